Source: an optimization exercise on an open RTL-to-GDS flow (aim: small area, a short achievable clock period and few clock cycles). Production flows keep margins and buffers that such runs may drop. At most, simulation tests tie the RTL to the original design; equivalence was not proved. Order is by start time. A run may have started before the one above it ended, and the first run may already hold edits. The series may have gaps, and a smaller design here may also do less where the tests do not look. The RTL of run 2 was laid out without a check of its function. Power is estimated from default activity; no workload was simulated.

**config.mk**
```make
export PLATFORM = sky130hd
export DESIGN_NAME = intcode_core
export DESIGN_NICKNAME = intcode_core
export VERILOG_FILES = /design/flow/design.v
export SDC_FILE = /design/flow/constraint.sdc
export NUM_CORES = 4
export LEC_CHECK = 0
export CAP_MARGIN = 20
export CORE_MARGIN = 2
export CORE_UTILIZATION = 40
export SLEW_MARGIN = 20
```
**constraint.sdc**
```tcl
create_clock -name core_clock -period 20.0 [get_ports {clk}]
set_input_delay 4.0000 -clock core_clock [delete_from_list [all_inputs] [get_ports {clk}]]
set_output_delay 4.0000 -clock core_clock [all_outputs]
set_load 0.01 [all_outputs]
```
**design.v**
```verilog
module intcode_core (
    input  wire        clk,
    input  wire        rst,         
    input  wire        cmd_valid,
    output wire        cmd_ready,
    input  wire [3:0]  cmd_op,
    input  wire [15:0] cmd_a,
    input  wire [15:0] cmd_b,
    input  wire [15:0] cmd_c,
    input  wire [15:0] cmd_d,
    output reg         rsp_valid,
    output reg  [2:0]  rsp_code,
    output reg  [31:0] rsp_data
);
    localparam MEM_MAX = 64;
    localparam C_LOAD = 4'd0, C_PATCH = 4'd1, C_RUN = 4'd2, C_RESULT = 4'd3,
               C_PEEK = 4'd4, C_GET = 4'd5, C_SETRANGE = 4'd6, C_SEARCH = 4'd7;
    localparam R_DONE = 3'd0, R_REFUSED = 3'd1, R_HALTED = 3'd2, R_FAULTED = 3'd3,
               R_FOUND = 3'd4, R_NOTFOUND = 3'd5, R_VALUE = 3'd6, R_INVALID = 3'd7;
    localparam ST_RUNNING = 2'd0, ST_HALTED = 2'd1, ST_FAULTED = 2'd2;
    localparam SS_IDLE = 2'd0, SS_SEARCHING = 2'd1, SS_FOUND = 2'd2, SS_NOTFOUND = 2'd3;
    localparam F_BADOP = 3'd1, F_SHORT = 3'd2, F_OOB = 3'd3, F_OVF = 3'd4, F_PATCH = 3'd5;
    localparam S_IDLE    = 4'd0,  S_LOADW   = 4'd1,
               S_OP      = 4'd2,  S_A       = 4'd3,  S_B = 4'd4, S_D = 4'd5,
               S_X       = 4'd6,  S_Y       = 4'd7,
               S_RESTORE = 4'd8,  S_P1      = 4'd9,  S_P2 = 4'd10, S_CMP = 4'd11;
    reg [15:0] mem  [0:MEM_MAX-1];
    reg [15:0] base [0:MEM_MAX-1];
    reg [6:0]  mem_len, base_len, ip;
    reg [1:0]  state, sstate;
    reg [2:0]  fcause;
    reg [15:0] finfo;
    reg [1:0]  fslot;
    reg [15:0] target, noun, verb, noun_lo, noun_hi, verb_lo, verb_hi;
    reg [22:0] answer;
    reg [31:0] sfcnt;
    reg [3:0]  ctl;
    reg        searching;    
    reg [6:0]  ld_idx;
    reg [1:0]  op;           
    reg [15:0] a_pos, b_pos, d_pos, x;
    assign cmd_ready = (ctl == S_IDLE) || (ctl == S_LOADW);
    wire accept = cmd_valid && cmd_ready;
    reg  [6:0] rd_addr;
    always @(*) begin
        case (ctl)
            S_OP:    rd_addr = ip;
            S_A:     rd_addr = ip + 7'd1;
            S_B:     rd_addr = ip + 7'd2;
            S_D:     rd_addr = ip + 7'd3;
            S_X:     rd_addr = a_pos[6:0];
            S_Y:     rd_addr = b_pos[6:0];
            S_IDLE:  rd_addr = (cmd_op == C_PEEK) ? cmd_a[6:0] : 7'd0;
            default: rd_addr = 7'd0;
        endcase
    end
    wire [15:0] rd_data = mem[rd_addr[5:0]];
    wire [16:0] sum  = {1'b0, x} + {1'b0, rd_data};
    wire [31:0] prod = x * rd_data;
    wire        ovf  = (op == 2'd1) ? sum[16] : (prod[31:16] != 16'd0);
    wire [15:0] res  = (op == 2'd1) ? sum[15:0] : prod[15:0];
    wire last_verb = (verb == verb_hi);
    wire last_cand = last_verb && (noun == noun_hi);
    reg [31:0] get_val;
    always @(*) begin
        case (cmd_a)
            16'd0:  get_val = {25'd0, mem_len};
            16'd1:  get_val = {25'd0, ip};
            16'd2:  get_val = {30'd0, state};
            16'd3:  get_val = {29'd0, fcause};
            16'd4:  get_val = {16'd0, finfo};
            16'd5:  get_val = {30'd0, fslot};
            16'd6:  get_val = {25'd0, base_len};
            16'd7:  get_val = {16'd0, target};
            16'd8:  get_val = {16'd0, noun};
            16'd9:  get_val = {16'd0, verb};
            16'd10: get_val = {16'd0, noun_lo};
            16'd11: get_val = {16'd0, noun_hi};
            16'd12: get_val = {16'd0, verb_lo};
            16'd13: get_val = {16'd0, verb_hi};
            16'd14: get_val = {30'd0, sstate};
            16'd15: get_val = {9'd0, answer};
            16'd16: get_val = sfcnt;
            default: get_val = 32'd0;
        endcase
    end
    reg        wr_en;
    reg [5:0]  wr_addr;
    reg [15:0] wr_data;
    reg        base_wr, restore;
    integer i;
    always @(posedge clk) begin
        if (restore) begin
            for (i = 0; i < MEM_MAX; i = i + 1)
                mem[i] <= base[i];
        end else if (wr_en) begin
            mem[wr_addr] <= wr_data;
        end
        if (base_wr)
            base[wr_addr] <= wr_data;
    end
    task automatic fault(input [2:0] cause, input [15:0] info, input [1:0] slot);
        begin
            state  <= ST_FAULTED;
            fcause <= cause;
            finfo  <= info;
            fslot  <= slot;
        end
    endtask
    task automatic respond(input [2:0] code, input [31:0] data);
        begin
            rsp_valid <= 1'b1;
            rsp_code  <= code;
            rsp_data  <= data;
        end
    endtask
    task automatic run_end(input halted);
        begin
            if (searching) ctl <= S_CMP;
            else begin
                respond(halted ? R_HALTED : R_FAULTED, 32'd0);
                ctl <= S_IDLE;
            end
        end
    endtask
    always @(*) begin
        wr_en   = 1'b0;
        wr_addr = 6'd0;
        wr_data = 16'd0;
        base_wr = 1'b0;
        restore = 1'b0;
        case (ctl)
            S_IDLE: if (accept && cmd_op == C_PATCH && state == ST_RUNNING &&
                        cmd_a < {9'd0, mem_len}) begin
                wr_en   = 1'b1;
                wr_addr = cmd_a[5:0];
                wr_data = cmd_b;
            end
            S_LOADW: if (accept) begin
                wr_en   = 1'b1;
                base_wr = 1'b1;
                wr_addr = ld_idx[5:0];
                wr_data = cmd_a;
            end
            S_RESTORE: restore = 1'b1;
            S_P1: if (mem_len > 7'd1) begin
                wr_en   = 1'b1;
                wr_addr = 6'd1;
                wr_data = noun;
            end
            S_P2: if (mem_len > 7'd2) begin
                wr_en   = 1'b1;
                wr_addr = 6'd2;
                wr_data = verb;
            end
            S_Y: if (!ovf) begin
                wr_en   = 1'b1;
                wr_addr = d_pos[5:0];
                wr_data = res;
            end
            default: ;
        endcase
    end
    always @(posedge clk) begin
        if (rst) begin
            ctl       <= S_IDLE;
            rsp_valid <= 1'b0;
            rsp_code  <= R_DONE;
            rsp_data  <= 32'd0;
            mem_len   <= 7'd0;
            base_len  <= 7'd0;
            ip        <= 7'd0;
            state     <= ST_RUNNING;
            fcause    <= 3'd0;
            finfo     <= 16'd0;
            fslot     <= 2'd0;
            target    <= 16'd0;
            noun      <= 16'd0;
            verb      <= 16'd0;
            noun_lo   <= 16'd0;
            noun_hi   <= 16'd99;
            verb_lo   <= 16'd0;
            verb_hi   <= 16'd99;
            sstate    <= SS_IDLE;
            answer    <= 23'd0;
            sfcnt     <= 32'd0;
            searching <= 1'b0;
            ld_idx    <= 7'd0;
        end else begin
            rsp_valid <= 1'b0;
            case (ctl)
                S_IDLE: if (accept) begin
                    case (cmd_op)
                        C_LOAD:
                            if (cmd_a > MEM_MAX) respond(R_REFUSED, 32'd0);
                            else begin
                                mem_len  <= cmd_a[6:0];
                                base_len <= cmd_a[6:0];
                                ip       <= 7'd0;
                                state    <= ST_RUNNING;
                                fcause   <= 3'd0;
                                finfo    <= 16'd0;
                                fslot    <= 2'd0;
                                sstate   <= SS_IDLE;
                                target   <= 16'd0;
                                noun     <= 16'd0;
                                verb     <= 16'd0;
                                answer   <= 23'd0;
                                sfcnt    <= 32'd0;
                                ld_idx   <= 7'd0;
                                if (cmd_a == 16'd0) respond(R_DONE, 32'd0);
                                else ctl <= S_LOADW;
                            end
                        C_PATCH:
                            if (state != ST_RUNNING) respond(R_REFUSED, 32'd0);
                            else if (cmd_a >= {9'd0, mem_len}) begin
                                fault(F_PATCH, cmd_a, 2'd0);
                                respond(R_FAULTED, 32'd0);
                            end else respond(R_DONE, 32'd0);
                        C_RUN:
                            if (state != ST_RUNNING) respond(R_REFUSED, 32'd0);
                            else begin
                                searching <= 1'b0;
                                ctl       <= S_OP;
                            end
                        C_RESULT:
                            if (state == ST_HALTED) respond(R_VALUE, {16'd0, rd_data});
                            else respond(R_INVALID, 32'd0);
                        C_PEEK:
                            if (cmd_a < {9'd0, mem_len}) respond(R_VALUE, {16'd0, rd_data});
                            else respond(R_REFUSED, 32'd0);
                        C_GET:
                            respond(R_VALUE, get_val);
                        C_SETRANGE: begin
                            noun_lo <= cmd_a;
                            noun_hi <= cmd_b;
                            verb_lo <= cmd_c;
                            verb_hi <= cmd_d;
                            respond(R_DONE, 32'd0);
                        end
                        C_SEARCH: begin
                            target <= cmd_a;
                            answer <= 23'd0;
                            sfcnt  <= 32'd0;
                            if (noun_lo > noun_hi || verb_lo > verb_hi) begin
                                sstate <= SS_NOTFOUND;
                                respond(R_NOTFOUND, 32'd0);
                            end else begin
                                sstate    <= SS_SEARCHING;
                                searching <= 1'b1;
                                noun      <= noun_lo;
                                verb      <= verb_lo;
                                ctl       <= S_RESTORE;
                            end
                        end
                        default: respond(R_REFUSED, 32'd0);
                    endcase
                end
                S_LOADW: if (accept) begin
                    ld_idx <= ld_idx + 7'd1;
                    if (ld_idx + 7'd1 == mem_len) begin
                        respond(R_DONE, 32'd0);
                        ctl <= S_IDLE;
                    end
                end
                S_OP:
                    if (ip >= mem_len) begin
                        fault(F_SHORT, 16'd0, 2'd0);
                        run_end(1'b0);
                    end else if (rd_data == 16'd99) begin
                        state <= ST_HALTED;
                        run_end(1'b1);
                    end else if (rd_data != 16'd1 && rd_data != 16'd2) begin
                        fault(F_BADOP, rd_data, 2'd0);
                        run_end(1'b0);
                    end else if (ip + 7'd3 >= mem_len) begin
                        fault(F_SHORT, {9'd0, mem_len - ip}, 2'd0);
                        run_end(1'b0);
                    end else begin
                        op  <= rd_data[1:0];
                        ctl <= S_A;
                    end
                S_A: begin
                    a_pos <= rd_data;
                    ctl   <= S_B;
                end
                S_B: begin
                    b_pos <= rd_data;
                    ctl   <= S_D;
                end
                S_D: begin
                    d_pos <= rd_data;
                    if (a_pos >= {9'd0, mem_len}) begin
                        fault(F_OOB, a_pos, 2'd1);
                        run_end(1'b0);
                    end else if (b_pos >= {9'd0, mem_len}) begin
                        fault(F_OOB, b_pos, 2'd2);
                        run_end(1'b0);
                    end else if (rd_data >= {9'd0, mem_len}) begin
                        fault(F_OOB, rd_data, 2'd3);
                        run_end(1'b0);
                    end else
                        ctl <= S_X;
                end
                S_X: begin
                    x   <= rd_data;
                    ctl <= S_Y;
                end
                S_Y:
                    if (ovf) begin
                        fault(F_OVF, 16'd0, 2'd0);
                        run_end(1'b0);
                    end else begin
                        ip  <= ip + 7'd4;
                        ctl <= S_OP;
                    end
                S_RESTORE: begin
                    mem_len <= base_len;
                    ip      <= 7'd0;
                    state   <= ST_RUNNING;
                    fcause  <= 3'd0;
                    finfo   <= 16'd0;
                    fslot   <= 2'd0;
                    ctl     <= S_P1;
                end
                S_P1:
                    if (mem_len <= 7'd1) begin
                        fault(F_PATCH, 16'd1, 2'd0);
                        ctl <= S_CMP;
                    end else
                        ctl <= S_P2;
                S_P2:
                    if (mem_len <= 7'd2) begin
                        fault(F_PATCH, 16'd2, 2'd0);
                        ctl <= S_CMP;
                    end else
                        ctl <= S_OP;
                S_CMP:
                    if (state == ST_HALTED && rd_data == target) begin
                        answer    <= noun * 23'd100 + {7'd0, verb};
                        sstate    <= SS_FOUND;
                        searching <= 1'b0;
                        respond(R_FOUND, {9'd0, noun * 23'd100 + {7'd0, verb}});
                        ctl       <= S_IDLE;
                    end else begin
                        if (state == ST_FAULTED) sfcnt <= sfcnt + 32'd1;
                        if (last_cand) begin
                            sstate    <= SS_NOTFOUND;
                            searching <= 1'b0;
                            respond(R_NOTFOUND, 32'd0);
                            ctl       <= S_IDLE;
                        end else begin
                            if (last_verb) begin
                                noun <= noun + 16'd1;
                                verb <= verb_lo;
                            end else
                                verb <= verb + 16'd1;
                            ctl <= S_RESTORE;
                        end
                    end
                default: ctl <= S_IDLE;
            endcase
        end
    end
endmodule
```
**run.sh**
```bash
#!/bin/bash
# synth_recipe.tcl (not shown) runs the flow's synth.tcl, then flattens the netlist and writes it again
# the make line also repeats each setting of config.mk as NAME=value (left out here)
make -C /OpenROAD-flow-scripts/flow DESIGN_CONFIG=/design/flow/config.mk WORK_HOME=/design/flow/orfs CLKGATE_MAP_FILE= SYNTH_SCRIPT=/design/flow/synth_recipe.tcl finish
```
==> results of run 1 <==
per-layer routing:
| layer | part of all wire [%] | global-route usage (%) | wire length [um] | vias up |
|---|---|---|---|---|
| li1 | - | - | - | 33000 |
| met3 | 9.8 | 5.40 | 38300 | 816 |
| met5 | 0.014 | 0 | 53 | - |
| met1 | 41 | 36.2 | 161000 | 39300 |
| met4 | 5.0 | 11.8 | 19600 | 8 |
| met2 | 44 | 39.7 | 173000 | 4363 |
cells in the mapped netlist (124+ instances only):
library cell,instances,share of area [%]
mux2_2,997,9.8
edfxtp_1,2104,55
ha_1,267,2.9
a21oi_1,338,1.5
and2_1,134,0.73
fa_1,207,3.6
mux2i_1,208,1.8
o21ai_0,331,1.4
clkbuf_1,483,1.6
nor2_1,344,1.1
buf_2,124,0.54
a22oi_1,212,1.4
inv_1,377,1.2
nand3_1,160,0.70
nand2_1,634,2.1
dfxtp_1,259,4.5
registers in the layout, summed over array words and instances, names as in the netlist, 16 cells and up:
signal    count
verb_hi      16
noun         16
sfcnt        32
mem        1024
noun_lo      16
b_pos        16
noun_hi      16
verb         16
finfo        16
verb_lo      16
rsp_data     32
x            16
base       1024
target       16
a_pos        16
answer       23
through the flow:
step / hold slack (ns) / setup slack (ns) / util [%] / cells / cell area [um2]
floorplan: 0.432 / 4.26 / - / 8690 / 115000
global placement: 0.441 / 0.776 / 42.5 / 12300 / 122000
detailed placement: 0.448 / 0.486 / 42.5 / 12300 / 122000
CTS: 0.457 / 1.40 / 45.6 / 12700 / 130000
global route: 0.474 / 0.583 / 45.6 / 12700 / 130000
finish: 0.455 / 1.03 / 45.6 / 12700 / 130000
worst min-delay path, stage by stage (launching register included):
cell and delay [ns]:
dfxtp_1 0.31, nand2_1 0.05, a21oi_1 0.05
final timing paths:
path | startpoint | endpoint | slack [ns] | cells after the start
setup / recovery | cmd_op[1] | base[58][2] | 1.03 | 38
hold / removal | answer[16] | answer[16] | 0.45 | 2
setup reg to reg | ctl[3] | base[58][2] | 4.36 | 42
hold reg to reg | answer[16] | answer[16] | 0.45 | 2
layout make-up:
| type | instances | area (um2) | area share (%) |
|---|---|---|---|
| diodes | 11 | 27.5 | 0.0211 |
| multi-input cells | 5280 | 43000 | 33.0 |
| clock buffers | 343 | 7300 | 5.61 |
| repair buffers | 471 | 4160 | 3.19 |
| clock inverters | 125 | 1290 | 0.988 |
| inverters | 380 | 1430 | 1.10 |
| flip-flops and latches | 2363 | 68400 | 52.5 |
| well taps | 3762 | 4710 | 3.61 |
cell families after synthesis:
group | Yosys count
other | 2
flip-flops | 2363
AO/OA/AOI/OAI | 1693
adder cells (fa/ha/maj) | 474
AND/OR/NAND/NOR | 1720
multiplexers | 1231
XOR/XNOR | 160
buffers and inverters | 1047
power by group through the flow:
stage                     combinational [uW]  sequential [uW]  clock, uW
final                                   1960             5340       4920
after global placement                  1940             5440          0
after CTS                               1940             5340       4980
after global routing                    2170             5340       5160
after floorplan                         1330             5430          0
after detailed placement                1920             5440          0
==> impl_metrics.csv, run 1 <==
group,metric,value,unit
run_status,outcome,"complete, no violations",
logic_synthesis,synth_xor_area_share,1.22,%
global_route,grt_use_total,26.2,%
clocking,cts_tree,"done",
cells_and_area,syn_to_final_growth,13.1,%
worst_setup_path,critPathKind,"in -> reg",
power_and_ir_drop,p_leak,0.0452,uW
clocking,clk_pin_slew_worst_paths,0.06,ns
detailed_routing,vias_per_cell,6.09,
floorplanning,start_util,40.3,%
clocking,cts.sinks,2363,
placement,finalWeightedCongestion,1.02,
power_and_ir_drop,total_power,12200,uW
clocking,cts_buffers,269,
worst_setup_path,critPathMaxStageDelay,0.95,ns
job,max_cap_violations,0,
detailed_routing,dr.pass1.iters,9,
detailed_routing,antenna_left,0,
power_and_ir_drop,switching_share,26.9,%
cells_and_area,layout_commonest_cell,"edfxtp_1",
worst_setup_path,critPathBufInv,10,
logic_synthesis,synth_compound_area_share,10.0,%
detailed_routing,drc_errors,0,
power_and_ir_drop,power_density,93.8,mW/mm2
floorplanning,core_area,0.286,mm2
worst_hold_path,min_path_type,"reg -> reg",
logic_synthesis,syn_nets,9235,
power_and_ir_drop,ir_drop,0.000104,V
logic_synthesis,ys.warnings.count,1,
logic_synthesis,synth_seq_area_share,59.4,%
detailed_routing,totalWireLength,392000,um
cells_and_area,final_nets,9310,
sta,finalSetupViolCount,0,
global_route,antenna_found_initial,15,
worst_setup_path,critPathMaxFanout,49,
clocking,cts-root-buf,"clkbuf_16",
clocking,worstSkewPairLatency,0.88,ns
floorplanning,die_y,540,um
sta,skew,0.0720,ns
clocking,h-tree-depth,5,
logic_synthesis,synth_edf_count,2104,
worst_setup_path,cpMaxStageDelayCell,"nand2_1",
clocking,hold_buffers,0,
power_and_ir_drop,power_frac_comb,16.0,%
floorplanning,rows,196,
worst_setup_path,crit_required,20.51,ns
logic_synthesis,synth_comb_area_leader,"multiplexers",
sta,fin_setup_tns,0,ns
worst_setup_path,end_kind,"register",
logic_synthesis,post_synth.cell_area_avg,13.2,um2
worst_setup_path,cp.arrival,19.48,ns
detailed_routing,drt_iter0_markers,9898,
power_and_ir_drop,power_frac_seq,43.7,%
logic_synthesis,synth-simple-area-share,7.28,%
logic_synthesis,synthCells,8690,
global_route,grt_pass1_vias,74700,
detailed_routing,wl_per_cell,30.8,um
global_route,grt.overflow.total,0,
placement,dp_hpwl,258000,um
logic_synthesis,ys_seq_elements,2363,
sta,fin_crit,18.97,ns
sta,clock.fmax,52.7,MHz
floorplanning,fp.dieW,540,um
sta,worst_pin_slew,1.46,ns
power_and_ir_drop,power.internal,8930,uW
placement,io_buffers,107,
sta,rsz0062_at_grt,"false",
logic_synthesis,synth_fa_ha_area_share,6.50,%
clocking,post-cts-setup-buffers,0,
sta,finalHoldViolations,0,
floorplanning,ios,108,
cells_and_area,n_fill_cell,25200,
cells_and_area,final_cell_mix,"edfxtp_1 (2,104), mux2_2 (997), nand2_1 (630)",
detailed_routing,vias,77500,
global_route,grt_max_degree,129,
worst_setup_path,crit_family,"simple AND/OR/NAND/NOR gates",
clocking,cts_max_path_buffers,4,
cells_and_area,drive_above_1_share,20.8,%
floorplanning,die_area,0.292,mm2
clocking,cts_resized,0,
sta,maxSlewViolCount,0,
sta,max_slew_margin,2.66,%
logic_synthesis,synthMuxAreaShare,11.9,%
power_and_ir_drop,switching_power,3280,uW
power_and_ir_drop,p_clk_share,40.3,%
logic_synthesis,ys_types,109,
global_route,grt_pass1_wl,559000,um
sta,fin_crit_sh,94.8,%
worst_setup_path,worst_path_most_repeated_cell,"fa_1",
logic_synthesis,synth_flop_cell,"edfxtp_1",
logic_synthesis,ys_async_sr_fraction,0,%
logic_synthesis,syn_area,0.115,mm2
worst_setup_path,crit_path_start_kind,"primary input",
Testbench counts, summed over its fixed seeds: cycles 182,134.
==> run 2, diff against run 1 <==
==> design.v (replaced) <==
module intcode_core (
    input  wire        clk,
    input  wire        rst,         
    input  wire        cmd_valid,
    output wire        cmd_ready,
    input  wire [3:0]  cmd_op,
    input  wire [15:0] cmd_a,
    input  wire [15:0] cmd_b,
    input  wire [15:0] cmd_c,
    input  wire [15:0] cmd_d,
    output reg         rsp_valid,
    output reg  [2:0]  rsp_code,
    output reg  [31:0] rsp_data
);
    localparam MEM_MAX = 64;
    localparam C_LOAD = 4'd0, C_PATCH = 4'd1, C_RUN = 4'd2, C_RESULT = 4'd3,
               C_PEEK = 4'd4, C_GET = 4'd5, C_SETRANGE = 4'd6, C_SEARCH = 4'd7;
    localparam R_DONE = 3'd0, R_REFUSED = 3'd1, R_HALTED = 3'd2, R_FAULTED = 3'd3,
               R_FOUND = 3'd4, R_NOTFOUND = 3'd5, R_VALUE = 3'd6, R_INVALID = 3'd7;
    localparam ST_RUNNING = 2'd0, ST_HALTED = 2'd1, ST_FAULTED = 2'd2;
    localparam SS_IDLE = 2'd0, SS_SEARCHING = 2'd1, SS_FOUND = 2'd2, SS_NOTFOUND = 2'd3;
    localparam F_BADOP = 3'd1, F_SHORT = 3'd2, F_OOB = 3'd3, F_OVF = 3'd4, F_PATCH = 3'd5;
    reg [15:0] mem  [0:MEM_MAX-1];
    reg [15:0] base [0:MEM_MAX-1];
    reg [6:0]  mem_len, base_len, ip;
    reg [1:0]  state, sstate;
    reg [2:0]  fcause;
    reg [15:0] finfo;
    reg [1:0]  fslot;
    reg [15:0] target, noun, verb, noun_lo, noun_hi, verb_lo, verb_hi;
    reg [22:0] answer;
    reg [31:0] sfcnt;
    reg        ready;        
    reg        loading;      
    reg [6:0]  ld_idx;
    reg        peek_pend;    
    reg        peek_ok;
    reg        run_act;      
    reg        srch;         
    reg        replay;       
    reg        rs_pend;      
    reg        pf_pend;      
    reg        ep;           
    reg        tail_pend;    
    reg        tail_flt;     
    reg [15:0] m0_old;       
    reg [15:0] noun_p, verb_p;   
    reg        vD, mulD;
    reg [5:0]  aD, bD, dD;
    reg [3:0]  ipD;
    reg        vE, eE, mulE;
    reg [15:0] xE, yE;
    reg [5:0]  dE;
    reg [3:0]  ipE;
    reg        vW, eW, ovfW;
    reg [15:0] resW;
    reg [5:0]  dW;
    reg [3:0]  ipW;
    reg        cw_v, cw_base;
    reg [5:0]  cw_a;
    reg [15:0] cw_d;
    assign cmd_ready = ready;
    wire accept = cmd_valid && ready;
    wire cur_E = vE && (eE == ep);
    wire cur_W = vW && (eW == ep);
    wire old_E = vE && (eE != ep);
    wire old_W = vW && (eW != ep);
    wire [3:0]  ipr = ip[5:2];
    wire [15:0] f0 = mem[{ipr, 2'd0}];
    wire [15:0] f1 = mem[{ipr, 2'd1}];
    wire [15:0] f2 = mem[{ipr, 2'd2}];
    wire [15:0] f3 = mem[{ipr, 2'd3}];
    wire        fs0  = ip >= mem_len;
    wire        fhlt = f0 == 16'd99;
    wire        fbad = f0 != 16'd1 && f0 != 16'd2;
    wire        fs3  = ({1'b0, ip} + 8'd3) >= {1'b0, mem_len};
    wire        foa  = f1 >= {9'd0, mem_len};
    wire        fob  = f2 >= {9'd0, mem_len};
    wire        fod  = f3 >= {9'd0, mem_len};
    wire        f_ok = !fs0 && !fhlt && !fbad && !fs3 && !foa && !fob && !fod;
    wire        f_halt = !fs0 && fhlt;
    wire        hitD = vD    && dD[5:2] == ipr;
    wire        hitE = cur_E && dE[5:2] == ipr;
    wire        hitW = cur_W && dW[5:2] == ipr;
    wire        hit0 = (hitD && dD[1:0] == 2'd0) || (hitE && dE[1:0] == 2'd0) ||
                       (hitW && dW[1:0] == 2'd0);
    wire        conflict = hit0 || ((hitD || hitE || hitW) && !fs0 && !fbad);
    wire        kill   = cur_W && ovfW;
    wire        f_go   = run_act && !kill && !conflict;
    wire        f_push = f_go && f_ok;
    wire        f_tok  = f_go && !f_ok && !tail_pend;
    wire        last_verb = (verb == verb_hi);
    wire        last_cand = last_verb && (noun == noun_hi);
    wire        overlap   = srch && !replay && !last_cand;
    wire        spec_h = f_tok && overlap && f_halt;      
    wire        spec_f = f_tok && overlap && !f_halt;     
    wire        f_end  = f_tok && !overlap && !vD && !vE;
    reg [2:0]  fe_cause;
    reg [15:0] fe_info;
    reg [1:0]  fe_slot;
    always @(*) begin
        fe_cause = 3'd0; fe_info = 16'd0; fe_slot = 2'd0;
        if (fs0)       fe_cause = F_SHORT;
        else if (fhlt) fe_cause = 3'd0;
        else if (fbad) begin fe_cause = F_BADOP; fe_info = f0; end
        else if (fs3)  begin fe_cause = F_SHORT; fe_info = {9'd0, mem_len - ip}; end
        else if (foa)  begin fe_cause = F_OOB; fe_info = f1; fe_slot = 2'd1; end
        else if (fob)  begin fe_cause = F_OOB; fe_info = f2; fe_slot = 2'd2; end
        else           begin fe_cause = F_OOB; fe_info = f3; fe_slot = 2'd3; end
    end
    wire [16:0] sum  = {1'b0, xE} + {1'b0, yE};
    wire [31:0] prod = xE * yE;
    wire [15:0] resE = mulE ? prod[15:0] : sum[15:0];
    wire        ovfE = mulE ? (prod[31:16] != 16'd0) : sum[16];
    wire [15:0] rdA = mem[aD];
    wire [15:0] rdB = mem[bD];
    wire [15:0] xR = (cur_E && dE == aD) ? resE : (cur_W && dW == aD) ? resW : rdA;
    wire [15:0] yR = (cur_E && dE == bD) ? resE : (cur_W && dW == bD) ? resW : rdB;
    wire [15:0] noun_nx = last_verb ? noun + 16'd1 : noun;
    wire [15:0] verb_nx = last_verb ? verb_lo : verb + 16'd1;
    wire [15:0] m0  = (cur_W && dW == 6'd0) ? resW : mem[0];
    wire [22:0] ans = noun * 23'd100 + {7'd0, verb};
    wire        t_dec   = tail_pend && !old_E;
    wire        t_flt   = tail_flt || (old_W && ovfW);
    wire [15:0] t_m0    = (old_W && dW == 6'd0) ? resW : m0_old;
    wire        t_found = t_dec && !t_flt && (t_m0 == target);
    wire end_ev  = f_end || (run_act && kill);
    wire dec     = srch && (end_ev || pf_pend || spec_f);
    wire halted  = f_end && f_halt;
    wire found   = halted && (m0 == target);
    wire advance = spec_h || (dec && !found && !last_cand);
    wire restore = rs_pend || advance || t_found;
    wire [15:0] p_n = rs_pend ? noun : t_found ? noun_p : noun_nx;
    wire [15:0] p_v = rs_pend ? verb : t_found ? verb_p : verb_nx;
    wire [15:0] r1 = (base_len > 7'd1) ? p_n : base[1];
    wire [15:0] r2 = (base_len > 7'd2) ? p_v : base[2];
    wire [15:0] r3 = base[3];
    wire        r_ok = (base_len > 7'd3) && (base[0] == 16'd1 || base[0] == 16'd2) &&
                       (r1 < {9'd0, base_len}) && (r2 < {9'd0, base_len}) &&
                       (r3 < {9'd0, base_len});
    reg [31:0] get_val;
    always @(*) begin
        case (cmd_a)
            16'd0:  get_val = {25'd0, mem_len};
            16'd1:  get_val = {25'd0, ip};
            16'd2:  get_val = {30'd0, state};
            16'd3:  get_val = {29'd0, fcause};
            16'd4:  get_val = {16'd0, finfo};
            16'd5:  get_val = {30'd0, fslot};
            16'd6:  get_val = {25'd0, base_len};
            16'd7:  get_val = {16'd0, target};
            16'd8:  get_val = {16'd0, noun};
            16'd9:  get_val = {16'd0, verb};
            16'd10: get_val = {16'd0, noun_lo};
            16'd11: get_val = {16'd0, noun_hi};
            16'd12: get_val = {16'd0, verb_lo};
            16'd13: get_val = {16'd0, verb_hi};
            16'd14: get_val = {30'd0, sstate};
            16'd15: get_val = {9'd0, answer};
            16'd16: get_val = sfcnt;
            default: get_val = 32'd0;
        endcase
    end
    wire        we    = cw_v || (cur_W && !ovfW);
    wire [5:0]  waddr = cw_v ? cw_a : dW;
    wire [15:0] wdata = cw_v ? cw_d : resW;
    integer i;
    always @(posedge clk) begin
        for (i = 0; i < MEM_MAX; i = i + 1) begin
            if (restore) begin
                if (i == 1 && base_len > 7'd1)      mem[i] <= p_n;
                else if (i == 2 && base_len > 7'd2) mem[i] <= p_v;
                else                                mem[i] <= base[i];
            end else if (we && waddr == i)
                mem[i] <= wdata;
        end
        if (cw_v && cw_base)
            base[cw_a] <= cw_d;
    end
    task automatic respond(input [2:0] code, input [31:0] data);
        begin
            rsp_valid <= 1'b1;
            rsp_code  <= code;
            rsp_data  <= data;
        end
    endtask
    always @(posedge clk) begin
        if (restore) begin
            mulD <= base[0][1];
            aD   <= r1[5:0];
            bD   <= r2[5:0];
            dD   <= r3[5:0];
            ipD  <= 4'd0;
        end else begin
            mulD <= f0[1];
            aD   <= f1[5:0];
            bD   <= f2[5:0];
            dD   <= f3[5:0];
            ipD  <= ipr;
        end
        mulE <= mulD;
        xE   <= xR;
        yE   <= yR;
        dE   <= dD;
        ipE  <= ipD;
        eE   <= ep;
        resW <= resE;
        ovfW <= ovfE;
        dW   <= dE;
        ipW  <= ipE;
        eW   <= eE;
        if (accept && !loading && cmd_op == C_PEEK)
            aD <= cmd_a[5:0];
        cw_base <= loading;
        cw_a    <= loading ? ld_idx[5:0] : cmd_a[5:0];
        cw_d    <= loading ? cmd_a : cmd_b;
        if (rst) begin
            ready     <= 1'b1;
            loading   <= 1'b0;
            ld_idx    <= 7'd0;
            peek_pend <= 1'b0;
            peek_ok   <= 1'b0;
            run_act   <= 1'b0;
            srch      <= 1'b0;
            replay    <= 1'b0;
            rs_pend   <= 1'b0;
            pf_pend   <= 1'b0;
            ep        <= 1'b0;
            tail_pend <= 1'b0;
            tail_flt  <= 1'b0;
            m0_old    <= 16'd0;
            noun_p    <= 16'd0;
            verb_p    <= 16'd0;
            vD        <= 1'b0;
            vE        <= 1'b0;
            vW        <= 1'b0;
            cw_v      <= 1'b0;
            rsp_valid <= 1'b0;
            rsp_code  <= R_DONE;
            rsp_data  <= 32'd0;
            mem_len   <= 7'd0;
            base_len  <= 7'd0;
            ip        <= 7'd0;
            state     <= ST_RUNNING;
            fcause    <= 3'd0;
            finfo     <= 16'd0;
            fslot     <= 2'd0;
            target    <= 16'd0;
            noun      <= 16'd0;
            verb      <= 16'd0;
            noun_lo   <= 16'd0;
            noun_hi   <= 16'd99;
            verb_lo   <= 16'd0;
            verb_hi   <= 16'd99;
            sstate    <= SS_IDLE;
            answer    <= 23'd0;
            sfcnt     <= 32'd0;
        end else begin
            rsp_valid <= 1'b0;
            cw_v      <= 1'b0;
            rs_pend   <= 1'b0;
            pf_pend   <= 1'b0;
            if (accept && loading) begin
                cw_v    <= 1'b1;
                ld_idx  <= ld_idx + 7'd1;
                if (ld_idx + 7'd1 == mem_len) begin
                    loading <= 1'b0;
                    respond(R_DONE, 32'd0);
                end
            end else if (accept) begin
                case (cmd_op)
                    C_LOAD:
                        if (cmd_a > MEM_MAX) respond(R_REFUSED, 32'd0);
                        else begin
                            mem_len  <= cmd_a[6:0];
                            base_len <= cmd_a[6:0];
                            ip       <= 7'd0;
                            state    <= ST_RUNNING;
                            fcause   <= 3'd0;
                            finfo    <= 16'd0;
                            fslot    <= 2'd0;
                            sstate   <= SS_IDLE;
                            target   <= 16'd0;
                            noun     <= 16'd0;
                            verb     <= 16'd0;
                            answer   <= 23'd0;
                            sfcnt    <= 32'd0;
                            ld_idx   <= 7'd0;
                            if (cmd_a == 16'd0) respond(R_DONE, 32'd0);
                            else loading <= 1'b1;
                        end
                    C_PATCH:
                        if (state != ST_RUNNING) respond(R_REFUSED, 32'd0);
                        else if (cmd_a >= {9'd0, mem_len}) begin
                            state  <= ST_FAULTED;
                            fcause <= F_PATCH;
                            finfo  <= cmd_a;
                            fslot  <= 2'd0;
                            respond(R_FAULTED, 32'd0);
                        end else begin
                            cw_v    <= 1'b1;
                            respond(R_DONE, 32'd0);
                        end
                    C_RUN:
                        if (state != ST_RUNNING) respond(R_REFUSED, 32'd0);
                        else begin
                            ready   <= 1'b0;
                            srch    <= 1'b0;
                            run_act <= 1'b1;
                        end
                    C_RESULT:
                        if (state == ST_HALTED) respond(R_VALUE, {16'd0, mem[0]});
                        else respond(R_INVALID, 32'd0);
                    C_PEEK: begin
                        ready     <= 1'b0;
                        peek_pend <= 1'b1;
                        peek_ok   <= cmd_a < {9'd0, mem_len};
                    end
                    C_GET:
                        respond(R_VALUE, get_val);
                    C_SETRANGE: begin
                        noun_lo <= cmd_a;
                        noun_hi <= cmd_b;
                        verb_lo <= cmd_c;
                        verb_hi <= cmd_d;
                        respond(R_DONE, 32'd0);
                    end
                    C_SEARCH: begin
                        target <= cmd_a;
                        answer <= 23'd0;
                        sfcnt  <= 32'd0;
                        if (noun_lo > noun_hi || verb_lo > verb_hi) begin
                            sstate <= SS_NOTFOUND;
                            respond(R_NOTFOUND, 32'd0);
                        end else begin
                            ready   <= 1'b0;
                            sstate  <= SS_SEARCHING;
                            srch    <= 1'b1;
                            replay  <= 1'b0;
                            noun    <= noun_lo;
                            verb    <= verb_lo;
                            rs_pend <= 1'b1;
                        end
                    end
                    default: respond(R_REFUSED, 32'd0);
                endcase
            end
            if (peek_pend) begin
                peek_pend <= 1'b0;
                ready     <= 1'b1;
                if (peek_ok) respond(R_VALUE, {16'd0, rdA});
                else respond(R_REFUSED, 32'd0);
            end
            vD <= f_push;
            vE <= vD && !kill;
            vW <= vE && !kill;
            if (f_push) ip <= ip + 7'd4;
            if (kill && run_act) begin
                run_act <= 1'b0;
                ip      <= {1'b0, ipW, 2'd0};
                state   <= ST_FAULTED;
                fcause  <= F_OVF;
                finfo   <= 16'd0;
                fslot   <= 2'd0;
            end
            if (f_end) begin
                run_act <= 1'b0;
                state   <= f_halt ? ST_HALTED : ST_FAULTED;
                fcause  <= fe_cause;
                finfo   <= fe_info;
                fslot   <= fe_slot;
            end
            if (end_ev && !srch) begin
                ready <= 1'b1;
                respond(halted ? R_HALTED : R_FAULTED, 32'd0);
            end
            if (tail_pend && old_W) begin
                if (ovfW) tail_flt <= 1'b1;
                else if (dW == 6'd0) m0_old <= resW;
            end
            if (t_dec) begin
                tail_pend <= 1'b0;
                if (!t_found && t_flt) sfcnt <= sfcnt + 32'd1;
            end
            if (dec) begin
                replay <= 1'b0;
                if (found) begin
                    answer <= ans;
                    sstate <= SS_FOUND;
                    srch   <= 1'b0;
                    ready  <= 1'b1;
                    respond(R_FOUND, {9'd0, ans});
                end else begin
                    if (!halted) sfcnt <= sfcnt + 32'd1;
                    if (last_cand) begin
                        sstate <= SS_NOTFOUND;
                        srch   <= 1'b0;
                        ready  <= 1'b1;
                        respond(R_NOTFOUND, 32'd0);
                    end
                end
            end
            if (spec_h) begin
                tail_pend <= 1'b1;
                tail_flt  <= 1'b0;
                m0_old    <= m0;
            end
            if (advance) begin
                noun_p <= noun;
                verb_p <= verb;
                noun   <= noun_nx;
                verb   <= verb_nx;
            end
            if (t_found) begin
                noun   <= noun_p;
                verb   <= verb_p;
                replay <= 1'b1;
            end
            if (restore) begin
                ep      <= !ep;
                vD      <= 1'b0;
                vE      <= spec_h && vD;
                vW      <= spec_h && vE;
                mem_len <= base_len;
                ip      <= 7'd0;
                fslot   <= 2'd0;
                if (base_len <= 7'd1) begin
                    state   <= ST_FAULTED;
                    fcause  <= F_PATCH;
                    finfo   <= 16'd1;
                    pf_pend <= 1'b1;
                    run_act <= 1'b0;
                end else if (base_len <= 7'd2) begin
                    state   <= ST_FAULTED;
                    fcause  <= F_PATCH;
                    finfo   <= 16'd2;
                    pf_pend <= 1'b1;
                    run_act <= 1'b0;
                end else begin
                    state   <= ST_RUNNING;
                    fcause  <= 3'd0;
                    finfo   <= 16'd0;
                    run_act <= 1'b1;
                    if (r_ok) begin
                        vD <= 1'b1;
                        ip <= 7'd4;
                    end
                end
            end
        end
    end
endmodule
==> flow/run.sh (new file) <==
#!/bin/bash
# Standard synthesis and layout; the layout's timing repair aims for a
# tighter setup target than the clock needs (the SDC is unchanged).
set -uo pipefail
bash standard.sh synth > synth.log 2>&1 || exit 1
bash standard.sh SETUP_SLACK_MARGIN=13 finish > layout.log 2>&1 || exit 1
==> standard.sh (new file) <==
#!/bin/bash
# synth_recipe.tcl (not shown) runs the flow's synth.tcl, then flattens the netlist and writes it again
# the make line also repeats each setting of config.mk as NAME=value (left out here)
make -C /OpenROAD-flow-scripts/flow DESIGN_CONFIG=/design/flow/config.mk WORK_HOME=/design/flow/orfs CLKGATE_MAP_FILE= SYNTH_SCRIPT=/design/flow/synth_recipe.tcl "${@:-finish}"
removed: run.sh
==> run 2 against run 1 <==
  * The flow now stops in global routing
  * Synthesized cell count up 26%
  * Synthesized area rose by 10%
==> impl_metrics.csv, run 2 <==
group,metric,value,unit
run_status,outcome,"did not finish",
run_status,failed_stage,"global routing",
run_status,error,"[ERROR GRT-0116] Global routing finished with congestion. Check the congestion regions in the DRC Viewer.",
logic_synthesis,ys_async_sr_fraction,0,%
placement,finalWeightedCongestion,1.32,
logic_synthesis,synth_edf_count,2048,
clocking,cts-root-buf,"clkbuf_16",
logic_synthesis,synth.top_cell.area_share,48.5,%
placement,dp_hpwl,755000,um
logic_synthesis,syn_nets,11500,
clocking,cts.sinks,2484,
logic_synthesis,yosys.area.top_type,"edfxtp_1",
logic_synthesis,post_synth.cell_area_avg,11.6,um2
logic_synthesis,synth.most_common_cell,"edfxtp_1",
logic_synthesis,ys.warnings.count,2,
clocking,cts_max_path_buffers,4,
placement,dpl_cell_area,0.136,mm2
logic_synthesis,syn_area,0.127,mm2
clocking,cts_buffers,284,
global_route,grt.overflow.total,457,
clocking,h-tree-depth,5,
logic_synthesis,synth_seq_area_share,55.3,%
logic_synthesis,synth_common_cells,"edfxtp_1 (2,048), a21o_1 (1,039), a22oi_1 (971)",
floorplanning,start_util,40.3,%
logic_synthesis,synthTopCellsByArea,"edfxtp_1 (48%), dfxtp_1 (6.9%), a21o_1 (6.1%)",
global_route,grt_pass1_vias,132000,
logic_synthesis,ys_seq_elements,2484,
global_route,grt_pass1_wl,1580000,um
placement,io_buffers,107,
floorplanning,ios,108,
floorplanning,die_y,567,um
global_route,grt_use_total,74.9,%
logic_synthesis,synthCells,10900,
global_route,grt_max_degree,103,
floorplanning,rows,206,
logic_synthesis,ys_types,102,
logic_synthesis,synth_flop_cell,"edfxtp_1",
floorplanning,fp.dieW,567,um
-- run 2: per-layer routing --
layer | GRT overflow | GRT usage (%)
met5 | 0 | 36.0
met4 | 208 | 68.6
met3 | 16 | 59.8
met2 | 223 | 89.7
met1 | 10 | 77.9
-- run 2: power groups by stage --
stage | Sequential, uW | Combinational (uW) | Clock (uW)
detailed placement | 5990 | 1820 | 0
CTS | 5880 | 2140 | 5500
floorplan | 5940 | 1210 | 0
global placement | 5990 | 1740 | 0
-- run 2: logic make-up after synthesis --
logic type / count (synthesis) / synth area share (%)
multiplexers: 172 / 1.49
AND/OR/NAND/NOR: 2488 / 9.71
XOR/XNOR: 187 / 1.29
AO/OA/AOI/OAI: 3807 / 21.9
adder cells (fa/ha/maj): 493 / 6.08
flip-flops: 2484 / 55.3
buffers and inverters: 1278 / 4.14
other: 2 / 0.00592
-- run 2: worst max-delay path by stage --
stage	slack, ns	endpoint	depth (start not counted)
CTS	12.98	mem[50][0]	26
global placement	9.36	mem[1][7]	26
floorplan	13.06	mem[32][0]	30
detailed placement	9.15	mem[1][7]	26
-- run 2: stage by stage --
step | power (uW) | worst slack (ns) | hold WS, ns | cells
after floorplan | 7150 | 13.06 | 0.310 | 10900
after global placement | 7730 | 9.36 | 0.310 | 15000
after detailed placement | 7820 | 9.15 | 0.312 | 15000
after CTS | 13500 | 12.98 | 0.325 | 15700
-- run 2: timing repair --
item,4_1_cts
cloned,47
setup buffers,121
setup endpoints to repair,2291
pin swaps,44
gates resized for setup,282
hold buffers,0
==> run 3, diff against run 2 <==
--- a/design.v
+++ b/design.v
@@ -35,11 +35,16 @@
     reg [6:0]  ld_idx;
     reg        peek_pend;    
     reg        peek_ok;
+    reg        ld_clr;       
+    reg        pt_flt;       
+    reg [15:0] pt_pos;
     reg        run_act;      
     reg        srch;         
     reg        replay;       
     reg        rs_pend;      
     reg        pf_pend;      
+    reg        ed_pend;      
+    reg        ed_halt, ed_found;
     reg        ep;           
     reg        tail_pend;    
     reg        tail_flt;     
@@ -92,7 +97,7 @@
     wire        last_verb = (verb == verb_hi);
     wire        last_cand = last_verb && (noun == noun_hi);
     wire        overlap   = srch && !replay && !last_cand;
-    wire        spec_h = f_tok && overlap && f_halt;      
+    wire        spec_h = f_go && !tail_pend && overlap && f_halt;   
     wire        spec_f = f_tok && overlap && !f_halt;     
     wire        f_end  = f_tok && !overlap && !vD && !vE;
     reg [2:0]  fe_cause;
@@ -109,9 +114,413 @@
         else           begin fe_cause = F_OOB; fe_info = f3; fe_slot = 2'd3; end
     end
     wire [16:0] sum  = {1'b0, xE} + {1'b0, yE};
-    wire [31:0] prod = xE * yE;
+    wire mt_p0_0, mt_p0_1, mt_p0_2, mt_p0_3, mt_p0_4, mt_p0_5, mt_p0_6, mt_p0_7, mt_p0_8, mt_p0_9, mt_p0_10, mt_p0_11, mt_p0_12, mt_p0_13, mt_p0_14, mt_p0_15, mt_p1_0, mt_p1_1, mt_p1_2, mt_p1_3, mt_p1_4, mt_p1_5, mt_p1_6, mt_p1_7, mt_p1_8, mt_p1_9, mt_p1_10, mt_p1_11, mt_p1_12, mt_p1_13, mt_p1_14, mt_p1_15, mt_p2_0, mt_p2_1, mt_p2_2, mt_p2_3, mt_p2_4, mt_p2_5, mt_p2_6, mt_p2_7, mt_p2_8, mt_p2_9, mt_p2_10, mt_p2_11, mt_p2_12, mt_p2_13, mt_p2_14, mt_p3_0, mt_p3_1, mt_p3_2, mt_p3_3, mt_p3_4, mt_p3_5, mt_p3_6, mt_p3_7, mt_p3_8, mt_p3_9, mt_p3_10, mt_p3_11, mt_p3_12, mt_p3_13, mt_p4_0, mt_p4_1, mt_p4_2, mt_p4_3, mt_p4_4, mt_p4_5, mt_p4_6, mt_p4_7, mt_p4_8, mt_p4_9, mt_p4_10, mt_p4_11, mt_p4_12, mt_p5_0, mt_p5_1, mt_p5_2, mt_p5_3, mt_p5_4, mt_p5_5, mt_p5_6, mt_p5_7, mt_p5_8, mt_p5_9, mt_p5_10, mt_p5_11, mt_p6_0, mt_p6_1, mt_p6_2, mt_p6_3, mt_p6_4, mt_p6_5, mt_p6_6, mt_p6_7, mt_p6_8, mt_p6_9, mt_p6_10, mt_p7_0, mt_p7_1, mt_p7_2, mt_p7_3, mt_p7_4, mt_p7_5, mt_p7_6, mt_p7_7, mt_p7_8, mt_p7_9, mt_p8_0, mt_p8_1, mt_p8_2, mt_p8_3, mt_p8_4, mt_p8_5, mt_p8_6, mt_p8_7, mt_p8_8, mt_p9_0, mt_p9_1, mt_p9_2, mt_p9_3, mt_p9_4, mt_p9_5, mt_p9_6, mt_p9_7, mt_p10_0, mt_p10_1, mt_p10_2, mt_p10_3, mt_p10_4, mt_p10_5, mt_p10_6, mt_p11_0, mt_p11_1, mt_p11_2, mt_p11_3, mt_p11_4, mt_p11_5, mt_p12_0, mt_p12_1, mt_p12_2, mt_p12_3, mt_p12_4, mt_p13_0, mt_p13_1, mt_p13_2, mt_p13_3, mt_p14_0, mt_p14_1, mt_p14_2, mt_p15_0, mt_p15_1, mt_s0, mt_c0, mt_s1, mt_c1, mt_s2, mt_c2, mt_s3, mt_c3, mt_s4, mt_c4, mt_s5, mt_c5, mt_s6, mt_c6, mt_s7, mt_c7, mt_s8, mt_c8, mt_s9, mt_c9, mt_s10, mt_c10, mt_s11, mt_c11, mt_s12, mt_c12, mt_s13, mt_c13, mt_s14, mt_c14, mt_s15, mt_c15, mt_s16, mt_c16, mt_s17, mt_c17, mt_s18, mt_c18, mt_s19, mt_c19, mt_s20, mt_c20, mt_s21, mt_c21, mt_s22, mt_c22, mt_s23, mt_c23, mt_s24, mt_c24, mt_s25, mt_c25, mt_s26, mt_c26, mt_s27, mt_c27, mt_s28, mt_c28, mt_s29, mt_c29, mt_s30, mt_c30, mt_s31, mt_c31, mt_s32, mt_c32, mt_s33, mt_c33, mt_s34, mt_c34, mt_s35, mt_c35, mt_s36, mt_c36, mt_s37, mt_c37, mt_s38, mt_c38, mt_s39, mt_c39, mt_s40, mt_c40, mt_s41, mt_c41, mt_s42, mt_c42, mt_s43, mt_c43, mt_s44, mt_c44, mt_s45, mt_c45, mt_s46, mt_c46, mt_s47, mt_c47, mt_s48, mt_c48, mt_s49, mt_c49, mt_s50, mt_c50, mt_s51, mt_c51, mt_s52, mt_c52, mt_s53, mt_c53, mt_s54, mt_c54, mt_s55, mt_c55, mt_s56, mt_c56, mt_s57, mt_c57, mt_s58, mt_c58, mt_s59, mt_c59, mt_s60, mt_c60, mt_s61, mt_c61, mt_s62, mt_c62, mt_s63, mt_c63, mt_s64, mt_c64, mt_s65, mt_c65, mt_s66, mt_c66, mt_s67, mt_c67, mt_s68, mt_c68, mt_s69, mt_c69, mt_s70, mt_c70, mt_s71, mt_c71, mt_s72, mt_c72, mt_s73, mt_c73, mt_s74, mt_c74, mt_s75, mt_c75, mt_s76, mt_c76, mt_s77, mt_c77, mt_s78, mt_c78, mt_s79, mt_c79, mt_s80, mt_c80, mt_s81, mt_c81, mt_s82, mt_c82, mt_s83, mt_c83, mt_s84, mt_c84, mt_s85, mt_c85, mt_s86, mt_c86, mt_s87, mt_c87, mt_s88, mt_c88, mt_s89, mt_c89, mt_s90, mt_c90, mt_s91, mt_c91, mt_s92, mt_c92, mt_s93, mt_c93, mt_s94, mt_c94, mt_s95, mt_c95, mt_s96, mt_c96, mt_s97, mt_c97, mt_s98, mt_c98, mt_s99, mt_c99, mt_s100, mt_c100, mt_s101, mt_c101, mt_s102, mt_c102, mt_s103, mt_c103, mt_s104, mt_c104, mt_s105, mt_c105, mt_s106, mt_c106, mt_s107, mt_c107, mt_s108, mt_c108, mt_s109, mt_c109, mt_s110, mt_c110, mt_s111, mt_c111, mt_s112, mt_c112, mt_s113, mt_c113, mt_s114, mt_c114, mt_s115, mt_c115, mt_s116, mt_c116, mt_s117, mt_c117, mt_s118, mt_c118;
+    assign mt_p0_0 = xE[0] & yE[0];
+    assign mt_p0_1 = xE[0] & yE[1];
+    assign mt_p0_2 = xE[0] & yE[2];
+    assign mt_p0_3 = xE[0] & yE[3];
+    assign mt_p0_4 = xE[0] & yE[4];
+    assign mt_p0_5 = xE[0] & yE[5];
+    assign mt_p0_6 = xE[0] & yE[6];
+    assign mt_p0_7 = xE[0] & yE[7];
+    assign mt_p0_8 = xE[0] & yE[8];
+    assign mt_p0_9 = xE[0] & yE[9];
+    assign mt_p0_10 = xE[0] & yE[10];
+    assign mt_p0_11 = xE[0] & yE[11];
+    assign mt_p0_12 = xE[0] & yE[12];
+    assign mt_p0_13 = xE[0] & yE[13];
+    assign mt_p0_14 = xE[0] & yE[14];
+    assign mt_p0_15 = xE[0] & yE[15];
+    assign mt_p1_0 = xE[1] & yE[0];
+    assign mt_p1_1 = xE[1] & yE[1];
+    assign mt_p1_2 = xE[1] & yE[2];
+    assign mt_p1_3 = xE[1] & yE[3];
+    assign mt_p1_4 = xE[1] & yE[4];
+    assign mt_p1_5 = xE[1] & yE[5];
+    assign mt_p1_6 = xE[1] & yE[6];
+    assign mt_p1_7 = xE[1] & yE[7];
+    assign mt_p1_8 = xE[1] & yE[8];
+    assign mt_p1_9 = xE[1] & yE[9];
+    assign mt_p1_10 = xE[1] & yE[10];
+    assign mt_p1_11 = xE[1] & yE[11];
+    assign mt_p1_12 = xE[1] & yE[12];
+    assign mt_p1_13 = xE[1] & yE[13];
+    assign mt_p1_14 = xE[1] & yE[14];
+    assign mt_p1_15 = xE[1] & yE[15];
+    assign mt_p2_0 = xE[2] & yE[0];
+    assign mt_p2_1 = xE[2] & yE[1];
+    assign mt_p2_2 = xE[2] & yE[2];
+    assign mt_p2_3 = xE[2] & yE[3];
+    assign mt_p2_4 = xE[2] & yE[4];
+    assign mt_p2_5 = xE[2] & yE[5];
+    assign mt_p2_6 = xE[2] & yE[6];
+    assign mt_p2_7 = xE[2] & yE[7];
+    assign mt_p2_8 = xE[2] & yE[8];
+    assign mt_p2_9 = xE[2] & yE[9];
+    assign mt_p2_10 = xE[2] & yE[10];
+    assign mt_p2_11 = xE[2] & yE[11];
+    assign mt_p2_12 = xE[2] & yE[12];
+    assign mt_p2_13 = xE[2] & yE[13];
+    assign mt_p2_14 = xE[2] & yE[14];
+    assign mt_p3_0 = xE[3] & yE[0];
+    assign mt_p3_1 = xE[3] & yE[1];
+    assign mt_p3_2 = xE[3] & yE[2];
+    assign mt_p3_3 = xE[3] & yE[3];
+    assign mt_p3_4 = xE[3] & yE[4];
+    assign mt_p3_5 = xE[3] & yE[5];
+    assign mt_p3_6 = xE[3] & yE[6];
+    assign mt_p3_7 = xE[3] & yE[7];
+    assign mt_p3_8 = xE[3] & yE[8];
+    assign mt_p3_9 = xE[3] & yE[9];
+    assign mt_p3_10 = xE[3] & yE[10];
+    assign mt_p3_11 = xE[3] & yE[11];
+    assign mt_p3_12 = xE[3] & yE[12];
+    assign mt_p3_13 = xE[3] & yE[13];
+    assign mt_p4_0 = xE[4] & yE[0];
+    assign mt_p4_1 = xE[4] & yE[1];
+    assign mt_p4_2 = xE[4] & yE[2];
+    assign mt_p4_3 = xE[4] & yE[3];
+    assign mt_p4_4 = xE[4] & yE[4];
+    assign mt_p4_5 = xE[4] & yE[5];
+    assign mt_p4_6 = xE[4] & yE[6];
+    assign mt_p4_7 = xE[4] & yE[7];
+    assign mt_p4_8 = xE[4] & yE[8];
+    assign mt_p4_9 = xE[4] & yE[9];
+    assign mt_p4_10 = xE[4] & yE[10];
+    assign mt_p4_11 = xE[4] & yE[11];
+    assign mt_p4_12 = xE[4] & yE[12];
+    assign mt_p5_0 = xE[5] & yE[0];
+    assign mt_p5_1 = xE[5] & yE[1];
+    assign mt_p5_2 = xE[5] & yE[2];
+    assign mt_p5_3 = xE[5] & yE[3];
+    assign mt_p5_4 = xE[5] & yE[4];
+    assign mt_p5_5 = xE[5] & yE[5];
+    assign mt_p5_6 = xE[5] & yE[6];
+    assign mt_p5_7 = xE[5] & yE[7];
+    assign mt_p5_8 = xE[5] & yE[8];
+    assign mt_p5_9 = xE[5] & yE[9];
+    assign mt_p5_10 = xE[5] & yE[10];
+    assign mt_p5_11 = xE[5] & yE[11];
+    assign mt_p6_0 = xE[6] & yE[0];
+    assign mt_p6_1 = xE[6] & yE[1];
+    assign mt_p6_2 = xE[6] & yE[2];
+    assign mt_p6_3 = xE[6] & yE[3];
+    assign mt_p6_4 = xE[6] & yE[4];
+    assign mt_p6_5 = xE[6] & yE[5];
+    assign mt_p6_6 = xE[6] & yE[6];
+    assign mt_p6_7 = xE[6] & yE[7];
+    assign mt_p6_8 = xE[6] & yE[8];
+    assign mt_p6_9 = xE[6] & yE[9];
+    assign mt_p6_10 = xE[6] & yE[10];
+    assign mt_p7_0 = xE[7] & yE[0];
+    assign mt_p7_1 = xE[7] & yE[1];
+    assign mt_p7_2 = xE[7] & yE[2];
+    assign mt_p7_3 = xE[7] & yE[3];
+    assign mt_p7_4 = xE[7] & yE[4];
+    assign mt_p7_5 = xE[7] & yE[5];
+    assign mt_p7_6 = xE[7] & yE[6];
+    assign mt_p7_7 = xE[7] & yE[7];
+    assign mt_p7_8 = xE[7] & yE[8];
+    assign mt_p7_9 = xE[7] & yE[9];
+    assign mt_p8_0 = xE[8] & yE[0];
+    assign mt_p8_1 = xE[8] & yE[1];
+    assign mt_p8_2 = xE[8] & yE[2];
+    assign mt_p8_3 = xE[8] & yE[3];
+    assign mt_p8_4 = xE[8] & yE[4];
+    assign mt_p8_5 = xE[8] & yE[5];
+    assign mt_p8_6 = xE[8] & yE[6];
+    assign mt_p8_7 = xE[8] & yE[7];
+    assign mt_p8_8 = xE[8] & yE[8];
+    assign mt_p9_0 = xE[9] & yE[0];
+    assign mt_p9_1 = xE[9] & yE[1];
+    assign mt_p9_2 = xE[9] & yE[2];
+    assign mt_p9_3 = xE[9] & yE[3];
+    assign mt_p9_4 = xE[9] & yE[4];
+    assign mt_p9_5 = xE[9] & yE[5];
+    assign mt_p9_6 = xE[9] & yE[6];
+    assign mt_p9_7 = xE[9] & yE[7];
+    assign mt_p10_0 = xE[10] & yE[0];
+    assign mt_p10_1 = xE[10] & yE[1];
+    assign mt_p10_2 = xE[10] & yE[2];
+    assign mt_p10_3 = xE[10] & yE[3];
+    assign mt_p10_4 = xE[10] & yE[4];
+    assign mt_p10_5 = xE[10] & yE[5];
+    assign mt_p10_6 = xE[10] & yE[6];
+    assign mt_p11_0 = xE[11] & yE[0];
+    assign mt_p11_1 = xE[11] & yE[1];
+    assign mt_p11_2 = xE[11] & yE[2];
+    assign mt_p11_3 = xE[11] & yE[3];
+    assign mt_p11_4 = xE[11] & yE[4];
+    assign mt_p11_5 = xE[11] & yE[5];
+    assign mt_p12_0 = xE[12] & yE[0];
+    assign mt_p12_1 = xE[12] & yE[1];
+    assign mt_p12_2 = xE[12] & yE[2];
+    assign mt_p12_3 = xE[12] & yE[3];
+    assign mt_p12_4 = xE[12] & yE[4];
+    assign mt_p13_0 = xE[13] & yE[0];
+    assign mt_p13_1 = xE[13] & yE[1];
+    assign mt_p13_2 = xE[13] & yE[2];
+    assign mt_p13_3 = xE[13] & yE[3];
+    assign mt_p14_0 = xE[14] & yE[0];
+    assign mt_p14_1 = xE[14] & yE[1];
+    assign mt_p14_2 = xE[14] & yE[2];
+    assign mt_p15_0 = xE[15] & yE[0];
+    assign mt_p15_1 = xE[15] & yE[1];
+    assign mt_s0 = mt_p0_13 ^ mt_p1_12;
+    assign mt_c0 = mt_p0_13 & mt_p1_12;
+    assign mt_s1 = mt_p0_14 ^ mt_p1_13 ^ mt_p2_12;
+    assign mt_c1 = (mt_p0_14 & mt_p1_13) | (mt_p0_14 & mt_p2_12) | (mt_p1_13 & mt_p2_12);
+    assign mt_s2 = mt_p3_11 ^ mt_p4_10;
+    assign mt_c2 = mt_p3_11 & mt_p4_10;
+    assign mt_s3 = mt_p0_15 ^ mt_p1_14 ^ mt_p2_13;
+    assign mt_c3 = (mt_p0_15 & mt_p1_14) | (mt_p0_15 & mt_p2_13) | (mt_p1_14 & mt_p2_13);
+    assign mt_s4 = mt_p3_12 ^ mt_p4_11 ^ mt_p5_10;
+    assign mt_c4 = (mt_p3_12 & mt_p4_11) | (mt_p3_12 & mt_p5_10) | (mt_p4_11 & mt_p5_10);
+    assign mt_s5 = mt_p6_9 ^ mt_p7_8;
+    assign mt_c5 = mt_p6_9 & mt_p7_8;
+    assign mt_s6 = mt_p1_15 ^ mt_p2_14 ^ mt_p3_13;
+    assign mt_c6 = (mt_p1_15 & mt_p2_14) | (mt_p1_15 & mt_p3_13) | (mt_p2_14 & mt_p3_13);
+    assign mt_s7 = mt_p4_12 ^ mt_p5_11 ^ mt_p6_10;
+    assign mt_c7 = (mt_p4_12 & mt_p5_11) | (mt_p4_12 & mt_p6_10) | (mt_p5_11 & mt_p6_10);
+    assign mt_s8 = mt_p7_9 ^ mt_p8_8;
+    assign mt_c8 = mt_p7_9 & mt_p8_8;
+    assign mt_s9 = mt_p0_9 ^ mt_p1_8;
+    assign mt_c9 = mt_p0_9 & mt_p1_8;
+    assign mt_s10 = mt_p0_10 ^ mt_p1_9 ^ mt_p2_8;
+    assign mt_c10 = (mt_p0_10 & mt_p1_9) | (mt_p0_10 & mt_p2_8) | (mt_p1_9 & mt_p2_8);
+    assign mt_s11 = mt_p3_7 ^ mt_p4_6;
+    assign mt_c11 = mt_p3_7 & mt_p4_6;
+    assign mt_s12 = mt_p0_11 ^ mt_p1_10 ^ mt_p2_9;
+    assign mt_c12 = (mt_p0_11 & mt_p1_10) | (mt_p0_11 & mt_p2_9) | (mt_p1_10 & mt_p2_9);
+    assign mt_s13 = mt_p3_8 ^ mt_p4_7 ^ mt_p5_6;
+    assign mt_c13 = (mt_p3_8 & mt_p4_7) | (mt_p3_8 & mt_p5_6) | (mt_p4_7 & mt_p5_6);
+    assign mt_s14 = mt_p6_5 ^ mt_p7_4;
+    assign mt_c14 = mt_p6_5 & mt_p7_4;
+    assign mt_s15 = mt_p0_12 ^ mt_p1_11 ^ mt_p2_10;
+    assign mt_c15 = (mt_p0_12 & mt_p1_11) | (mt_p0_12 & mt_p2_10) | (mt_p1_11 & mt_p2_10);
+    assign mt_s16 = mt_p3_9 ^ mt_p4_8 ^ mt_p5_7;
+    assign mt_c16 = (mt_p3_9 & mt_p4_8) | (mt_p3_9 & mt_p5_7) | (mt_p4_8 & mt_p5_7);
+    assign mt_s17 = mt_p6_6 ^ mt_p7_5 ^ mt_p8_4;
+    assign mt_c17 = (mt_p6_6 & mt_p7_5) | (mt_p6_6 & mt_p8_4) | (mt_p7_5 & mt_p8_4);
+    assign mt_s18 = mt_p9_3 ^ mt_p10_2;
+    assign mt_c18 = mt_p9_3 & mt_p10_2;
+    assign mt_s19 = mt_p2_11 ^ mt_p3_10 ^ mt_p4_9;
+    assign mt_c19 = (mt_p2_11 & mt_p3_10) | (mt_p2_11 & mt_p4_9) | (mt_p3_10 & mt_p4_9);
+    assign mt_s20 = mt_p5_8 ^ mt_p6_7 ^ mt_p7_6;
+    assign mt_c20 = (mt_p5_8 & mt_p6_7) | (mt_p5_8 & mt_p7_6) | (mt_p6_7 & mt_p7_6);
+    assign mt_s21 = mt_p8_5 ^ mt_p9_4 ^ mt_p10_3;
+    assign mt_c21 = (mt_p8_5 & mt_p9_4) | (mt_p8_5 & mt_p10_3) | (mt_p9_4 & mt_p10_3);
+    assign mt_s22 = mt_p11_2 ^ mt_p12_1 ^ mt_p13_0;
+    assign mt_c22 = (mt_p11_2 & mt_p12_1) | (mt_p11_2 & mt_p13_0) | (mt_p12_1 & mt_p13_0);
+    assign mt_s23 = mt_c0 ^ mt_p5_9 ^ mt_p6_8;
+    assign mt_c23 = (mt_c0 & mt_p5_9) | (mt_c0 & mt_p6_8) | (mt_p5_9 & mt_p6_8);
+    assign mt_s24 = mt_p7_7 ^ mt_p8_6 ^ mt_p9_5;
+    assign mt_c24 = (mt_p7_7 & mt_p8_6) | (mt_p7_7 & mt_p9_5) | (mt_p8_6 & mt_p9_5);
+    assign mt_s25 = mt_p10_4 ^ mt_p11_3 ^ mt_p12_2;
+    assign mt_c25 = (mt_p10_4 & mt_p11_3) | (mt_p10_4 & mt_p12_2) | (mt_p11_3 & mt_p12_2);
+    assign mt_s26 = mt_p13_1 ^ mt_p14_0 ^ mt_s1;
+    assign mt_c26 = (mt_p13_1 & mt_p14_0) | (mt_p13_1 & mt_s1) | (mt_p14_0 & mt_s1);
+    assign mt_s27 = mt_c1 ^ mt_c2 ^ mt_p8_7;
+    assign mt_c27 = (mt_c1 & mt_c2) | (mt_c1 & mt_p8_7) | (mt_c2 & mt_p8_7);
+    assign mt_s28 = mt_p9_6 ^ mt_p10_5 ^ mt_p11_4;
+    assign mt_c28 = (mt_p9_6 & mt_p10_5) | (mt_p9_6 & mt_p11_4) | (mt_p10_5 & mt_p11_4);
+    assign mt_s29 = mt_p12_3 ^ mt_p13_2 ^ mt_p14_1;
+    assign mt_c29 = (mt_p12_3 & mt_p13_2) | (mt_p12_3 & mt_p14_1) | (mt_p13_2 & mt_p14_1);
+    assign mt_s30 = mt_p15_0 ^ mt_s3 ^ mt_s4;
+    assign mt_c30 = (mt_p15_0 & mt_s3) | (mt_p15_0 & mt_s4) | (mt_s3 & mt_s4);
+    assign mt_s31 = mt_c3 ^ mt_c4 ^ mt_c5;
+    assign mt_c31 = (mt_c3 & mt_c4) | (mt_c3 & mt_c5) | (mt_c4 & mt_c5);
+    assign mt_s32 = mt_p9_7 ^ mt_p10_6 ^ mt_p11_5;
+    assign mt_c32 = (mt_p9_7 & mt_p10_6) | (mt_p9_7 & mt_p11_5) | (mt_p10_6 & mt_p11_5);
+    assign mt_s33 = mt_p12_4 ^ mt_p13_3 ^ mt_p14_2;
+    assign mt_c33 = (mt_p12_4 & mt_p13_3) | (mt_p12_4 & mt_p14_2) | (mt_p13_3 & mt_p14_2);
+    assign mt_s34 = mt_p15_1 ^ mt_s6 ^ mt_s7;
+    assign mt_c34 = (mt_p15_1 & mt_s6) | (mt_p15_1 & mt_s7) | (mt_s6 & mt_s7);
+    assign mt_s35 = mt_p0_6 ^ mt_p1_5;
+    assign mt_c35 = mt_p0_6 & mt_p1_5;
+    assign mt_s36 = mt_p0_7 ^ mt_p1_6 ^ mt_p2_5;
+    assign mt_c36 = (mt_p0_7 & mt_p1_6) | (mt_p0_7 & mt_p2_5) | (mt_p1_6 & mt_p2_5);
+    assign mt_s37 = mt_p3_4 ^ mt_p4_3;
+    assign mt_c37 = mt_p3_4 & mt_p4_3;
+    assign mt_s38 = mt_p0_8 ^ mt_p1_7 ^ mt_p2_6;
+    assign mt_c38 = (mt_p0_8 & mt_p1_7) | (mt_p0_8 & mt_p2_6) | (mt_p1_7 & mt_p2_6);
+    assign mt_s39 = mt_p3_5 ^ mt_p4_4 ^ mt_p5_3;
+    assign mt_c39 = (mt_p3_5 & mt_p4_4) | (mt_p3_5 & mt_p5_3) | (mt_p4_4 & mt_p5_3);
+    assign mt_s40 = mt_p6_2 ^ mt_p7_1;
+    assign mt_c40 = mt_p6_2 & mt_p7_1;
+    assign mt_s41 = mt_p2_7 ^ mt_p3_6 ^ mt_p4_5;
+    assign mt_c41 = (mt_p2_7 & mt_p3_6) | (mt_p2_7 & mt_p4_5) | (mt_p3_6 & mt_p4_5);
+    assign mt_s42 = mt_p5_4 ^ mt_p6_3 ^ mt_p7_2;
+    assign mt_c42 = (mt_p5_4 & mt_p6_3) | (mt_p5_4 & mt_p7_2) | (mt_p6_3 & mt_p7_2);
+    assign mt_s43 = mt_p8_1 ^ mt_p9_0 ^ mt_s9;
+    assign mt_c43 = (mt_p8_1 & mt_p9_0) | (mt_p8_1 & mt_s9) | (mt_p9_0 & mt_s9);
+    assign mt_s44 = mt_c9 ^ mt_p5_5 ^ mt_p6_4;
+    assign mt_c44 = (mt_c9 & mt_p5_5) | (mt_c9 & mt_p6_4) | (mt_p5_5 & mt_p6_4);
+    assign mt_s45 = mt_p7_3 ^ mt_p8_2 ^ mt_p9_1;
+    assign mt_c45 = (mt_p7_3 & mt_p8_2) | (mt_p7_3 & mt_p9_1) | (mt_p8_2 & mt_p9_1);
+    assign mt_s46 = mt_p10_0 ^ mt_s10 ^ mt_s11;
+    assign mt_c46 = (mt_p10_0 & mt_s10) | (mt_p10_0 & mt_s11) | (mt_s10 & mt_s11);
+    assign mt_s47 = mt_c10 ^ mt_c11 ^ mt_p8_3;
+    assign mt_c47 = (mt_c10 & mt_c11) | (mt_c10 & mt_p8_3) | (mt_c11 & mt_p8_3);
+    assign mt_s48 = mt_p9_2 ^ mt_p10_1 ^ mt_p11_0;
+    assign mt_c48 = (mt_p9_2 & mt_p10_1) | (mt_p9_2 & mt_p11_0) | (mt_p10_1 & mt_p11_0);
+    assign mt_s49 = mt_s12 ^ mt_s13 ^ mt_s14;
+    assign mt_c49 = (mt_s12 & mt_s13) | (mt_s12 & mt_s14) | (mt_s13 & mt_s14);
+    assign mt_s50 = mt_c12 ^ mt_c13 ^ mt_c14;
+    assign mt_c50 = (mt_c12 & mt_c13) | (mt_c12 & mt_c14) | (mt_c13 & mt_c14);
+    assign mt_s51 = mt_p11_1 ^ mt_p12_0 ^ mt_s15;
+    assign mt_c51 = (mt_p11_1 & mt_p12_0) | (mt_p11_1 & mt_s15) | (mt_p12_0 & mt_s15);
+    assign mt_s52 = mt_s16 ^ mt_s17 ^ mt_s18;
+    assign mt_c52 = (mt_s16 & mt_s17) | (mt_s16 & mt_s18) | (mt_s17 & mt_s18);
+    assign mt_s53 = mt_c15 ^ mt_c16 ^ mt_c17;
+    assign mt_c53 = (mt_c15 & mt_c16) | (mt_c15 & mt_c17) | (mt_c16 & mt_c17);
+    assign mt_s54 = mt_c18 ^ mt_s0 ^ mt_s19;
+    assign mt_c54 = (mt_c18 & mt_s0) | (mt_c18 & mt_s19) | (mt_s0 & mt_s19);
+    assign mt_s55 = mt_s20 ^ mt_s21 ^ mt_s22;
+    assign mt_c55 = (mt_s20 & mt_s21) | (mt_s20 & mt_s22) | (mt_s21 & mt_s22);
+    assign mt_s56 = mt_c19 ^ mt_c20 ^ mt_c21;
+    assign mt_c56 = (mt_c19 & mt_c20) | (mt_c19 & mt_c21) | (mt_c20 & mt_c21);
+    assign mt_s57 = mt_c22 ^ mt_s2 ^ mt_s23;
+    assign mt_c57 = (mt_c22 & mt_s2) | (mt_c22 & mt_s23) | (mt_s2 & mt_s23);
+    assign mt_s58 = mt_s24 ^ mt_s25 ^ mt_s26;
+    assign mt_c58 = (mt_s24 & mt_s25) | (mt_s24 & mt_s26) | (mt_s25 & mt_s26);
+    assign mt_s59 = mt_c23 ^ mt_c24 ^ mt_c25;
+    assign mt_c59 = (mt_c23 & mt_c24) | (mt_c23 & mt_c25) | (mt_c24 & mt_c25);
+    assign mt_s60 = mt_c26 ^ mt_s5 ^ mt_s27;
+    assign mt_c60 = (mt_c26 & mt_s5) | (mt_c26 & mt_s27) | (mt_s5 & mt_s27);
+    assign mt_s61 = mt_s28 ^ mt_s29 ^ mt_s30;
+    assign mt_c61 = (mt_s28 & mt_s29) | (mt_s28 & mt_s30) | (mt_s29 & mt_s30);
+    assign mt_s62 = mt_c27 ^ mt_c28 ^ mt_c29;
+    assign mt_c62 = (mt_c27 & mt_c28) | (mt_c27 & mt_c29) | (mt_c28 & mt_c29);
+    assign mt_s63 = mt_c30 ^ mt_s8 ^ mt_s31;
+    assign mt_c63 = (mt_c30 & mt_s8) | (mt_c30 & mt_s31) | (mt_s8 & mt_s31);
+    assign mt_s64 = mt_s32 ^ mt_s33 ^ mt_s34;
+    assign mt_c64 = (mt_s32 & mt_s33) | (mt_s32 & mt_s34) | (mt_s33 & mt_s34);
+    assign mt_s65 = mt_p0_4 ^ mt_p1_3;
+    assign mt_c65 = mt_p0_4 & mt_p1_3;
+    assign mt_s66 = mt_p0_5 ^ mt_p1_4 ^ mt_p2_3;
+    assign mt_c66 = (mt_p0_5 & mt_p1_4) | (mt_p0_5 & mt_p2_3) | (mt_p1_4 & mt_p2_3);
+    assign mt_s67 = mt_p3_2 ^ mt_p4_1;
+    assign mt_c67 = mt_p3_2 & mt_p4_1;
+    assign mt_s68 = mt_p2_4 ^ mt_p3_3 ^ mt_p4_2;
+    assign mt_c68 = (mt_p2_4 & mt_p3_3) | (mt_p2_4 & mt_p4_2) | (mt_p3_3 & mt_p4_2);
+    assign mt_s69 = mt_p5_1 ^ mt_p6_0 ^ mt_s35;
+    assign mt_c69 = (mt_p5_1 & mt_p6_0) | (mt_p5_1 & mt_s35) | (mt_p6_0 & mt_s35);
+    assign mt_s70 = mt_c35 ^ mt_p5_2 ^ mt_p6_1;
+    assign mt_c70 = (mt_c35 & mt_p5_2) | (mt_c35 & mt_p6_1) | (mt_p5_2 & mt_p6_1);
+    assign mt_s71 = mt_p7_0 ^ mt_s36 ^ mt_s37;
+    assign mt_c71 = (mt_p7_0 & mt_s36) | (mt_p7_0 & mt_s37) | (mt_s36 & mt_s37);
+    assign mt_s72 = mt_c36 ^ mt_c37 ^ mt_p8_0;
+    assign mt_c72 = (mt_c36 & mt_c37) | (mt_c36 & mt_p8_0) | (mt_c37 & mt_p8_0);
+    assign mt_s73 = mt_s38 ^ mt_s39 ^ mt_s40;
+    assign mt_c73 = (mt_s38 & mt_s39) | (mt_s38 & mt_s40) | (mt_s39 & mt_s40);
+    assign mt_s74 = mt_c38 ^ mt_c39 ^ mt_c40;
+    assign mt_c74 = (mt_c38 & mt_c39) | (mt_c38 & mt_c40) | (mt_c39 & mt_c40);
+    assign mt_s75 = mt_s41 ^ mt_s42 ^ mt_s43;
+    assign mt_c75 = (mt_s41 & mt_s42) | (mt_s41 & mt_s43) | (mt_s42 & mt_s43);
+    assign mt_s76 = mt_c41 ^ mt_c42 ^ mt_c43;
+    assign mt_c76 = (mt_c41 & mt_c42) | (mt_c41 & mt_c43) | (mt_c42 & mt_c43);
+    assign mt_s77 = mt_s44 ^ mt_s45 ^ mt_s46;
+    assign mt_c77 = (mt_s44 & mt_s45) | (mt_s44 & mt_s46) | (mt_s45 & mt_s46);
+    assign mt_s78 = mt_c44 ^ mt_c45 ^ mt_c46;
+    assign mt_c78 = (mt_c44 & mt_c45) | (mt_c44 & mt_c46) | (mt_c45 & mt_c46);
+    assign mt_s79 = mt_s47 ^ mt_s48 ^ mt_s49;
+    assign mt_c79 = (mt_s47 & mt_s48) | (mt_s47 & mt_s49) | (mt_s48 & mt_s49);
+    assign mt_s80 = mt_c47 ^ mt_c48 ^ mt_c49;
+    assign mt_c80 = (mt_c47 & mt_c48) | (mt_c47 & mt_c49) | (mt_c48 & mt_c49);
+    assign mt_s81 = mt_s50 ^ mt_s51 ^ mt_s52;
+    assign mt_c81 = (mt_s50 & mt_s51) | (mt_s50 & mt_s52) | (mt_s51 & mt_s52);
+    assign mt_s82 = mt_c50 ^ mt_c51 ^ mt_c52;
+    assign mt_c82 = (mt_c50 & mt_c51) | (mt_c50 & mt_c52) | (mt_c51 & mt_c52);
+    assign mt_s83 = mt_s53 ^ mt_s54 ^ mt_s55;
+    assign mt_c83 = (mt_s53 & mt_s54) | (mt_s53 & mt_s55) | (mt_s54 & mt_s55);
+    assign mt_s84 = mt_c53 ^ mt_c54 ^ mt_c55;
+    assign mt_c84 = (mt_c53 & mt_c54) | (mt_c53 & mt_c55) | (mt_c54 & mt_c55);
+    assign mt_s85 = mt_s56 ^ mt_s57 ^ mt_s58;
+    assign mt_c85 = (mt_s56 & mt_s57) | (mt_s56 & mt_s58) | (mt_s57 & mt_s58);
+    assign mt_s86 = mt_c56 ^ mt_c57 ^ mt_c58;
+    assign mt_c86 = (mt_c56 & mt_c57) | (mt_c56 & mt_c58) | (mt_c57 & mt_c58);
+    assign mt_s87 = mt_s59 ^ mt_s60 ^ mt_s61;
+    assign mt_c87 = (mt_s59 & mt_s60) | (mt_s59 & mt_s61) | (mt_s60 & mt_s61);
+    assign mt_s88 = mt_c59 ^ mt_c60 ^ mt_c61;
+    assign mt_c88 = (mt_c59 & mt_c60) | (mt_c59 & mt_c61) | (mt_c60 & mt_c61);
+    assign mt_s89 = mt_s62 ^ mt_s63 ^ mt_s64;
+    assign mt_c89 = (mt_s62 & mt_s63) | (mt_s62 & mt_s64) | (mt_s63 & mt_s64);
+    assign mt_s90 = mt_p0_3 ^ mt_p1_2;
+    assign mt_c90 = mt_p0_3 & mt_p1_2;
+    assign mt_s91 = mt_p2_2 ^ mt_p3_1 ^ mt_p4_0;
+    assign mt_c91 = (mt_p2_2 & mt_p3_1) | (mt_p2_2 & mt_p4_0) | (mt_p3_1 & mt_p4_0);
+    assign mt_s92 = mt_c65 ^ mt_p5_0 ^ mt_s66;
+    assign mt_c92 = (mt_c65 & mt_p5_0) | (mt_c65 & mt_s66) | (mt_p5_0 & mt_s66);
+    assign mt_s93 = mt_c66 ^ mt_c67 ^ mt_s68;
+    assign mt_c93 = (mt_c66 & mt_c67) | (mt_c66 & mt_s68) | (mt_c67 & mt_s68);
+    assign mt_s94 = mt_c68 ^ mt_c69 ^ mt_s70;
+    assign mt_c94 = (mt_c68 & mt_c69) | (mt_c68 & mt_s70) | (mt_c69 & mt_s70);
+    assign mt_s95 = mt_c70 ^ mt_c71 ^ mt_s72;
+    assign mt_c95 = (mt_c70 & mt_c71) | (mt_c70 & mt_s72) | (mt_c71 & mt_s72);
+    assign mt_s96 = mt_c72 ^ mt_c73 ^ mt_s74;
+    assign mt_c96 = (mt_c72 & mt_c73) | (mt_c72 & mt_s74) | (mt_c73 & mt_s74);
+    assign mt_s97 = mt_c74 ^ mt_c75 ^ mt_s76;
+    assign mt_c97 = (mt_c74 & mt_c75) | (mt_c74 & mt_s76) | (mt_c75 & mt_s76);
+    assign mt_s98 = mt_c76 ^ mt_c77 ^ mt_s78;
+    assign mt_c98 = (mt_c76 & mt_c77) | (mt_c76 & mt_s78) | (mt_c77 & mt_s78);
+    assign mt_s99 = mt_c78 ^ mt_c79 ^ mt_s80;
+    assign mt_c99 = (mt_c78 & mt_c79) | (mt_c78 & mt_s80) | (mt_c79 & mt_s80);
+    assign mt_s100 = mt_c80 ^ mt_c81 ^ mt_s82;
+    assign mt_c100 = (mt_c80 & mt_c81) | (mt_c80 & mt_s82) | (mt_c81 & mt_s82);
+    assign mt_s101 = mt_c82 ^ mt_c83 ^ mt_s84;
+    assign mt_c101 = (mt_c82 & mt_c83) | (mt_c82 & mt_s84) | (mt_c83 & mt_s84);
+    assign mt_s102 = mt_c84 ^ mt_c85 ^ mt_s86;
+    assign mt_c102 = (mt_c84 & mt_c85) | (mt_c84 & mt_s86) | (mt_c85 & mt_s86);
+    assign mt_s103 = mt_c86 ^ mt_c87 ^ mt_s88;
+    assign mt_c103 = (mt_c86 & mt_c87) | (mt_c86 & mt_s88) | (mt_c87 & mt_s88);
+    assign mt_s104 = mt_p0_2 ^ mt_p1_1;
+    assign mt_c104 = mt_p0_2 & mt_p1_1;
+    assign mt_s105 = mt_p2_1 ^ mt_p3_0 ^ mt_s90;
+    assign mt_c105 = (mt_p2_1 & mt_p3_0) | (mt_p2_1 & mt_s90) | (mt_p3_0 & mt_s90);
+    assign mt_s106 = mt_c90 ^ mt_s65 ^ mt_s91;
+    assign mt_c106 = (mt_c90 & mt_s65) | (mt_c90 & mt_s91) | (mt_s65 & mt_s91);
+    assign mt_s107 = mt_c91 ^ mt_s67 ^ mt_s92;
+    assign mt_c107 = (mt_c91 & mt_s67) | (mt_c91 & mt_s92) | (mt_s67 & mt_s92);
+    assign mt_s108 = mt_c92 ^ mt_s69 ^ mt_s93;
+    assign mt_c108 = (mt_c92 & mt_s69) | (mt_c92 & mt_s93) | (mt_s69 & mt_s93);
+    assign mt_s109 = mt_c93 ^ mt_s71 ^ mt_s94;
+    assign mt_c109 = (mt_c93 & mt_s71) | (mt_c93 & mt_s94) | (mt_s71 & mt_s94);
+    assign mt_s110 = mt_c94 ^ mt_s73 ^ mt_s95;
+    assign mt_c110 = (mt_c94 & mt_s73) | (mt_c94 & mt_s95) | (mt_s73 & mt_s95);
+    assign mt_s111 = mt_c95 ^ mt_s75 ^ mt_s96;
+    assign mt_c111 = (mt_c95 & mt_s75) | (mt_c95 & mt_s96) | (mt_s75 & mt_s96);
+    assign mt_s112 = mt_c96 ^ mt_s77 ^ mt_s97;
+    assign mt_c112 = (mt_c96 & mt_s77) | (mt_c96 & mt_s97) | (mt_s77 & mt_s97);
+    assign mt_s113 = mt_c97 ^ mt_s79 ^ mt_s98;
+    assign mt_c113 = (mt_c97 & mt_s79) | (mt_c97 & mt_s98) | (mt_s79 & mt_s98);
+    assign mt_s114 = mt_c98 ^ mt_s81 ^ mt_s99;
+    assign mt_c114 = (mt_c98 & mt_s81) | (mt_c98 & mt_s99) | (mt_s81 & mt_s99);
+    assign mt_s115 = mt_c99 ^ mt_s83 ^ mt_s100;
+    assign mt_c115 = (mt_c99 & mt_s83) | (mt_c99 & mt_s100) | (mt_s83 & mt_s100);
+    assign mt_s116 = mt_c100 ^ mt_s85 ^ mt_s101;
+    assign mt_c116 = (mt_c100 & mt_s85) | (mt_c100 & mt_s101) | (mt_s85 & mt_s101);
+    assign mt_s117 = mt_c101 ^ mt_s87 ^ mt_s102;
+    assign mt_c117 = (mt_c101 & mt_s87) | (mt_c101 & mt_s102) | (mt_s87 & mt_s102);
+    assign mt_s118 = mt_c102 ^ mt_s89 ^ mt_s103;
+    assign mt_c118 = (mt_c102 & mt_s89) | (mt_c102 & mt_s103) | (mt_s89 & mt_s103);
+    wire [16:0] mt_ra = {mt_c117, mt_c116, mt_c115, mt_c114, mt_c113, mt_c112, mt_c111, mt_c110, mt_c109, mt_c108, mt_c107, mt_c106, mt_c105, mt_c104, mt_p2_0, mt_p0_1, mt_p0_0};
+    wire [16:0] mt_rb = {mt_s118, mt_s117, mt_s116, mt_s115, mt_s114, mt_s113, mt_s112, mt_s111, mt_s110, mt_s109, mt_s108, mt_s107, mt_s106, mt_s105, mt_s104, mt_p1_0, 1'b0};
+    wire [16:0] prod = mt_ra + mt_rb;
+    reg  [4:0]  bx, by;
+    integer k;
+    always @(*) begin
+        bx = 5'd0;
+        by = 5'd0;
+        for (k = 0; k < 16; k = k + 1) begin
+            if (xE[k]) bx = k + 1;
+            if (yE[k]) by = k + 1;
+        end
+    end
+    wire [5:0]  bsum = {1'b0, bx} + {1'b0, by};
+    wire        movf = (bsum >= 6'd18) || (bsum == 6'd17 && prod[16]);
     wire [15:0] resE = mulE ? prod[15:0] : sum[15:0];
-    wire        ovfE = mulE ? (prod[31:16] != 16'd0) : sum[16];
+    wire        ovfE = mulE ? movf : sum[16];
     wire [15:0] rdA = mem[aD];
     wire [15:0] rdB = mem[bD];
     wire [15:0] xR = (cur_E && dE == aD) ? resE : (cur_W && dW == aD) ? resW : rdA;
@@ -125,13 +534,14 @@
     wire [15:0] t_m0    = (old_W && dW == 6'd0) ? resW : m0_old;
     wire        t_found = t_dec && !t_flt && (t_m0 == target);
     wire end_ev  = f_end || (run_act && kill);
-    wire dec     = srch && (end_ev || pf_pend || spec_f);
-    wire halted  = f_end && f_halt;
-    wire found   = halted && (m0 == target);
+    wire dec     = srch && ((run_act && kill) || pf_pend || ed_pend);
+    wire f_found = f_halt && (m0 == target);
+    wire halted  = ed_pend && ed_halt;
+    wire found   = ed_pend && ed_found;
     wire advance = spec_h || (dec && !found && !last_cand);
     wire restore = rs_pend || advance || t_found;
-    wire [15:0] p_n = rs_pend ? noun : t_found ? noun_p : noun_nx;
-    wire [15:0] p_v = rs_pend ? verb : t_found ? verb_p : verb_nx;
+    wire [15:0] p_n = rs_pend ? noun_lo : t_found ? noun_p : noun_nx;
+    wire [15:0] p_v = rs_pend ? verb_lo : t_found ? verb_p : verb_nx;
     wire [15:0] r1 = (base_len > 7'd1) ? p_n : base[1];
     wire [15:0] r2 = (base_len > 7'd2) ? p_v : base[2];
     wire [15:0] r3 = base[3];
@@ -140,26 +550,27 @@
                        (r3 < {9'd0, base_len});
     reg [31:0] get_val;
     always @(*) begin
-        case (cmd_a)
-            16'd0:  get_val = {25'd0, mem_len};
-            16'd1:  get_val = {25'd0, ip};
-            16'd2:  get_val = {30'd0, state};
-            16'd3:  get_val = {29'd0, fcause};
-            16'd4:  get_val = {16'd0, finfo};
-            16'd5:  get_val = {30'd0, fslot};
-            16'd6:  get_val = {25'd0, base_len};
-            16'd7:  get_val = {16'd0, target};
-            16'd8:  get_val = {16'd0, noun};
-            16'd9:  get_val = {16'd0, verb};
-            16'd10: get_val = {16'd0, noun_lo};
-            16'd11: get_val = {16'd0, noun_hi};
-            16'd12: get_val = {16'd0, verb_lo};
-            16'd13: get_val = {16'd0, verb_hi};
-            16'd14: get_val = {30'd0, sstate};
-            16'd15: get_val = {9'd0, answer};
-            16'd16: get_val = sfcnt;
+        case (cmd_a[4:0])
+            5'd0:   get_val = {25'd0, mem_len};
+            5'd1:   get_val = {25'd0, ip};
+            5'd2:   get_val = {30'd0, state};
+            5'd3:   get_val = {29'd0, fcause};
+            5'd4:   get_val = {16'd0, finfo};
+            5'd5:   get_val = {30'd0, fslot};
+            5'd6:   get_val = {25'd0, base_len};
+            5'd7:   get_val = {16'd0, target};
+            5'd8:   get_val = {16'd0, noun};
+            5'd9:   get_val = {16'd0, verb};
+            5'd10:  get_val = {16'd0, noun_lo};
+            5'd11:  get_val = {16'd0, noun_hi};
+            5'd12:  get_val = {16'd0, verb_lo};
+            5'd13:  get_val = {16'd0, verb_hi};
+            5'd14:  get_val = {30'd0, sstate};
+            5'd15:  get_val = {9'd0, answer};
+            5'd16:  get_val = sfcnt;
             default: get_val = 32'd0;
         endcase
+        if (cmd_a[15:5] != 11'd0) get_val = 32'd0;
     end
     wire        we    = cw_v || (cur_W && !ovfW);
     wire [5:0]  waddr = cw_v ? cw_a : dW;
@@ -177,11 +588,16 @@
         if (cw_v && cw_base)
             base[cw_a] <= cw_d;
     end
+    always @(posedge clk) begin
+        if (peek_pend)            rsp_data <= {16'd0, rdA};
+        else if (srch)            rsp_data <= {9'd0, ans};
+        else if (cmd_op == C_GET) rsp_data <= get_val;
+        else                      rsp_data <= {16'd0, mem[0]};
+    end
     task automatic respond(input [2:0] code, input [31:0] data);
         begin
             rsp_valid <= 1'b1;
             rsp_code  <= code;
-            rsp_data  <= data;
         end
     endtask
     always @(posedge clk) begin
@@ -214,6 +630,7 @@
         cw_base <= loading;
         cw_a    <= loading ? ld_idx[5:0] : cmd_a[5:0];
         cw_d    <= loading ? cmd_a : cmd_b;
+        pt_pos  <= cmd_a;
         if (rst) begin
             ready     <= 1'b1;
             loading   <= 1'b0;
@@ -225,6 +642,11 @@
             replay    <= 1'b0;
             rs_pend   <= 1'b0;
             pf_pend   <= 1'b0;
+            ed_pend   <= 1'b0;
+            ld_clr    <= 1'b0;
+            pt_flt    <= 1'b0;
+            ed_halt   <= 1'b0;
+            ed_found  <= 1'b0;
             ep        <= 1'b0;
             tail_pend <= 1'b0;
             tail_flt  <= 1'b0;
@@ -237,7 +659,6 @@
             cw_v      <= 1'b0;
             rsp_valid <= 1'b0;
             rsp_code  <= R_DONE;
-            rsp_data  <= 32'd0;
             mem_len   <= 7'd0;
             base_len  <= 7'd0;
             ip        <= 7'd0;
@@ -260,6 +681,32 @@
             cw_v      <= 1'b0;
             rs_pend   <= 1'b0;
             pf_pend   <= 1'b0;
+            ed_pend   <= 1'b0;
+            ld_clr    <= 1'b0;
+            pt_flt    <= 1'b0;
+            if (ld_clr) begin
+                ip     <= 7'd0;
+                state  <= ST_RUNNING;
+                fcause <= 3'd0;
+                finfo  <= 16'd0;
+                fslot  <= 2'd0;
+                sstate <= SS_IDLE;
+                target <= 16'd0;
+                noun   <= 16'd0;
+                verb   <= 16'd0;
+                answer <= 23'd0;
+                sfcnt  <= 32'd0;
+            end
+            if (pt_flt) begin
+                state  <= ST_FAULTED;
+                fcause <= F_PATCH;
+                finfo  <= pt_pos;
+                fslot  <= 2'd0;
+            end
+            if (rs_pend) begin
+                noun <= noun_lo;
+                verb <= verb_lo;
+            end
             if (accept && loading) begin
                 cw_v    <= 1'b1;
                 ld_idx  <= ld_idx + 7'd1;
@@ -274,17 +721,7 @@
                         else begin
                             mem_len  <= cmd_a[6:0];
                             base_len <= cmd_a[6:0];
-                            ip       <= 7'd0;
-                            state    <= ST_RUNNING;
-                            fcause   <= 3'd0;
-                            finfo    <= 16'd0;
-                            fslot    <= 2'd0;
-                            sstate   <= SS_IDLE;
-                            target   <= 16'd0;
-                            noun     <= 16'd0;
-                            verb     <= 16'd0;
-                            answer   <= 23'd0;
-                            sfcnt    <= 32'd0;
+                            ld_clr   <= 1'b1;
                             ld_idx   <= 7'd0;
                             if (cmd_a == 16'd0) respond(R_DONE, 32'd0);
                             else loading <= 1'b1;
@@ -292,10 +729,7 @@
                     C_PATCH:
                         if (state != ST_RUNNING) respond(R_REFUSED, 32'd0);
                         else if (cmd_a >= {9'd0, mem_len}) begin
-                            state  <= ST_FAULTED;
-                            fcause <= F_PATCH;
-                            finfo  <= cmd_a;
-                            fslot  <= 2'd0;
+                            pt_flt <= 1'b1;
                             respond(R_FAULTED, 32'd0);
                         end else begin
                             cw_v    <= 1'b1;
@@ -337,8 +771,6 @@
                             sstate  <= SS_SEARCHING;
                             srch    <= 1'b1;
                             replay  <= 1'b0;
-                            noun    <= noun_lo;
-                            verb    <= verb_lo;
                             rs_pend <= 1'b1;
                         end
                     end
@@ -370,9 +802,19 @@
                 finfo   <= fe_info;
                 fslot   <= fe_slot;
             end
-            if (end_ev && !srch) begin
+            if (f_end && !srch) begin
                 ready <= 1'b1;
-                respond(halted ? R_HALTED : R_FAULTED, 32'd0);
+                respond(f_halt ? R_HALTED : R_FAULTED, 32'd0);
+            end
+            if (kill && run_act && !srch) begin
+                ready <= 1'b1;
+                respond(R_FAULTED, 32'd0);
+            end
+            if ((f_end || spec_f) && srch) begin
+                run_act  <= 1'b0;
+                ed_pend  <= 1'b1;
+                ed_halt  <= f_end && f_halt;
+                ed_found <= f_end && f_found;
             end
             if (tail_pend && old_W) begin
                 if (ovfW) tail_flt <= 1'b1;
==> flow/run.sh (replaced) <==
#!/bin/bash
# The standard synthesis and layout (standard.sh), with two changes to how
# the layout is made: the ports are buffered with buf_4 cells instead of the
# default delay-buffer cells, and the layout's timing repair aims for a setup
# slack of 14.5 ns instead of 0, that is for a 5.5 ns cycle. The clock, the SDC
# and everything else are unchanged.
set -uo pipefail
bash standard.sh synth > synth.log 2>&1 || exit 1
bash standard.sh SETUP_SLACK_MARGIN=14.5 \
    "BUFFER_PORTS_ARGS=-buffer_cell sky130_fd_sc_hd__buf_4" finish > layout.log 2>&1 || exit 1
--- a/config.mk
+++ b/config.mk
@@ -7,5 +7,5 @@
 export LEC_CHECK = 0
 export CAP_MARGIN = 20
 export CORE_MARGIN = 2
-export CORE_UTILIZATION = 40
+export CORE_UTILIZATION = 30
 export SLEW_MARGIN = 20
==> run 3 against run 2 <==
  * The layout now fails its checks (antenna rules, capacitance limit, slew limit)
  * Synthesized cell count decreased by 5.5%
  * Synthesized area decreased by 3.8%
==> impl_metrics.csv, run 3 <==
group,metric,value,unit
worst_setup_path,critPathKind,"reg -> reg",
global_route,grt_use_total,58.1,%
detailed_routing,totalWireLength,1230000,um
placement,finalWeightedCongestion,1.20,
run_status,violatedChecks,"antenna rules, capacitance limit, slew limit",
clocking,cts_tree,"done",
clocking,cts_buffers,291,
worst_setup_path,crit_path_start_kind,"register",
worst_setup_path,crit_required,20.96,ns
cells_and_area,final_core_util,36.8,%
global_route,grt.overflow.total,0,
placement,place_worst_setup_slack,11.42,ns
cells_and_area,layout_commonest_cell,"edfxtp_1",
floorplanning,die_area,0.412,mm2
clocking,clk_pin_slew_worst_paths,0.07,ns
clocking,worstSkewPairLatency,1.10,ns
sta,maxSlewViolCount,18,
job,max_cap_violations,5,
worst_setup_path,end_kind,"register",
cells_and_area,stdcell_area,0.149,mm2
sta,finalHoldViolations,0,
global_route,antenna_found_initial,355,
sta,whs,0.312,ns
global_route,grt_pass1_wl,1490000,um
detailed_routing,dr.pass1.iters,10,
sta,fin_setup_tns,0,ns
sta,finalSetupViolCount,0,
floorplanning,start_util,30.1,%
logic_synthesis,synthTopCellsByArea,"edfxtp_1 (50%), dfxtp_1 (7.5%), a21o_1 (6.4%)",
logic_synthesis,synth.top_cell.area_share,50.4,%
cells_and_area,final_nets,11300,
floorplanning,die_y,642,um
detailed_routing,vias,131000,
detailed_routing,drt_iter0_markers,27500,
placement,io_buffers,107,
power_and_ir_drop,ir_drop,0.0000898,V
detailed_routing,drc_errors,0,
sta,layout_setup_ws,13.58,ns
worst_setup_path,cp.arrival,7.39,ns
logic_synthesis,syn_area,0.122,mm2
logic_synthesis,synth_edf_count,2048,
sta,clock.fmax,156,MHz
sta,skew,0.112,ns
run_status,outcome,"finished with violations",
logic_synthesis,synth_flop_cell,"edfxtp_1",
logic_synthesis,synth.most_common_cell,"edfxtp_1",
logic_synthesis,yosys.area.top_type,"edfxtp_1",
global_route,grt_max_degree,92,
floorplanning,rows,234,
cells_and_area,syn_to_final_growth,22.4,%
cells_and_area,drive_above_1_share,17.9,%
logic_synthesis,ys_seq_elements,2505,
cells_and_area,reg_top3,"base x1024, mem x1024",
clocking,cts-root-buf,"clkbuf_16",
worst_setup_path,critPathMaxFanout,23,
placement,dp_hpwl,863000,um
global_route,grt_pass1_vias,109000,
detailed_routing,wl_per_cell,71.6,um
detailed_routing,vias_per_cell,7.65,
floorplanning,ios,108,
power_and_ir_drop,power_density,99.6,mW/mm2
cells_and_area,final_cell_mix,"edfxtp_1 (2,048), a21o_1 (1,046), a22oi_1 (885)",
power_and_ir_drop,p_leak,0.0553,uW
logic_synthesis,syn_nets,10700,
logic_synthesis,ys.warnings.count,2,
logic_synthesis,synth_common_cells,"edfxtp_1 (2,048), a21o_1 (1,046), a22oi_1 (902)",
sta,fin_crit_sh,32.1,%
sta,rsz0062_at_grt,"true",
logic_synthesis,synthCells,10300,
sta,fin_crit,6.42,ns
logic_synthesis,ys_types,98,
sta,worst_pin_slew,1.80,ns
logic_synthesis,synth_seq_area_share,57.9,%
logic_synthesis,post_synth.cell_area_avg,11.8,um2
floorplanning,fp.dieW,642,um
logic_synthesis,ys_async_sr_fraction,0,%
detailed_routing,antenna_left,3,
placement,dpl_cell_area,0.133,mm2
clocking,cts_max_path_buffers,4,
clocking,h-tree-depth,5,
clocking,cts.sinks,2505,
sta,max_slew_margin,-20.0,%
floorplanning,core_area,0.406,mm2
worst_hold_path,min_path_type,"reg -> reg",
## run 3: path summary, 6_finish.rpt
| kind | slack [ns] | cells after the start | end | startpoint |
|---|---|---|---|---|
| min reg2reg | 0.31 | 0 | ipW[0] | ipE[0] |
| max | 13.58 | 13 | xE[2] | aD[2] |
| max reg2reg | 13.58 | 13 | xE[2] | aD[2] |
| min | 0.31 | 0 | ipW[0] | ipE[0] |
## run 3: logic make-up after synthesis
logic type                 count (synthesis)  share of synthesized area [%]
adders and majority gates                319                           3.92
and+or+nand+nor                         2272                           9.01
muxes                                    202                           1.80
DFF                                     2505                           57.9
AOI/OAI and AO/OA                       3688                           22.0
other                                      2                        0.00615
xor gates and xnor gates                 255                           1.84
buffers and inverters                   1067                           3.59
## run 3: final cells by class
class | count | area, um2
Antenna cell | 552 | 1380
Clock buffer | 353 | 7710
Clock inverter | 171 | 1860
Fill cell | 39800 | 256000
Inverter | 314 | 1210
Multi-Input combinational cell | 6745 | 49500
Sequential cell | 2505 | 70800
Tap cell | 5428 | 6790
Timing Repair Buffer | 1062 | 10300
## run 3: worst max-delay path, cell delays in order (launching register included)
cell	delay (ns)
dfxtp_1	0.71
nor2b_1	0.38
nand2_1	0.21
nor2_1	0.98
buf_4	0.48
buf_4	0.62
a22oi_1	0.21
nand4_1	0.23
nor4_1	0.09
nand2_1	0.93
o21ai_0	0.83
nor2_1	0.30
a211oi_1	0.08
a21oi_1	0.15
## run 3: metal layers
layer	share of wire, %	up-vias	GRT usage [%]	wire length [um]
li1	-	42100	-	-
met1	33	66900	60.8	409000
met2	39	15800	76.5	480000
met3	14	6086	35.4	173000
met4	13	66	58.9	162000
met5	0.21	-	11.4	2620
## run 3: power by group
part	total (uW)	switching (uW)	internal [uW]
sequential	6220	255	5970
clock	5620	2500	3120
combinational	3040	1970	1070
## run 3: stage by stage
stage,cells,power [uW]
2_1_floorplan,10300,7790
3_3_place_gp,15800,9030
3_5_place_dp,15800,9070
4_1_cts,16400,14600
5_1_grt,16700,15100
6_report,17100,14900
## run 3: what timing repair did
item / CTS / global route
gates resized for setup: 302 / 219
pin swaps: 40 / 50
hold buffers: 0 / 0
setup endpoints to repair: 2234 / 1455
gates cloned: 16 / 6
setup buffers: 119 / 70
Testbench counts for the RTL of run 3, summed over its fixed seeds: cycles 36,860.
==> run 4, diff against run 3 <==
--- a/design.v
+++ b/design.v
@@ -36,6 +36,7 @@
     reg        peek_pend;    
     reg        peek_ok;
     reg        ld_clr;       
+    reg [6:0]  ld_len;       
     reg        pt_flt;       
     reg [15:0] pt_pos;
     reg        run_act;      
@@ -91,13 +92,15 @@
                        (hitW && dW[1:0] == 2'd0);
     wire        conflict = hit0 || ((hitD || hitE || hitW) && !fs0 && !fbad);
     wire        kill   = cur_W && ovfW;
-    wire        f_go   = run_act && !kill && !conflict;
+    wire        ekill  = run_act && cur_E && !tail_pend && !kill && ovf_early;
+    wire        f_go   = run_act && !kill && !ekill && !conflict;
     wire        f_push = f_go && f_ok;
-    wire        f_tok  = f_go && !f_ok && !tail_pend;
+    wire        tail_ok;
+    wire        f_tok  = f_go && !f_ok && tail_ok;
     wire        last_verb = (verb == verb_hi);
     wire        last_cand = last_verb && (noun == noun_hi);
     wire        overlap   = srch && !replay && !last_cand;
-    wire        spec_h = f_go && !tail_pend && overlap && f_halt;   
+    wire        spec_h = f_go && tail_ok && overlap && f_halt;   
     wire        spec_f = f_tok && overlap && !f_halt;     
     wire        f_end  = f_tok && !overlap && !vD && !vE;
     reg [2:0]  fe_cause;
@@ -521,6 +524,24 @@
     wire        movf = (bsum >= 6'd18) || (bsum == 6'd17 && prod[16]);
     wire [15:0] resE = mulE ? prod[15:0] : sum[15:0];
     wire        ovfE = mulE ? movf : sum[16];
+    reg  [15:0] tx, ty;
+    integer k2;
+    always @(*) begin
+        tx[15] = xE[15];
+        ty[15] = yE[15];
+        for (k2 = 14; k2 >= 0; k2 = k2 - 1) begin
+            tx[k2] = tx[k2+1] | xE[k2];
+            ty[k2] = ty[k2+1] | yE[k2];
+        end
+    end
+    reg         ge18;
+    integer k3;
+    always @(*) begin
+        ge18 = 1'b0;
+        for (k3 = 1; k3 < 16; k3 = k3 + 1)
+            ge18 = ge18 | (tx[k3] & ty[16-k3]);
+    end
+    wire        ovf_early = mulE ? ge18 : sum[16];
     wire [15:0] rdA = mem[aD];
     wire [15:0] rdB = mem[bD];
     wire [15:0] xR = (cur_E && dE == aD) ? resE : (cur_W && dW == aD) ? resW : rdA;
@@ -533,8 +554,9 @@
     wire        t_flt   = tail_flt || (old_W && ovfW);
     wire [15:0] t_m0    = (old_W && dW == 6'd0) ? resW : m0_old;
     wire        t_found = t_dec && !t_flt && (t_m0 == target);
-    wire end_ev  = f_end || (run_act && kill);
-    wire dec     = srch && ((run_act && kill) || pf_pend || ed_pend);
+    assign      tail_ok = !tail_pend || (t_dec && !t_found);
+    wire end_ev  = f_end || (run_act && kill) || ekill;
+    wire dec     = srch && ((run_act && kill) || ekill || pf_pend || ed_pend);
     wire f_found = f_halt && (m0 == target);
     wire halted  = ed_pend && ed_halt;
     wire found   = ed_pend && ed_found;
@@ -631,6 +653,7 @@
         cw_a    <= loading ? ld_idx[5:0] : cmd_a[5:0];
         cw_d    <= loading ? cmd_a : cmd_b;
         pt_pos  <= cmd_a;
+        if (!loading) ld_len <= cmd_a[6:0];
         if (rst) begin
             ready     <= 1'b1;
             loading   <= 1'b0;
@@ -685,6 +708,8 @@
             ld_clr    <= 1'b0;
             pt_flt    <= 1'b0;
             if (ld_clr) begin
+                mem_len  <= ld_len;
+                base_len <= ld_len;
                 ip     <= 7'd0;
                 state  <= ST_RUNNING;
                 fcause <= 3'd0;
@@ -710,7 +735,7 @@
             if (accept && loading) begin
                 cw_v    <= 1'b1;
                 ld_idx  <= ld_idx + 7'd1;
-                if (ld_idx + 7'd1 == mem_len) begin
+                if (ld_idx + 7'd1 == ld_len) begin
                     loading <= 1'b0;
                     respond(R_DONE, 32'd0);
                 end
@@ -719,8 +744,6 @@
                     C_LOAD:
                         if (cmd_a > MEM_MAX) respond(R_REFUSED, 32'd0);
                         else begin
-                            mem_len  <= cmd_a[6:0];
-                            base_len <= cmd_a[6:0];
                             ld_clr   <= 1'b1;
                             ld_idx   <= 7'd0;
                             if (cmd_a == 16'd0) respond(R_DONE, 32'd0);
@@ -784,8 +807,8 @@
                 else respond(R_REFUSED, 32'd0);
             end
             vD <= f_push;
-            vE <= vD && !kill;
-            vW <= vE && !kill;
+            vE <= vD && !kill && !ekill;
+            vW <= vE && !kill && !ekill;
             if (f_push) ip <= ip + 7'd4;
             if (kill && run_act) begin
                 run_act <= 1'b0;
@@ -795,6 +818,14 @@
                 finfo   <= 16'd0;
                 fslot   <= 2'd0;
             end
+            if (ekill) begin
+                run_act <= 1'b0;
+                ip      <= {1'b0, ipE, 2'd0};
+                state   <= ST_FAULTED;
+                fcause  <= F_OVF;
+                finfo   <= 16'd0;
+                fslot   <= 2'd0;
+            end
             if (f_end) begin
                 run_act <= 1'b0;
                 state   <= f_halt ? ST_HALTED : ST_FAULTED;
@@ -806,7 +837,7 @@
                 ready <= 1'b1;
                 respond(f_halt ? R_HALTED : R_FAULTED, 32'd0);
             end
-            if (kill && run_act && !srch) begin
+            if ((kill && run_act || ekill) && !srch) begin
                 ready <= 1'b1;
                 respond(R_FAULTED, 32'd0);
             end
--- a/config.mk
+++ b/config.mk
@@ -7,5 +7,5 @@
 export LEC_CHECK = 0
 export CAP_MARGIN = 20
 export CORE_MARGIN = 2
-export CORE_UTILIZATION = 30
+export CORE_UTILIZATION = 35
 export SLEW_MARGIN = 20
==> run 4 against run 3 <==
  * The flow now stops in global routing
  * Synthesized cell count increased by 1.7%
  * Synthesized area grew 1.1%
==> impl_metrics.csv, run 4 <==
group,metric,value,unit
run_status,failed_stage,"global routing",
logic_synthesis,ys_seq_elements,2512,
clocking,h-tree-depth,5,
clocking,cts_buffers,275,
placement,io_buffers,107,
clocking,cts.sinks,2512,
floorplanning,ios,108,
logic_synthesis,synth_edf_count,2055,
logic_synthesis,synth_common_cells,"edfxtp_1 (2,055), a21o_1 (1,044), a22oi_1 (873)",
logic_synthesis,synth.top_cell.area_share,50.0,%
run_status,error,"[ERROR GRT-0232] Routing congestion too high. Check the congestion heatmap in the GUI.",
global_route,grt_max_degree,108,
clocking,hold_buffers,0,
clocking,cts_max_path_buffers,4,
global_route,grt_use_total,60.5,%
clocking,cts-root-buf,"clkbuf_16",
floorplanning,rows,218,
logic_synthesis,ys.warnings.count,2,
run_status,outcome,"did not finish",
placement,dpl_cell_area,0.132,mm2
logic_synthesis,synth_flop_cell,"edfxtp_1",
logic_synthesis,ys_async_sr_fraction,0,%
logic_synthesis,synthTopCellsByArea,"edfxtp_1 (50%), dfxtp_1 (7.4%), a21o_1 (6.3%)",
floorplanning,fp.dieW,598,um
global_route,grt.overflow.total,1,
placement,dp_hpwl,728000,um
logic_synthesis,synthCells,10500,
logic_synthesis,synth_seq_area_share,57.4,%
placement,place_worst_setup_slack,10.43,ns
logic_synthesis,syn_nets,10900,
logic_synthesis,synth.most_common_cell,"edfxtp_1",
floorplanning,start_util,35.1,%
floorplanning,die_y,598,um
logic_synthesis,ys_types,108,
logic_synthesis,syn_area,0.123,mm2
logic_synthesis,yosys.area.top_type,"edfxtp_1",
placement,finalWeightedCongestion,1.32,
logic_synthesis,post_synth.cell_area_avg,11.8,um2
placement,dpl.cell_count,14900,
-- run 4: cell count changes after synthesis, sizes merged, moves of 20 or more --
cell / before / now
nor2: 658 / 584
xnor2: 174 / 145
a22oi: 902 / 873
nand4: 247 / 210
mux2i: 156 / 110
nand2: 548 / 652
nor3: 114 / 134
a31oi: 59 / 91
mux2: 36 / 58
nand3: 218 / 292
buf: 233 / 292
-- run 4: worst max path at each step --
| stage | to | depth (start not counted) | slack (ns) | from |
|---|---|---|---|---|
| floorplan | ld_idx[2] | 12 | 14.03 | cmd_a[2] |
| global placement | mem[42][3] | 16 | 10.48 | ip[2] |
| CTS | mem[20][2] | 17 | 14.50 | ip[3] |
| detailed placement | mem[18][4] | 16 | 10.43 | ip[2] |
-- run 4: cells by family after synthesis --
family                     count (synthesis)  share of synthesized area, %
adders and majority gates                320                          3.89
muxes                                    174                          1.53
DFF                                     2512                          57.4
and+or+nand+nor                         2413                          9.60
xor gates and xnor gates                 230                          1.63
other                                      2                       0.00608
buffers and inverters                   1105                          3.89
AOI/OAI and AO/OA                       3733                          22.0
-- run 4: metal layers --
metal	GRT usage (%)	overflow
met1	62.7	0
met2	75.9	0
met3	43.9	0
met4	56.8	1
met5	24.5	0
-- run 4: what timing repair did --
action,4_1_cts
pin swaps,54
setup buffers,111
gates cloned,28
gates resized for setup,350
setup endpoints to repair,2240
-- run 4: metrics by stage --
stage | hold WS (ns) | total power, uW | utilization, %
after floorplan | 0.310 | 7510 | -
after global placement | 0.311 | 8510 | 37.4
after detailed placement | 0.314 | 8580 | 37.4
after CTS | 0.328 | 13800 | 41.0
-- run 4: power by group through the flow --
stage	Sequential (uW)	Combinational [uW]	Clock [uW]
CTS	6160	2380	5270
detailed placement	6270	2310	0
global placement	6270	2240	0
floorplan	6130	1380	0
Testbench counts for the RTL of run 4, summed over its fixed seeds: cycles 35,343.

## re-timing with driven ports
Ports are ideal in the flow. The routed layouts listed here were re-timed in OpenROAD.
Step 1, drivers: a clkbuf_16 drives clk and a buf_2 each remaining input, both assumed.
Step 2 moves the port delays by t, midway between the first and last clock arrival at a register: inputs arrive t later, outputs are due t later. That takes back most of the time a late clock gives input paths.
a / b / c = no drivers / after step 1 / after step 2; a / b = the first two.
| run | shift t [ns] | slack for setup (ns) | slew at the worst register clock pin (ns) |
|---|---|---|---|
| run 1 | 0.952 | 1.033 / 1.054 / 0.103 | 0.07 / 0.07 |
| run 3 | 1.178 | 13.576 / 13.576 / 13.368 | 0.08 / 0.08 |
For run 1, which loses most, drivers alone change the setup slack by +0.021 ns; drivers and shift together by -0.930 ns.
